Context: an optimization exercise on an open-source flow, tuned for small area. The choices shown serve that exercise and are no tape-out recipe. Function was checked by simulation only, so behaviour that the tests miss may differ from the original. Order is by start time. A run may have started before the one above it ended, and the first run may already hold edits. Some runs may be left out. An edit can pass the tests and still lose a function that they never use. The clock cells of runs 4 to 10 come from the design's own scripts or RTL, not from TritonCTS. The clock port is modelled as an ideal driver, which makes a skipped or thinned clock tree look cheaper than it is; a real chip needs a root buffer or a tree. Power and IR drop assume default switching activity.

## flow/run.sh

```bash
#!/bin/bash
# synth_recipe.tcl (not shown) runs the flow's synth.tcl, then flattens the netlist and writes it again
# the make line also repeats each setting of config.mk as NAME=value (left out here)
make -C /OpenROAD-flow-scripts/flow DESIGN_CONFIG=/design/flow/config.mk WORK_HOME=/design/flow/orfs CLKGATE_MAP_FILE= SYNTH_SCRIPT=/design/flow/synth_recipe.tcl finish
```

## flow/config.mk

```make
export PLATFORM = sky130hd
export DESIGN_NAME = sdes12_engine
export DESIGN_NICKNAME = sdes12_engine
export VERILOG_FILES = /design/flow/design.v
export SDC_FILE = /design/flow/constraint.sdc
export NUM_CORES = 4
export LEC_CHECK = 0
export CAP_MARGIN = 20
export CORE_MARGIN = 2
export CORE_UTILIZATION = 40
export SLEW_MARGIN = 20
```

## flow/constraint.sdc

```tcl
create_clock -name core_clock -period 10.0 [get_ports {clk}]
set_input_delay 2.0000 -clock core_clock [delete_from_list [all_inputs] [get_ports {clk}]]
set_output_delay 2.0000 -clock core_clock [all_outputs]
set_load 0.01 [all_outputs]
```

## flow/design.v

```verilog
module sdes12_engine (
    input  wire        clk,
    input  wire        rst,
    input  wire        cmd_valid,
    input  wire [31:0] cmd,
    output wire        cmd_ready,
    output wire [31:0] status,
    output wire [11:0] result
);
    localparam [3:0] OP_NOP     = 4'h0;
    localparam [3:0] OP_KEYGEN  = 4'h1;
    localparam [3:0] OP_ENCRYPT = 4'h2;
    localparam [3:0] OP_DECRYPT = 4'h3;
    localparam [3:0] OP_WRKEY   = 4'h4;
    localparam [3:0] OP_RDKEY   = 4'h5;
    localparam [3:0] OP_EXPAND  = 4'h6;
    localparam [3:0] OP_SUBST   = 4'h7;
    localparam [3:0] OP_ROUNDF  = 4'h8;
    localparam [3:0] OP_ROUND   = 4'h9;
    localparam [3:0] OP_FPERM   = 4'hA;
    localparam [2:0] E_NONE         = 3'd0;
    localparam [2:0] E_ROUNDS_RANGE = 3'd1;
    localparam [2:0] E_KEY_INVALID  = 3'd2;
    localparam [2:0] E_INDEX_RANGE  = 3'd3;
    localparam [2:0] E_ILLEGAL_CMD  = 3'd4;
    function [7:0] expand;
        input [5:0] h;
        expand = {h[5], h[4], h[2], h[3], h[2], h[3], h[1], h[0]};
    endfunction
    function [2:0] s1;
        input [3:0] j;
        case (j)
            4'd0:  s1 = 3'd5;  4'd1:  s1 = 3'd2;  4'd2:  s1 = 3'd1;  4'd3:  s1 = 3'd6;
            4'd4:  s1 = 3'd3;  4'd5:  s1 = 3'd4;  4'd6:  s1 = 3'd7;  4'd7:  s1 = 3'd0;
            4'd8:  s1 = 3'd1;  4'd9:  s1 = 3'd4;  4'd10: s1 = 3'd6;  4'd11: s1 = 3'd2;
            4'd12: s1 = 3'd0;  4'd13: s1 = 3'd7;  4'd14: s1 = 3'd5;  default: s1 = 3'd3;
        endcase
    endfunction
    function [2:0] s2;
        input [3:0] j;
        case (j)
            4'd0:  s2 = 3'd4;  4'd1:  s2 = 3'd0;  4'd2:  s2 = 3'd6;  4'd3:  s2 = 3'd5;
            4'd4:  s2 = 3'd7;  4'd5:  s2 = 3'd1;  4'd6:  s2 = 3'd3;  4'd7:  s2 = 3'd2;
            4'd8:  s2 = 3'd5;  4'd9:  s2 = 3'd3;  4'd10: s2 = 3'd0;  4'd11: s2 = 3'd7;
            4'd12: s2 = 3'd6;  4'd13: s2 = 3'd2;  4'd14: s2 = 3'd1;  default: s2 = 3'd4;
        endcase
    endfunction
    function [5:0] sbox;
        input [7:0] y;
        sbox = {s1(y[7:4]), s2(y[3:0])};
    endfunction
    function [5:0] feistel;
        input [5:0] h;
        input [7:0] k;
        feistel = sbox(expand(h) ^ k);
    endfunction
    function [11:0] feistel_round;
        input [11:0] s;
        input [7:0]  k;
        feistel_round = {s[5:0], s[11:6] ^ feistel(s[5:0], k)};
    endfunction
    function [11:0] final_perm;
        input [11:0] s;
        final_perm = {s[5:0], s[11:6]};
    endfunction
    function [7:0] key_sched;
        input [8:0] k;
        input [3:0] i;
        reg [15:0] right;
        reg [15:0] left;
        reg [15:0] mixed;
        begin
            right = {7'd0, k} & (16'h01FE >> i);
            left  = {7'd0, k} & (16'hFC00 >> i);
            if (i == 4'd0)
                mixed = right >> 1;
            else
                mixed = (left >> (4'd10 - i)) | (right << (i - 4'd1));
            key_sched = mixed[7:0];
        end
    endfunction
    reg        busy;
    reg        done;
    reg [2:0]  err;
    reg [8:0]  rkv;
    reg [7:0]  rk [0:8];
    reg [11:0] res;
    reg [31:0] cmd_q;    
    reg        first;    
    reg [3:0]  rc;       
    reg [11:0] st;       
    wire [3:0]  op = cmd_q[31:28];
    wire [3:0]  n  = cmd_q[27:24];
    wire [11:0] d  = cmd_q[11:0];
    reg illegal;
    always @* begin
        illegal = (cmd_q[23:12] != 12'd0);
        case (op)
            OP_NOP:     if (n != 4'd0 || d != 12'd0)       illegal = 1'b1;
            OP_KEYGEN:  if (d[11:9] != 3'd0)               illegal = 1'b1;
            OP_ENCRYPT: ;
            OP_DECRYPT: ;
            OP_WRKEY:   if (d[11:8] != 4'd0)               illegal = 1'b1;
            OP_RDKEY:   if (d != 12'd0)                    illegal = 1'b1;
            OP_EXPAND:  if (n != 4'd0 || d[11:6] != 6'd0)  illegal = 1'b1;
            OP_SUBST:   if (n != 4'd0 || d[11:8] != 4'd0)  illegal = 1'b1;
            OP_ROUNDF:  if (d[11:6] != 6'd0)               illegal = 1'b1;
            OP_ROUND:   ;
            OP_FPERM:   if (n != 4'd0)                     illegal = 1'b1;
            default:    illegal = 1'b1;
        endcase
    end
    wire [8:0] need_mask  = (9'd1 << n) - 9'd1;
    wire       keys_valid = ((rkv & need_mask) == need_mask);
    wire       key_valid  = rkv[n];
    reg [2:0] chk_err;
    always @* begin
        chk_err = E_NONE;
        if (illegal)
            chk_err = E_ILLEGAL_CMD;
        else case (op)
            OP_KEYGEN:
                if (n > 4'd9) chk_err = E_ROUNDS_RANGE;
            OP_ENCRYPT, OP_DECRYPT:
                if (n > 4'd9)         chk_err = E_ROUNDS_RANGE;
                else if (!keys_valid) chk_err = E_KEY_INVALID;
            OP_WRKEY:
                if (n > 4'd8) chk_err = E_INDEX_RANGE;
            OP_RDKEY, OP_ROUNDF, OP_ROUND:
                if (n > 4'd8)        chk_err = E_INDEX_RANGE;
                else if (!key_valid) chk_err = E_KEY_INVALID;
            default: ;
        endcase
    end
    reg [3:0] kidx;
    always @* begin
        case (op)
            OP_ENCRYPT: kidx = rc;
            OP_DECRYPT: kidx = n - 4'd1 - rc;
            default:    kidx = n;
        endcase
    end
    wire [7:0]  rkey      = rk[kidx];
    wire [11:0] round_in  = (op == OP_ROUND) ? d : st;
    wire [11:0] round_out = feistel_round(round_in, rkey);
    assign cmd_ready = ~busy & ~rst;
    wire accept = cmd_valid & cmd_ready;
    always @(posedge clk) begin
        if (rst) begin
            busy <= 1'b0;
            done <= 1'b0;
            err  <= E_NONE;
            rkv  <= 9'd0;
            res  <= 12'd0;
        end else if (accept) begin
            cmd_q <= cmd;
            busy  <= 1'b1;
            done  <= 1'b0;
            err   <= E_NONE;
            first <= 1'b1;
            rc    <= 4'd0;
            st    <= cmd[11:0];
        end else if (busy) begin
            first <= 1'b0;
            if (first && chk_err != E_NONE) begin
                busy <= 1'b0;
                done <= 1'b1;
                err  <= chk_err;
                if (op == OP_KEYGEN && chk_err == E_ROUNDS_RANGE)
                    rkv <= 9'd0;
            end else begin
                case (op)
                    OP_KEYGEN: begin
                        if (n == 4'd0) begin
                            rkv  <= 9'd0;
                            busy <= 1'b0;
                            done <= 1'b1;
                        end else begin
                            rk[rc] <= key_sched(d[8:0], rc);
                            rkv    <= (first ? 9'd0 : rkv) | (9'd1 << rc);
                            rc     <= rc + 4'd1;
                            if (rc == n - 4'd1) begin
                                busy <= 1'b0;
                                done <= 1'b1;
                            end
                        end
                    end
                    OP_ENCRYPT, OP_DECRYPT: begin
                        if (rc == n) begin
                            res  <= final_perm(st);
                            busy <= 1'b0;
                            done <= 1'b1;
                        end else begin
                            st <= round_out;
                            rc <= rc + 4'd1;
                        end
                    end
                    OP_WRKEY: begin
                        rk[n]  <= d[7:0];
                        rkv[n] <= 1'b1;
                        busy   <= 1'b0;
                        done   <= 1'b1;
                    end
                    OP_RDKEY: begin
                        res  <= {4'd0, rk[n]};
                        busy <= 1'b0;
                        done <= 1'b1;
                    end
                    OP_EXPAND: begin
                        res  <= {4'd0, expand(d[5:0])};
                        busy <= 1'b0;
                        done <= 1'b1;
                    end
                    OP_SUBST: begin
                        res  <= {6'd0, sbox(d[7:0])};
                        busy <= 1'b0;
                        done <= 1'b1;
                    end
                    OP_ROUNDF: begin
                        res  <= {6'd0, feistel(d[5:0], rkey)};
                        busy <= 1'b0;
                        done <= 1'b1;
                    end
                    OP_ROUND: begin
                        res  <= round_out;
                        busy <= 1'b0;
                        done <= 1'b1;
                    end
                    OP_FPERM: begin
                        res  <= final_perm(d);
                        busy <= 1'b0;
                        done <= 1'b1;
                    end
                    default: begin   
                        busy <= 1'b0;
                        done <= 1'b1;
                    end
                endcase
            end
        end
    end
    assign status = {7'd0, rkv, 11'd0, err, done, busy};
    assign result = res;
endmodule
```

==> reports/metrics.csv, run 1 <==
stage,metric,value,unit
routing,drt_pre_antenna_iters,5,
cells_and_area,nets,1210,
cells_and_area,final-seq-area,4354,µm²
synthesis,synth_fa_ha_area_frac,0.05567,
routing,vias,8904,
routing,drt-vias-per-instance,6.012,
run,cap_violations,0,
synthesis,synth.most_common_cell,edfxtp_1,
synthesis,yosysUniqueCellTypes,86,
synthesis,synth.top_cells.by_area,"edfxtp_1 33%, dfxtp_1 6.6%, mux4_2 6.2%",
cts,cts_tree,built,
cts,clock_sinks,157,
synthesis,ys_warn_count,1,
sta,tightest_slew,1.010,ns
power,ir_drop,0.00009404,V
global_routing,grt_max_degree,39,
sta,rsz0062_at_grt,no,
synthesis,synthXorXnorAreaFrac,0.03734,
synthesis,yosysTopAreaCell,edfxtp_1,
cts,clkLatencyLatePin,0.45,ns
floorplan,row_count,60,
power,p_leak,4.346,nW
min_path,hold_path_class,register to register,
cells_and_area,multiInputGateArea,5927,µm²
cts,cts-resized-gates,0,
cts,ctsLongestPathBuffers,2,
synthesis,yosysSeqAreaShare,0.3986,
floorplan,die_w,169.3,µm
sta,max_slew_margin,0.3194,
power,power_density,142.8,nW/µm²
min_path,whs_endpoint,err[0]$_SDFFE_PP0P_,
cells_and_area,fill_cells,2520,
placed_design,portBuffers,61,
setup_path,crit_arrival,6.59,ns
synthesis,synth-edff-count,121,
global_routing,antenna_found_initial,0,
cts,numCtsBuffers,17,
routing,post-route-drc-count,0,
synthesis,syn_inst,1114,
placed_design,dp_slack,3.539,ns
setup_path,reg2reg_slack,3.47,ns
global_routing,track_usage,0.2223,
routing,routedWlPerCell,21.36,µm
routing,totalWireLength,31640,µm
setup_path,endpoint_kind,register,
floorplan,die_y,169.3,µm
min_path,hold_start,err[0]$_SDFFE_PP0P_,
cts,path_clk_slew,0.07,ns
synthesis,synth_comb_area_leader,compound AO/OA/AOI/OAI gates,
setup_path,cp.required,10.06,ns
sta,maxSlewViolCount,0,
synthesis,synth_seq_cells,157,
sta,hold_viol,0,
setup_path,r2r.worst_path.cells,14,
cts,ctsHoldBuffers,0,
sta,min_period,6.528,ns
setup_path,critPathLaunchType,register,
floorplan,dieArea,28650,µm²
cts,cts_setup_buffers,0,
floorplan,ios,80,
sta,clock-skew-final,0.01612,ns
sta,tns,0,ns
placed_design,gp_congestion,0.9162,
global_routing,grt_pass1_wl,48730,µm
routing,drt-initial-drc-count,1099,
placed_design,dpl.hpwl,22550,µm
sta,worst_slack,3.472,ns
cells_and_area,drive_gt1_frac,0.1088,
cts,cts_max_level,4,
synthesis,syn_avg_cell_area,9.805,µm²
min_path,hold_depth,2,
synthesis,synth-compound-area-share,0.1709,
cells_and_area,diodes,0,
synthesis,post_synth_mux_area_share,0.1249,
sta,max_freq,0.1532,GHz
setup_path,path_max_fanout,18,
synthesis,ys.flop_type,edfxtp_1,
synthesis,async_flop_share,0,
synthesis,yosysTopAreaCellShare,0.3326,
run_status,status,finished clean,
setup_path,path_class,register to register,
sta,min_period_over_period,0.6528,
global_routing,overflow,0,
global_routing,grt_pass1_vias,8182,
cells_and_area,synthToLayoutAreaGrowth,11.51,%
cts,root_buffer,clkbuf_16,
synthesis,yosys.area_share.simple,0.1477,
synthesis,synth_common_cells,"121 x edfxtp_1, 93 x nor2_1, 86 x nand2_1, 73 x o21ai_0, 70 x a21oi_1",
synthesis,synth_area,10920,µm²
setup_path,reg2reg_from,cmd_q[26]$_DFFE_PP_,
floorplan,start_util,0.4064,
floorplan,core_area,26880,µm²
routing,ant_nets,0,
sta,final-setup-viol-count,0,
setup_path,reg2reg_to,rk[6][7]$_DFFE_PP_,
==> layout by cell type (no fill, tap or decap), drive strengths merged, types with 15 or more instances in the layout <==
cell and instances:
inv 55, and3 15, nor2 93, mux2 19
xor2 25, a21oi 71, buf 18, mux4 30
nand3 24, o21ai 75, conb 18, ha 47
edfxtp 121, clkbuf 17, xnor2 19, a22oi 16
a211oi 20, nand2 89, mux2i 47, clkdlybuf4s50 61
a31oi 22, nor3 42, dfxtp 36
==> critical path: stages, from the launching register on <==
cell and delay, ns:
edfxtp_1 0.78, clkinv_1 0.47, ha_1 0.42, nand2b_1 0.13, ha_1 0.33, nand2_1 0.09, mux2i_1 0.14, a211oi_1 0.08
or4_1 0.54, o41a_1 0.40, o41ai_4 0.87, nand2_2 0.20, a211oi_1 0.56, o21ai_0 0.32, nor2_1 0.81
==> layout make-up <==
type / instances / area share
inverters: 47 / 0.01448
well taps: 341 / 0.03503
multi-input cells: 825 / 0.4866
clock buffers: 17 / 0.03493
flip-flops and latches: 157 / 0.3575
repair buffers: 79 / 0.06122
clock inverters: 15 / 0.01027
==> power breakdown <==
group / internal, mW / switching, mW
Clock: 0.326 / 0.302
Sequential: 0.735 / 0.0290
Combinational: 0.141 / 0.206
==> per-stage QoR <==
step / util / cell area (µm²) / std cells / total power [mW] / hold slack, ns
after floorplan: - / 10990 / 1131 / 1.024 / 0.4687
after global placement: 0.4327 / 11630 / 1449 / 1.116 / 0.4512
after detailed placement: 0.4327 / 11630 / 1449 / 1.120 / 0.4576
after CTS: 0.4532 / 12180 / 1481 / 1.743 / 0.4677
after global routing: 0.4532 / 12180 / 1481 / 1.808 / 0.4873
final: 0.4532 / 12180 / 1481 / 1.739 / 0.4658
==> logic make-up after synthesis <==
group           Yosys count
xor+xnor                 44
buf+inv                 149
mux                      96
simple gates            332
fa+ha+maj                48
flops                   157
other cells               1
compound gates          287
==> how the worst max path moves through the flow <==
stage | slack (ns) | from | cells past startpoint | endpoint
floorplan | 5.02 | cmd_q[24]$_DFFE_PP_ | 17 | rk[8][0]$_DFFE_PP_
global placement | 3.64 | cmd_q[26]$_DFFE_PP_ | 14 | rk[6][4]$_DFFE_PP_
detailed placement | 3.54 | cmd_q[26]$_DFFE_PP_ | 14 | rk[7][6]$_DFFE_PP_
CTS | 3.48 | cmd_q[26]$_DFFE_PP_ | 14 | rk[6][7]$_DFFE_PP_
global route | 3.09 | cmd_q[26]$_DFFE_PP_ | 14 | rk[6][7]$_DFFE_PP_
finish | 3.47 | cmd_q[26]$_DFFE_PP_ | 14 | rk[6][7]$_DFFE_PP_
==> state kept, by name, summed over array words and instances (netlist names), 3 cells and up, named ones only <==
| signal | cells |
|---|---|
| cmd_q | 32 |
| err | 3 |
| rc | 4 |
| res | 12 |
| rk | 72 |
| rkv | 9 |
| st | 12 |
==> metal layers <==
| layer | global-route usage | vias to the layer above | part of all wire |
|---|---|---|---|
| met5 | 0 | - | 0 |
| met4 | 0.07246 | 0 | 0.025 |
| met3 | 0.03708 | 61 | 0.073 |
| met2 | 0.3462 | 421 | 0.46 |
| met1 | 0.3160 | 4272 | 0.44 |
| li1 | - | 4150 | - |
==> run 2, diff against run 1 <==
==> flow/design.v (replaced) <==
module sdes12_engine (
    input  wire        clk,
    input  wire        rst,
    input  wire        cmd_valid,
    input  wire [31:0] cmd,
    output wire        cmd_ready,
    output wire [31:0] status,
    output wire [11:0] result
);
    localparam [3:0] S_IDLE = 4'd0;
    localparam [3:0] S_FIN  = 4'd1;    
    localparam [3:0] S_E1   = 4'd2;    
    localparam [3:0] S_E2   = 4'd3;
    localparam [3:0] S_E3   = 4'd4;
    localparam [3:0] S_E4   = 4'd5;
    localparam [3:0] S_KGW  = 4'd6;    
    localparam [3:0] S_KGR  = 4'd7;    
    localparam [3:0] S_WR   = 4'd8;    
    localparam [3:0] S_IW   = 4'd9;    
    localparam [3:0] S_IG   = 4'd10;   
    localparam [3:0] S_EW   = 4'd11;   
    localparam [3:0] S_DW   = 4'd12;   
    localparam [3:0] S_DR   = 4'd13;   
    localparam [3:0] S_SW   = 4'd14;   
    localparam [3:0] S_SB   = 4'd15;   
    function [7:0] expand;
        input [5:0] h;
        expand = {h[5], h[4], h[2], h[3], h[2], h[3], h[1], h[0]};
    endfunction
    function [2:0] s1;
        input [3:0] j;
        case (j)
            4'd0:  s1 = 3'd5;  4'd1:  s1 = 3'd2;  4'd2:  s1 = 3'd1;  4'd3:  s1 = 3'd6;
            4'd4:  s1 = 3'd3;  4'd5:  s1 = 3'd4;  4'd6:  s1 = 3'd7;  4'd7:  s1 = 3'd0;
            4'd8:  s1 = 3'd1;  4'd9:  s1 = 3'd4;  4'd10: s1 = 3'd6;  4'd11: s1 = 3'd2;
            4'd12: s1 = 3'd0;  4'd13: s1 = 3'd7;  4'd14: s1 = 3'd5;  default: s1 = 3'd3;
        endcase
    endfunction
    function [2:0] s2;
        input [3:0] j;
        case (j)
            4'd0:  s2 = 3'd4;  4'd1:  s2 = 3'd0;  4'd2:  s2 = 3'd6;  4'd3:  s2 = 3'd5;
            4'd4:  s2 = 3'd7;  4'd5:  s2 = 3'd1;  4'd6:  s2 = 3'd3;  4'd7:  s2 = 3'd2;
            4'd8:  s2 = 3'd5;  4'd9:  s2 = 3'd3;  4'd10: s2 = 3'd0;  4'd11: s2 = 3'd7;
            4'd12: s2 = 3'd6;  4'd13: s2 = 3'd2;  4'd14: s2 = 3'd1;  default: s2 = 3'd4;
        endcase
    endfunction
    reg        busy;
    reg        done;
    reg [2:0]  err;
    reg [8:0]  rkv;
    reg [11:0] res;
    reg [3:0]  h;         
    reg [7:0]  ring [0:8];
    reg [8:0]  kr;        
    reg [3:0]  ix;        
    reg [3:0]  fsm;
    reg [1:0]  tp;        
    reg        ph;        
    reg [1:0]  iop;       
    wire [3:0]  c_op = cmd[31:28];
    wire [3:0]  c_n  = cmd[27:24];
    wire [11:0] c_d  = cmd[11:0];
    reg illegal;
    always @* begin
        illegal = (cmd[23:12] != 12'd0);
        case (c_op)
            4'h0: if (c_n != 4'd0 || c_d != 12'd0)       illegal = 1'b1;
            4'h1: if (c_d[11:9] != 3'd0)                 illegal = 1'b1;
            4'h2, 4'h3, 4'h9: ;
            4'h4: if (c_d[11:8] != 4'd0)                 illegal = 1'b1;
            4'h5: if (c_d != 12'd0)                      illegal = 1'b1;
            4'h6: if (c_n != 4'd0 || c_d[11:6] != 6'd0)  illegal = 1'b1;
            4'h7: if (c_n != 4'd0 || c_d[11:8] != 4'd0)  illegal = 1'b1;
            4'h8: if (c_d[11:6] != 6'd0)                 illegal = 1'b1;
            4'hA: if (c_n != 4'd0)                       illegal = 1'b1;
            default: illegal = 1'b1;
        endcase
    end
    reg [8:0] nmask;
    integer k;
    always @* begin
        for (k = 0; k < 9; k = k + 1)
            nmask[k] = (c_n > k);
    end
    wire keys_ok = &(rkv | ~nmask);
    wire key_ok  = rkv[c_n];
    wire n_gt9   = (c_n > 4'd9);
    wire n_gt8   = (c_n > 4'd8);
    reg [3:0] nxt;    
    always @* begin
        if (illegal) nxt = S_E4;
        else case (c_op)
            4'h1: nxt = n_gt9 ? S_E1 : (c_n == 4'd0) ? S_FIN : S_KGW;
            4'h2: nxt = n_gt9 ? S_E1 : !keys_ok ? S_E2 : (c_n == 4'd0) ? S_SW : S_EW;
            4'h3: nxt = n_gt9 ? S_E1 : !keys_ok ? S_E2 : (c_n == 4'd0) ? S_SW : S_DW;
            4'h4: nxt = n_gt8 ? S_E3 : S_WR;
            4'h5, 4'h8, 4'h9: nxt = n_gt8 ? S_E3 : !key_ok ? S_E2 : S_IW;
            4'h6, 4'h7: nxt = S_SB;
            4'hA: nxt = S_SW;
            default: nxt = S_FIN;
        endcase
    end
    wire ld_res = (nxt == S_SW) || (nxt == S_EW) || (nxt == S_DW) ||
                  (nxt == S_IW) || (nxt == S_SB);
    wire [3:0] h_nx = (h == 4'd8) ? 4'd0 : h + 4'd1;
    wire at_ix = (h == ix);
    wire at_0  = (tp == 2'd0 && h == 4'd1) || (tp == 2'd2 && h == 4'd4) ||
                 (tp == 2'd1 && h == 4'd7);
    wire [7:0] key = (tp == 2'd0) ? ring[0] : (tp == 2'd2) ? ring[3] : ring[6];
    wire [7:0] y   = (fsm == S_SB) ? res[7:0] : (expand(res[5:0]) ^ key);
    wire [5:0] fo  = {s1(y[7:4]), s2(y[3:0])};
    wire [11:0] rnd = {res[5:0], res[11:6] ^ fo};
    reg       wr;
    wire [7:0] wdata = {kr[0], kr[1] & ~(fsm == S_KGR && h == 4'd8),
                        kr[2], kr[3], kr[4], kr[5], kr[6], kr[7]};
    wire accept = cmd_valid & ~busy & ~rst;
    assign cmd_ready = ~busy & ~rst;
    reg fin;           
    reg [2:0] fin_err;
    reg [3:0] fsm_nx;
    reg [11:0] res_nx;
    reg rot;           
    reg rnd_en;
    reg tp_step;
    reg ph_set;
    always @* begin
        ph_set = 1'b0;
        fin = 1'b0;
        fin_err = 3'd0;
        fsm_nx = fsm;
        res_nx = res;
        wr = 1'b0;
        rot = 1'b0;
        tp_step = 1'b0;
        case (fsm)
            S_FIN: fin = 1'b1;
            S_E1: begin fin = 1'b1; fin_err = 3'd1; end
            S_E2: begin fin = 1'b1; fin_err = 3'd2; end
            S_E3: begin fin = 1'b1; fin_err = 3'd3; end
            S_E4: begin fin = 1'b1; fin_err = 3'd4; end
            S_KGW: if (h == 4'd1) begin
                wr = 1'b1; rot = 1'b1; fsm_nx = S_KGR;
            end
            S_KGR: begin
                wr = 1'b1; rot = 1'b1;
                if (h == 4'd0) fin = 1'b1;
            end
            S_WR: if (at_ix) begin wr = 1'b1; fin = 1'b1; end
            S_IW: if (at_ix) fsm_nx = S_IG;
            S_IG: begin
                fin = 1'b1;
                case (iop)
                    2'd0: res_nx = {4'd0, ring[0]};
                    2'd1: res_nx = {6'd0, fo};
                    default: res_nx = rnd;
                endcase
            end
            S_EW: if (ph || at_0) begin
                ph_set = 1'b1;
                res_nx = rnd;
                if (at_ix) fsm_nx = S_SW;
            end
            S_DW: if (at_ix) begin
                res_nx = rnd;
                tp_step = 1'b1;
                if (at_0) fsm_nx = S_SW;
                else fsm_nx = S_DR;
            end
            S_DR: if (ph) begin
                res_nx = rnd;
                tp_step = 1'b1;
                if (at_0) fsm_nx = S_SW;
            end
            S_SW: begin fin = 1'b1; res_nx = {res[5:0], res[11:6]}; end
            S_SB: begin
                fin = 1'b1;
                res_nx = iop[0] ? {4'd0, expand(res[5:0])} : {6'd0, fo};
            end
            default: ;
        endcase
    end
    integer i;
    always @(posedge clk) begin
        ring[0] <= wr ? wdata : ring[8];
        for (i = 1; i < 9; i = i + 1)
            ring[i] <= ring[i-1];
        if (accept)
            kr <= {cmd[8], cmd[0], cmd[1], cmd[2], cmd[3], cmd[4], cmd[5], cmd[6], cmd[7]};
        else if (rot)
            kr <= {kr[0], kr[8:1]};
        if (rst) begin
            busy <= 1'b0;
            done <= 1'b0;
            err  <= 3'd0;
            rkv  <= 9'd0;
            res  <= 12'd0;
            h    <= 4'd0;
            fsm  <= S_IDLE;
        end else begin
            h <= h_nx;
            if (accept) begin
                busy <= 1'b1;
                done <= 1'b0;
                err  <= 3'd0;
                fsm  <= nxt;
                tp   <= 2'd0;
                ph   <= 1'b0;
                ix   <= {c_n[3] & ~c_n[0], c_n[2:1], c_n[0] & ~c_n[3]};
                iop  <= (c_op == 4'h5 || c_op == 4'h7) ? 2'd0 :
                        (c_op == 4'h8 || c_op == 4'h6) ? 2'd1 : 2'd2;
                if (ld_res) res <= c_d;
                if (!illegal && c_op == 4'h1)
                    rkv <= n_gt9 ? 9'd0 : nmask;
                if (!illegal && c_op == 4'h4 && !n_gt8)
                    rkv[c_n] <= 1'b1;
            end else if (busy) begin
                res <= res_nx;
                fsm <= fsm_nx;
                if (fsm == S_DR) ph <= ~ph;
                if (ph_set) ph <= 1'b1;
                if (tp_step) tp <= {~tp[1] & ~tp[0], tp[1]};
                if (fin) begin
                    busy <= 1'b0;
                    done <= 1'b1;
                    err  <= fin_err;
                    fsm  <= S_IDLE;
                end
            end
        end
    end
    assign status = {7'd0, rkv, 11'd0, err, done, busy};
    assign result = res;
endmodule
==> reports/metrics.csv, run 2 <==
stage,metric,value,unit,change
cells_and_area,diodes,0,,unchanged
cts,cts_setup_buffers,0,,unchanged
synthesis,yosysSeqAreaShare,0.4053,,was 0.3986
routing,totalWireLength,18020,µm,was 31640 µm
sta,hold_viol,0,,unchanged
sta,tightest_slew,0.9750,ns,was 1.010 ns
cts,ctsHoldBuffers,0,,unchanged
synthesis,yosysUniqueCellTypes,82,,was 86
setup_path,critPathLaunchType,primary input,,was register
sta,final-setup-viol-count,0,,unchanged
sta,max_slew_margin,0.3457,,was 0.3194
sta,max_freq,0.1843,GHz,was 0.1532 GHz
placed_design,gp_congestion,0.9060,,was 0.9162
cells_and_area,nets,830,,was 1210
routing,drt-initial-drc-count,434,,was 1099
synthesis,synth_area,6570,µm²,was 10920 µm²
routing,routedWlPerCell,17.84,µm,was 21.36 µm
setup_path,crit_cells,4,,was 14
cts,path_clk_slew,0.06,ns,was 0.07 ns
cts,clkLatencyLatePin,0.43,ns,was 0.45 ns
sta,min_period,5.427,ns,was 6.528 ns
synthesis,synth_common_cells,"106 x dfxtp_1, 81 x nand2_1, 56 x a21oi_1, 55 x nor2_1, 39 x o21ai_0",,"was 121 x edfxtp_1, 93 x nor2_1, 86 x nand2_1, 73 x o21ai_0, 70 x a21oi_1"
setup_path,crit_family,buffers and inverters,,was compound AO/OA/AOI/OAI gates
cells_and_area,multiInputGateArea,3428,µm²,was 5927 µm²
cells_and_area,final-seq-area,2663,µm²,was 4354 µm²
global_routing,grt_pass1_vias,5223,,was 8182
synthesis,yosysTopAreaCell,dfxtp_1,,was edfxtp_1
floorplan,die_y,132.2,µm,was 169.3 µm
placed_design,portBuffers,61,,unchanged
synthesis,ys_warn_count,2,,was 1
setup_path,path_class,primary input to output pin,,was register to register
power,power_density,200.0,nW/µm²,was 142.8 nW/µm²
floorplan,row_count,46,,was 60
setup_path,slowest_stage,clkdlybuf4s50_1,,was o41ai_4
sta,clock-skew-final,0.008245,ns,was 0.01612 ns
setup_path,endpoint_kind,output pin,,was register
synthesis,yosysTopAreaCellShare,0.3230,,was 0.3326
synthesis,synth-edff-count,18,,was 121
cells_and_area,largest-register,ring,,was rk
placed_design,dpl.hpwl,13030,µm,was 22550 µm
setup_path,critPathMostFrequentCell,clkdlybuf4s50_1,,
setup_path,r2r.worst_path.cells,10,,was 14
synthesis,syn_inst,748,,was 1114
floorplan,core_area,15940,µm²,was 26880 µm²
global_routing,antenna_found_initial,0,,unchanged
setup_path,crit_arrival,3.43,ns,was 6.59 ns
global_routing,overflow,0,,unchanged
routing,ant_nets,0,,unchanged
routing,vias,5668,,was 8904
synthesis,synth.top_cells.by_area,"dfxtp_1 32%, edfxtp_1 8.2%, nand2_1 4.6%",,"was edfxtp_1 33%, dfxtp_1 6.6%, mux4_2 6.2%"
sta,rsz0062_at_grt,no,,unchanged
cells_and_area,drive_gt1_frac,0.09446,,was 0.1088
setup_path,crit_chain,"clkdlybuf4s50_1, buf_4, nor2_1, clkdlybuf4s50_1",,"was clkinv_1, ha_1, nand2b_1, ha_1, nand2_1, mux2i_1, a211oi_1, or4_1, o41a_1, o41ai_4, nand2_2, a211oi_1, o21ai_0, nor2_1"
sta,maxSlewViolCount,0,,unchanged
power,total_power,1.546,mW,was 1.739 mW
floorplan,dieArea,17470,µm²,was 28650 µm²
cts,cts_max_level,4,,unchanged
synthesis,syn_avg_cell_area,8.783,µm²,was 9.805 µm²
global_routing,grt_max_degree,41,,was 39
min_path,hold_depth,0,,was 2
run,cap_violations,0,,unchanged
global_routing,track_usage,0.2093,,was 0.2223
floorplan,start_util,0.4121,,was 0.4064
cts,ctsLongestPathBuffers,2,,unchanged
cells_and_area,largest_reg_flops,72,,unchanged
synthesis,synth_seq_cells,124,,was 157
cts,cts-resized-gates,0,,unchanged
cells_and_area,reg_top3,"ring (72), res (12)",,"was rk (72), cmd_q (32)"
cells_and_area,final_common_cell,dfxtp_1,,was edfxtp_1
power,p_leak,2.842,nW,was 4.346 nW
sta,tns,0,ns,unchanged
synthesis,async_flop_share,0,,unchanged
floorplan,die_w,132.2,µm,was 169.3 µm
cts,numCtsBuffers,17,,unchanged
cells_and_area,final_cell_mix,"106 x dfxtp_1, 81 x nand2_1, 61 x clkdlybuf4s50_1, 56 x a21oi_1, 55 x nor2_1",,"was 121 x edfxtp_1, 93 x nor2_1, 86 x nand2_1, 73 x o21ai_0, 70 x a21oi_1"
sta,worst_slack,4.573,ns,was 3.472 ns
cts,clock_sinks,124,,was 157
sta,min_period_over_period,0.5427,,was 0.6528
synthesis,ys.flop_type,dfxtp_1,,was edfxtp_1
setup_path,cp.required,8.00,ns,was 10.06 ns
routing,drt-vias-per-instance,5.612,,was 6.012
cts,cts_tree,built,,unchanged
cells_and_area,fill_cells,1541,,was 2520
cts,root_buffer,clkbuf_16,,unchanged
placed_design,dp_slack,4.365,ns,was 3.539 ns
setup_path,critical_path_buf_inv_count,3,,was 1
synthesis,synth.most_common_cell,dfxtp_1,,was edfxtp_1
setup_path,slowest_delay,0.49,ns,was 0.87 ns
routing,drt_pre_antenna_iters,7,,was 5
routing,post-route-drc-count,0,,unchanged
power,ir_drop,0.0001240,V,was 0.00009404 V
setup_path,path_max_fanout,40,,was 18
cells_and_area,synthToLayoutAreaGrowth,17.65,%,was 11.51%
floorplan,ios,80,,unchanged
min_path,hold_path_class,register to register,,unchanged
run_status,status,finished clean,,unchanged
global_routing,grt_pass1_wl,28750,µm,was 48730 µm
==> run 2: cell count changes after synthesis, moves of 20 or more <==
cell,delta
dfxtp_1,+70
edfxtp_1,-103
clkbuf_1,-26
o21ai_0,-34
mux4_2,-28
nor2_1,-38
xor2_1,-20
ha_1,-33
mux2i_1,-28
==> run 2: final cells by class <==
class | instances | share of cell area
inverters | 38 | 0.01845
flip-flops and latches | 124 | 0.3444
well taps | 216 | 0.03496
clock inverters | 14 | 0.01748
repair buffers | 65 | 0.08287
multi-input cells | 535 | 0.4435
clock buffers | 18 | 0.05827
==> run 2: kinds of logic (layout without fill, tap and decap cells) <==
| group | Yosys count | count (layout) | share of synthesized area |
|---|---|---|---|
| adders and majority gates | 14 | 14 | 0.02666 |
| buffers and inverters | 106 | 135 | 0.08303 |
| AOI/OAI and AO/OA | 211 | 211 | 0.2280 |
| xor gates and xnor gates | 17 | 17 | 0.02266 |
| muxes | 32 | 32 | 0.05504 |
| other | 1 | 18 | 0.0005708 |
| DFF | 124 | 124 | 0.4053 |
| and+or+nand+nor | 243 | 243 | 0.1788 |
==> run 2: power breakdown <==
group | internal (mW) | total, mW | switching, mW
registers | 0.565 | 0.636 | 0.0713
clock network | 0.347 | 0.613 | 0.266
logic | 0.126 | 0.296 | 0.171
==> run 2: metrics by stage <==
stage | hold WS [ns] | util | cell area [µm²] | cells
finish | 0.3252 | 0.4849 | 7730 | 1010
global route | 0.3292 | 0.4849 | 7730 | 1010
CTS | 0.3257 | 0.4849 | 7730 | 1010
detailed placement | 0.3121 | 0.4481 | 7144 | 978
global placement | 0.3099 | 0.4481 | 7144 | 978
floorplan | 0.3096 | - | 6634 | 765
==> run 2: routing by layer <==
| metal | vias up | share of wire | global-route usage |
|---|---|---|---|
| met5 | - | 0 | 0 |
| met4 | 0 | 0.020 | 0.07186 |
| met3 | 29 | 0.070 | 0.04344 |
| met2 | 217 | 0.45 | 0.3171 |
| met1 | 2707 | 0.46 | 0.2958 |
| li1 | 2715 | - | - |
==> run 2: path summary, 6_finish.rpt <==
kind                                     startpoint                   to  slack (ns)
worst max-delay path                            rst            cmd_ready        4.57
worst min-delay path             ring[2][6]$_DFF_P_   ring[3][6]$_DFF_P_        0.33
worst max register to register  fsm[3]$_SDFFE_PP0P_  res[3]$_SDFFE_PP0P_        5.88
worst min register to register   ring[2][6]$_DFF_P_   ring[3][6]$_DFF_P_        0.33
==> run 3, diff against run 2 <==
==> flow/design.v (replaced) <==
module sdes12_engine (
    input  wire        clk,
    input  wire        rst,
    input  wire        cmd_valid,
    input  wire [31:0] cmd,
    output wire        cmd_ready,
    output wire [31:0] status,
    output wire [11:0] result
);
    localparam [3:0] S_FIN  = 4'd0;    
    localparam [3:0] S_KG   = 4'd1;    
    localparam [3:0] S_WR   = 4'd2;    
    localparam [3:0] S_IRD  = 4'd3;    
    localparam [3:0] S_IRF  = 4'd4;    
    localparam [3:0] S_IRN  = 4'd5;    
    localparam [3:0] S_EW   = 4'd6;    
    localparam [3:0] S_DW   = 4'd7;    
    localparam [3:0] S_DR   = 4'd8;    
    localparam [3:0] S_SW   = 4'd9;    
    localparam [3:0] S_SBS  = 4'd10;   
    localparam [3:0] S_SBE  = 4'd11;   
    function [7:0] expand;
        input [5:0] h;
        expand = {h[5], h[4], h[2], h[3], h[2], h[3], h[1], h[0]};
    endfunction
    function [2:0] s1;
        input [3:0] j;
        case (j)
            4'd0:  s1 = 3'd5;  4'd1:  s1 = 3'd2;  4'd2:  s1 = 3'd1;  4'd3:  s1 = 3'd6;
            4'd4:  s1 = 3'd3;  4'd5:  s1 = 3'd4;  4'd6:  s1 = 3'd7;  4'd7:  s1 = 3'd0;
            4'd8:  s1 = 3'd1;  4'd9:  s1 = 3'd4;  4'd10: s1 = 3'd6;  4'd11: s1 = 3'd2;
            4'd12: s1 = 3'd0;  4'd13: s1 = 3'd7;  4'd14: s1 = 3'd5;  default: s1 = 3'd3;
        endcase
    endfunction
    function [2:0] s2;
        input [3:0] j;
        case (j)
            4'd0:  s2 = 3'd4;  4'd1:  s2 = 3'd0;  4'd2:  s2 = 3'd6;  4'd3:  s2 = 3'd5;
            4'd4:  s2 = 3'd7;  4'd5:  s2 = 3'd1;  4'd6:  s2 = 3'd3;  4'd7:  s2 = 3'd2;
            4'd8:  s2 = 3'd5;  4'd9:  s2 = 3'd3;  4'd10: s2 = 3'd0;  4'd11: s2 = 3'd7;
            4'd12: s2 = 3'd6;  4'd13: s2 = 3'd2;  4'd14: s2 = 3'd1;  default: s2 = 3'd4;
        endcase
    endfunction
    reg        busy;
    reg        done;
    reg [2:0]  err;
    reg [8:0]  rkv;
    reg [11:0] res;
    reg [3:0]  h;         
    reg [7:0]  ring [0:8];
    reg [8:0]  kr;        
    reg [3:0]  ix;        
    reg [3:0]  fsm;
    reg [1:0]  tp;        
    reg        ph;        
    wire [3:0]  c_op = cmd[31:28];
    wire [3:0]  c_n  = cmd[27:24];
    wire [11:0] c_d  = cmd[11:0];
    wire z_n   = (c_n == 4'd0);
    wire z_hi3 = (c_d[11:9] == 3'd0);
    wire z_hi4 = z_hi3 & ~c_d[8];
    wire z_hi6 = z_hi4 & ~c_d[7] & ~c_d[6];
    wire z_d   = z_hi6 & (c_d[5:0] == 6'd0);
    reg illegal;
    always @* begin
        case (c_op)
            4'h0: illegal = ~(z_n & z_d);
            4'h1: illegal = ~z_hi3;
            4'h2, 4'h3, 4'h9: illegal = 1'b0;
            4'h4: illegal = ~z_hi4;
            4'h5: illegal = ~z_d;
            4'h6: illegal = ~(z_n & z_hi6);
            4'h7: illegal = ~(z_n & z_hi4);
            4'h8: illegal = ~z_hi6;
            4'hA: illegal = ~z_n;
            default: illegal = 1'b1;
        endcase
        if (cmd[23:12] != 12'd0) illegal = 1'b1;
    end
    wire [8:0] nmask;
    assign nmask[8] = c_n[3] & c_n[0] | c_n[3] & c_n[1] | c_n[3] & c_n[2];
    assign nmask[7] = c_n[3];
    assign nmask[6] = c_n[3] | c_n[2] & c_n[1] & c_n[0];
    assign nmask[5] = c_n[3] | c_n[2] & c_n[1];
    assign nmask[4] = c_n[3] | c_n[2] & (c_n[1] | c_n[0]);
    assign nmask[3] = c_n[3] | c_n[2];
    assign nmask[2] = c_n[3] | c_n[2] | c_n[1] & c_n[0];
    assign nmask[1] = c_n[3] | c_n[2] | c_n[1];
    assign nmask[0] = ~z_n;
    wire n_gt9   = c_n[3] & (c_n[2] | c_n[1]);
    wire n_gt8   = n_gt9 | c_n[3] & c_n[0];
    wire keys_ok = &(rkv | ~nmask);
    wire key_ok  = rkv[c_n];
    reg [3:0] nxt;    
    reg [2:0] nerr;   
    always @* begin
        nerr = 3'd0;
        if (illegal) nerr = 3'd4;
        else case (c_op)
            4'h1: if (n_gt9) nerr = 3'd1;
            4'h2, 4'h3: if (n_gt9) nerr = 3'd1; else if (!keys_ok) nerr = 3'd2;
            4'h4: if (n_gt8) nerr = 3'd3;
            4'h5, 4'h8, 4'h9: if (n_gt8) nerr = 3'd3; else if (!key_ok) nerr = 3'd2;
            default: ;
        endcase
        nxt = S_FIN;
        if (nerr == 3'd0) case (c_op)
            4'h1: nxt = z_n ? S_FIN : S_KG;
            4'h2: nxt = z_n ? S_SW : S_EW;
            4'h3: nxt = z_n ? S_SW : S_DW;
            4'h4: nxt = S_WR;
            4'h5: nxt = S_IRD;
            4'h6: nxt = S_SBE;
            4'h7: nxt = S_SBS;
            4'h8: nxt = S_IRF;
            4'h9: nxt = S_IRN;
            4'hA: nxt = S_SW;
            default: nxt = S_FIN;
        endcase
    end
    wire ld_res = (nerr == 3'd0) && (c_op[3] | c_op[2] & (c_op[1] | c_op[0]) | c_op[1]);
    reg [3:0] h_nx;
    always @* begin
        case (h)
            4'd0: h_nx = 4'd1; 4'd1: h_nx = 4'd2; 4'd2: h_nx = 4'd3;
            4'd3: h_nx = 4'd4; 4'd4: h_nx = 4'd5; 4'd5: h_nx = 4'd6;
            4'd6: h_nx = 4'd7; 4'd7: h_nx = 4'd8; default: h_nx = 4'd0;
        endcase
    end
    wire at_ix = (h == ix);
    wire at_0  = (tp == 2'd0 && h == 4'd1) || (tp == 2'd2 && h == 4'd4) ||
                 (tp == 2'd1 && h == 4'd7);
    wire [7:0] key = (tp == 2'd0) ? ring[0] : (tp == 2'd2) ? ring[3] : ring[6];
    wire [7:0] y   = (fsm == S_SBS) ? res[7:0] : (expand(res[5:0]) ^ key);
    wire [5:0] fo  = {s1(y[7:4]), s2(y[3:0])};
    wire [11:0] rnd = {res[5:0], res[11:6] ^ fo};
    reg       wr;
    wire [7:0] wdata = {kr[0], kr[1] & ~(fsm == S_KG && h == 4'd8),
                        kr[2], kr[3], kr[4], kr[5], kr[6], kr[7]};
    wire accept = cmd_valid & ~busy & ~rst;
    assign cmd_ready = ~busy & ~rst;
    reg fin;           
    reg [3:0] fsm_nx;
    reg [11:0] res_nx;
    reg rot;           
    reg tp_step;
    reg ph_nx;
    always @* begin
        ph_nx = ph;
        fin = 1'b0;
        fsm_nx = fsm;
        res_nx = res;
        wr = 1'b0;
        rot = 1'b0;
        tp_step = 1'b0;
        case (fsm)
            S_FIN: fin = 1'b1;
            S_KG: if (ph || h == 4'd1) begin
                wr = 1'b1; rot = 1'b1; ph_nx = 1'b1;
                if (h == 4'd0) fin = 1'b1;
            end
            S_WR: if (at_ix) begin wr = 1'b1; fin = 1'b1; end
            S_IRD, S_IRF, S_IRN: begin
                if (at_ix) ph_nx = 1'b1;
                if (ph) begin
                    fin = 1'b1;
                    res_nx = (fsm == S_IRD) ? {4'd0, ring[0]} :
                             (fsm == S_IRF) ? {6'd0, fo} : rnd;
                end
            end
            S_EW: if (ph || at_0) begin
                ph_nx = 1'b1;
                res_nx = rnd;
                if (at_ix) fsm_nx = S_SW;
            end
            S_DW: if (at_ix) begin
                res_nx = rnd;
                tp_step = 1'b1;
                if (at_0) fsm_nx = S_SW;
                else fsm_nx = S_DR;
            end
            S_DR: begin
                ph_nx = ~ph;
                if (ph) begin
                    res_nx = rnd;
                    tp_step = 1'b1;
                    if (at_0) fsm_nx = S_SW;
                end
            end
            S_SW: begin fin = 1'b1; res_nx = {res[5:0], res[11:6]}; end
            S_SBS: begin fin = 1'b1; res_nx = {6'd0, fo}; end
            S_SBE: begin fin = 1'b1; res_nx = {4'd0, expand(res[5:0])}; end
            default: ;
        endcase
    end
    integer i;
    always @(posedge clk) begin
        ring[0] <= wr ? wdata : ring[8];
        for (i = 1; i < 9; i = i + 1)
            ring[i] <= ring[i-1];
        if (accept)
            kr <= {cmd[8], cmd[0], cmd[1], cmd[2], cmd[3], cmd[4], cmd[5], cmd[6], cmd[7]};
        else if (rot)
            kr <= {kr[0], kr[8:1]};
        if (accept) begin
            fsm <= nxt;
            {tp, ph} <= nerr;
            ix  <= {c_n[3] & ~c_n[0], c_n[2:1], c_n[0] & ~c_n[3]};
        end else begin
            fsm <= fsm_nx;
            ph  <= ph_nx;
            if (tp_step) tp <= {~tp[1] & ~tp[0], tp[1]};
        end
        if (rst) begin
            busy <= 1'b0;
            done <= 1'b0;
            err  <= 3'd0;
            rkv  <= 9'd0;
            res  <= 12'd0;
            h    <= 4'd0;
        end else begin
            h <= h_nx;
            if (accept) begin
                busy <= 1'b1;
                done <= 1'b0;
                err  <= 3'd0;
                if (ld_res) res <= c_d;
                if (!illegal && c_op == 4'h1)
                    rkv <= n_gt9 ? 9'd0 : nmask;
                if (nerr == 3'd0 && c_op == 4'h4)
                    rkv[c_n] <= 1'b1;
            end else if (busy) begin
                res <= res_nx;
                if (fin) begin
                    busy <= 1'b0;
                    done <= 1'b1;
                    err  <= (fsm == S_FIN) ? {tp, ph} : 3'd0;
                end
            end
        end
    end
    assign status = {7'd0, rkv, 11'd0, err, done, busy};
    assign result = res;
endmodule
==> flow/flow/run.sh (new file) <==
#!/bin/bash
# Standard ORFS layout with two layout choices changed:
#  - port buffers use the smallest buffer cell (buf_1);
#  - CTS builds its tree from clkbuf_8 cells without dummy loads.
set -euo pipefail
export BUFFER_PORTS_ARGS="-buffer_cell sky130_fd_sc_hd__buf_1"
export CTS_ARGS="-sink_clustering_enable -repair_clock_nets -dont_use_dummy_load -buf_list sky130_fd_sc_hd__clkbuf_8"
bash standard.sh > standard_flow.log 2>&1
==> flow/standard.sh (new file) <==
#!/bin/bash
# synth_recipe.tcl (not shown) runs the flow's synth.tcl, then flattens the netlist and writes it again
# the make line also repeats each setting of config.mk as NAME=value (left out here)
make -C /OpenROAD-flow-scripts/flow DESIGN_CONFIG=/design/flow/config.mk WORK_HOME=/design/flow/orfs CLKGATE_MAP_FILE= SYNTH_SCRIPT=/design/flow/synth_recipe.tcl "${@:-finish}"
removed: flow/run.sh
==> reports/metrics.csv, run 3 <==
stage,metric,value,unit,change
run_status,status,finished clean,,unchanged
sta,max_slew_margin,0.2453,,was 0.3457
cells_and_area,largest_reg_flops,72,,unchanged
sta,max_freq,0.1893,GHz,was 0.1843 GHz
cts,ctsHoldBuffers,0,,unchanged
global_routing,grt_pass1_vias,4927,,was 5223
floorplan,core_area,15770,µm²,was 15940 µm²
routing,post-route-drc-count,0,,unchanged
cts,path_clk_slew,0.06,ns,about the same
routing,routedWlPerCell,17.99,µm,was 17.84 µm
cells_and_area,final_cell_mix,"102 x dfxtp_1, 85 x nand2_1, 61 x buf_1, 53 x nor2_1, 35 x o21ai_0",,"was 106 x dfxtp_1, 81 x nand2_1, 61 x clkdlybuf4s50_1, 56 x a21oi_1, 55 x nor2_1"
synthesis,synth_common_cells,"102 x dfxtp_1, 85 x nand2_1, 53 x nor2_1, 35 x o21ai_0",,"was 106 x dfxtp_1, 81 x nand2_1, 56 x a21oi_1, 55 x nor2_1, 39 x o21ai_0"
cells_and_area,fin_util,0.4340,,was 0.4849
placed_design,dpl.hpwl,12370,µm,was 13030 µm
setup_path,slowest_stage,nor3_4,,was clkdlybuf4s50_1
global_routing,grt_pass1_wl,26670,µm,was 28750 µm
sta,worst_slack,4.717,ns,was 4.573 ns
synthesis,synth-edff-count,20,,was 18
setup_path,path_max_fanout,18,,was 40
synthesis,async_flop_share,0,,unchanged
synthesis,synth_area,6411,µm²,was 6570 µm²
cts,ctsLongestPathBuffers,2,,unchanged
setup_path,endpoint_kind,register,,was output pin
routing,drt-vias-per-instance,5.674,,was 5.612
setup_path,cp.required,10.33,ns,was 8.00 ns
cells_and_area,final_common_cell,dfxtp_1,,unchanged
cells_and_area,synthToLayoutAreaGrowth,6.752,%,was 17.65%
synthesis,synth_seq_cells,122,,was 124
setup_path,slowest_delay,0.71,ns,was 0.49 ns
floorplan,die_w,130.6,µm,was 132.2 µm
cells_and_area,stdcell_count,960,,was 1010
routing,totalWireLength,17270,µm,was 18020 µm
synthesis,syn_avg_cell_area,9.043,µm²,was 8.783 µm²
cts,numCtsBuffers,17,,unchanged
placed_design,placed_area,6610,µm²,was 7144 µm²
setup_path,crit_arrival,5.62,ns,was 3.43 ns
cts,cts_max_level,4,,unchanged
cts,clock_sinks,122,,was 124
placed_design,gp_congestion,0.8818,,was 0.9060
sta,min_period,5.283,ns,was 5.427 ns
cts,cts-resized-gates,0,,unchanged
sta,rsz0062_at_grt,no,,unchanged
synthesis,yosysSeqAreaShare,0.4122,,was 0.4053
sta,tns,0,ns,unchanged
global_routing,antenna_found_initial,0,,unchanged
cells_and_area,drive_gt1_frac,0.08333,,was 0.09446
cells_and_area,nets,794,,was 830
synthesis,ys_warn_count,2,,unchanged
cells_and_area,multiInputGateArea,3337,µm²,was 3428 µm²
power,ir_drop,0.0001092,V,was 0.0001240 V
floorplan,die_y,130.6,µm,was 132.2 µm
run,cap_violations,0,,unchanged
floorplan,start_util,0.4065,,was 0.4121
global_routing,overflow,0,,unchanged
power,p_leak,2.560,nW,was 2.842 nW
cts,cts_tree,built,,unchanged
cells_and_area,reg_top3,"ring (72), res (12)",,unchanged
synthesis,yosysTopAreaCellShare,0.3185,,was 0.3230
min_path,hold_path_class,register to register,,unchanged
sta,hold_viol,0,,unchanged
cells_and_area,design_area,6844,µm²,was 7730 µm²
synthesis,synth.top_cells.by_area,"dfxtp_1 32%, edfxtp_1 9.4%, nand2_1 5.0%",,"was dfxtp_1 32%, edfxtp_1 8.2%, nand2_1 4.6%"
sta,tightest_slew,1.123,ns,was 0.9750 ns
global_routing,track_usage,0.2061,,was 0.2093
cells_and_area,largest-register,ring,,unchanged
synthesis,synth.most_common_cell,dfxtp_1,,unchanged
setup_path,critical_path_buf_inv_count,2,,was 3
routing,vias,5447,,was 5668
setup_path,critPathLaunchType,primary input,,unchanged
routing,drt_pre_antenna_iters,4,,was 7
synthesis,syn_inst,709,,was 748
sta,maxSlewViolCount,0,,unchanged
synthesis,yosysTopAreaCell,dfxtp_1,,unchanged
sta,min_period_over_period,0.5283,,was 0.5427
cells_and_area,diodes,0,,unchanged
sta,final-setup-viol-count,0,,unchanged
global_routing,grt_max_degree,35,,was 41
setup_path,crit_chain,"buf_1, inv_1, ha_1, nor3b_1, nor3_1, or4_4, nor4b_4, a41oi_2, nor3_4, o211ai_1, o32ai_1",,"was clkdlybuf4s50_1, buf_4, nor2_1, clkdlybuf4s50_1"
power,power_density,164.2,nW/µm²,was 200.0 nW/µm²
routing,drt-initial-drc-count,418,,was 434
cts,clkLatencyLatePin,0.44,ns,was 0.43 ns
placed_design,portBuffers,61,,unchanged
setup_path,path_class,primary input to register,,was primary input to output pin
cells_and_area,fill_cells,1605,,was 1541
cells_and_area,final-seq-area,2643,µm²,was 2663 µm²
synthesis,ys.flop_type,dfxtp_1,,unchanged
cts,cts_setup_buffers,0,,unchanged
placed_design,dp.cells,943,,was 978
floorplan,row_count,46,,unchanged
placed_design,dp_slack,4.372,ns,was 4.365 ns
routing,ant_nets,0,,unchanged
sta,clock-skew-final,0.03309,ns,was 0.008245 ns
floorplan,dieArea,17060,µm²,was 17470 µm²
setup_path,crit_family,simple AND/OR/NAND/NOR gates,,was buffers and inverters
cts,root_buffer,clkbuf_8,,was clkbuf_16
floorplan,ios,80,,unchanged
synthesis,yosysUniqueCellTypes,87,,was 82
-- run 3: cells by family after synthesis --
kind of cell	after synthesis	share of synthesized area
flip-flops	122	0.4122
buffers and inverters	90	0.07767
AO/OA/AOI/OAI	170	0.1876
XOR/XNOR	15	0.02283
other	1	0.0005849
multiplexers	39	0.06850
AND/OR/NAND/NOR	259	0.2053
adder cells (fa/ha/maj)	13	0.02537
-- run 3: worst paths after layout --
check                                      endpoint  slack [ns]  cells past startpoint            startpoint
worst min-delay path             ring[3][1]$_DFF_P_        0.32                      0    ring[2][1]$_DFF_P_
worst min register to register   ring[3][1]$_DFF_P_        0.32                      0    ring[2][1]$_DFF_P_
worst max-delay path            res[4]$_SDFFE_PP0P_        4.72                     11               cmd[24]
worst max register to register  res[5]$_SDFFE_PP0P_        5.85                      7  fsm[3]$_SDFFCE_PN1P_
-- run 3: area by class of cell --
| type | count | share of cell area |
|---|---|---|
| clock buffers | 17 | 0.03419 |
| inverters | 25 | 0.01371 |
| multi-input cells | 514 | 0.4876 |
| flip-flops and latches | 122 | 0.3861 |
| well taps | 216 | 0.03949 |
| repair buffers | 66 | 0.03894 |
-- run 3: report_power, final --
part	total [mW]	switching, mW	internal (mW)
Clock	0.317	0.168	0.149
Sequential	0.578	0.0375	0.540
Combinational	0.229	0.135	0.0941
Total	1.12	0.341	0.783
-- run 3: layer usage --
metal / GRT usage / up-vias / wire [µm]
met1: 0.2832 / 2563 / 7573
met5: 0 / - / 0
li1: - / 2601 / -
met4: 0.07134 / 0 / 355
met2: 0.3217 / 255 / 7975
met3: 0.04560 / 28 / 1363
-- run 3: worst register-to-register path: cells and delay by family, from the launching register on --
family | cells | cell delay, ns
compound gates | 4 | 1.93
simple gates | 2 | 1.06
flops | 1 | 0.74
xor+xnor | 1 | 0.26
-- run 3: metrics by stage --
stage | power, mW | hold WS [ns]
final | 1.124 | 0.3195
after detailed placement | 0.8123 | 0.3121
after CTS | 1.131 | 0.3265
after floorplan | 0.7570 | 0.3096
after global placement | 0.8063 | 0.3107
after global routing | 1.181 | 0.3315
==> run 4, diff against run 3 <==
==> flow/flow/run.sh (replaced) <==
#!/bin/bash
# Own layout flow: the standard ORFS flow (standard.sh) with these
# layout choices changed:
#  - synthesis: the ABC mapping step uses an area script (flow/area.abc)
#    and no adder extraction; everything else, including the registers, is
#    the standard synthesis (synth_recipe.tcl);
#  - port buffers use the smallest buffer cell (buf_1);
#  - clock tree: a one-level tree of MCTS_GROUPS clkbuf_16 buffers, each
#    driving a placement cluster of flip-flops (flow/manual_cts.tcl),
#    instead of TritonCTS's H-tree.
# Every tool's output goes to the ORFS logs under orfs/logs and to
# flow_make.log in the work folder.
set -euo pipefail
W=$(pwd)
F=$W/flow
{ cat "$F/abc_override.tcl"; cat "$W/synth_recipe.tcl"; } > "$W/own_synth.tcl"
export MY_ABC_SCRIPT=$F/area.abc
export ADDER_MAP_FILE=
export BUFFER_PORTS_ARGS="-buffer_cell sky130_fd_sc_hd__buf_1"
export PRE_CTS_TCL=$F/manual_cts.tcl
export MCTS_GROUPS=4 MCTS_BUF=sky130_fd_sc_hd__clkbuf_16 MCTS_CLK=clk MCTS_ROOT=
sed "s#SYNTH_SCRIPT=[^ ]*#SYNTH_SCRIPT=$W/own_synth.tcl#" "$W/standard.sh" > "$W/own_standard.sh"
bash "$W/own_standard.sh" > "$W/flow_make.log" 2>&1
==> flow/flow/abc_override.tcl (new file) <==
# Prepended to the standard flow's synthesis script: ORFS's technology-mapping call to
# ABC runs with the area-oriented script named by MY_ABC_SCRIPT instead of
# the platform's default speed script. Registers are untouched (ABC maps only
# the combinational logic).
proc abc {args} {
  set i [lsearch -exact $args -script]
  if { $i >= 0 && [info exists ::env(MY_ABC_SCRIPT)] } {
    lset args [expr {$i + 1}] $::env(MY_ABC_SCRIPT)
  }
  puts "abc (area script override): $args"
  yosys abc {*}$args
}
==> flow/flow/area.abc (new file) <==
strash
&get -n
&deepsyn -T 20
&nf -R 1000
&put
==> flow/flow/manual_cts.tcl (new file) <==
# Pre-CTS hook: replace TritonCTS with a one-level clock tree. The clock
# sinks are split into MCTS_GROUPS groups of about equal size by recursive
# median cuts of their placement, and each group gets its own clock buffer
# (MCTS_BUF) placed at the group's centroid, driven from the clock port or,
# when MCTS_ROOT names a cell, from one root buffer of that cell.
proc mcts_split {pins n axis} {
  if {$n <= 1 || [llength $pins] < 2} { return [list $pins] }
  set keyed {}
  foreach p $pins {
    set loc [[sta::sta_to_db_pin $p] getAvgXY]
    lappend keyed [list [lindex $loc [expr {$axis + 1}]] $p]
  }
  set keyed [lsort -integer -index 0 $keyed]
  set half [expr {$n / 2}]
  set cut [expr {([llength $keyed] * $half) / $n}]
  set a {}; set b {}
  set i 0
  foreach kp $keyed {
    if {$i < $cut} { lappend a [lindex $kp 1] } else { lappend b [lindex $kp 1] }
    incr i
  }
  set na [expr {1 - $axis}]
  return [concat [mcts_split $a $half $na] [mcts_split $b [expr {$n - $half}] $na]]
}

proc clock_tree_synthesis {args} {
  set ngroups $::env(MCTS_GROUPS)
  set buf $::env(MCTS_BUF)
  set clk_net [get_nets $::env(MCTS_CLK)]
  set sinks {}
  foreach p [get_pins -of_objects $clk_net] {
    if {[get_property $p direction] == "input"} { lappend sinks $p }
  }
  puts "manual CTS: [llength $sinks] sinks, $ngroups groups of $buf"
  set groups [mcts_split $sinks $ngroups 0]
  set gi 0
  foreach g $groups {
    set sx 0; set sy 0
    foreach p $g {
      set loc [[sta::sta_to_db_pin $p] getAvgXY]
      set sx [expr {$sx + [lindex $loc 1]}]
      set sy [expr {$sy + [lindex $loc 2]}]
    }
    set dbu [[ord::get_db_block] getDbUnitsPerMicron]
    set cx [expr {double($sx) / [llength $g] / $dbu}]
    set cy [expr {double($sy) / [llength $g] / $dbu}]
    puts "manual CTS: group $gi: [llength $g] sinks at ($cx, $cy)"
    insert_buffer -buffer_cell $buf -net $clk_net -load_pins $g \
      -location [list $cx $cy] -buffer_name mcts_buf_$gi -net_name mcts_clk_$gi
    incr gi
  }
  if {[info exists ::env(MCTS_ROOT)] && $::env(MCTS_ROOT) != ""} {
    # one root buffer between the clock port and the group buffers
    set loads {}
    set sx 0; set sy 0
    foreach p [get_pins -of_objects $clk_net] {
      if {[get_property $p direction] != "input"} { continue }
      lappend loads $p
      set loc [[sta::sta_to_db_pin $p] getAvgXY]
      set sx [expr {$sx + [lindex $loc 1]}]
      set sy [expr {$sy + [lindex $loc 2]}]
    }
    set dbu [[ord::get_db_block] getDbUnitsPerMicron]
    set cx [expr {double($sx) / [llength $loads] / $dbu}]
    set cy [expr {double($sy) / [llength $loads] / $dbu}]
    puts "manual CTS: root $::env(MCTS_ROOT) at ($cx, $cy)"
    insert_buffer -buffer_cell $::env(MCTS_ROOT) -net $clk_net -load_pins $loads \
      -location [list $cx $cy] -buffer_name mcts_root -net_name mcts_clk_root
  }
}
--- a/flow/config.mk
+++ b/flow/config.mk
@@ -9,3 +9,3 @@
 export CORE_MARGIN = 2
-export CORE_UTILIZATION = 40
+export CORE_UTILIZATION = 70
 export SLEW_MARGIN = 20
==> reports/metrics.csv, run 4 <==
stage,metric,value,unit,change
setup_path,crit_arrival,6.46,ns,was 5.62 ns
sta,rsz0062_at_grt,no,,unchanged
routing,drt-vias-per-instance,6.281,,was 5.674
cells_and_area,final_cell_mix,"102 x dfxtp_1, 61 x buf_1, 59 x nor2_1, 56 x nand2_1, 36 x o21ai_0",,"was 102 x dfxtp_1, 85 x nand2_1, 61 x buf_1, 53 x nor2_1, 35 x o21ai_0"
setup_path,crit_family,compound AO/OA/AOI/OAI gates,,was simple AND/OR/NAND/NOR gates
setup_path,path_class,primary input to register,,unchanged
synthesis,ys_warn_count,2,,unchanged
global_routing,track_usage,0.3174,,was 0.2061
global_routing,antenna_found_initial,0,,unchanged
synthesis,syn_avg_cell_area,9.739,µm²,was 9.043 µm²
cts,cts-resized-gates,0,,unchanged
global_routing,grt_pass1_wl,18770,µm,was 26670 µm
setup_path,cp.required,10.07,ns,was 10.33 ns
sta,min_period_over_period,0.6396,,was 0.5283
cts,ctsHoldBuffers,0,,unchanged
sta,min_period,6.396,ns,was 5.283 ns
placed_design,dp.cells,632,,was 943
cells_and_area,stdcell_count,636,,was 960
routing,totalWireLength,11960,µm,was 17270 µm
cells_and_area,reg_top3,"ring (72), res (12)",,unchanged
floorplan,die_w,86.66,µm,was 130.6 µm
routing,ant_nets,0,,unchanged
floorplan,dieArea,7509,µm²,was 17060 µm²
global_routing,overflow,0,,unchanged
synthesis,synth_common_cells,"102 x dfxtp_1, 59 x nor2_1, 56 x nand2_1, 36 x o21ai_0, 23 x a21oi_1",,"was 102 x dfxtp_1, 85 x nand2_1, 53 x nor2_1, 35 x o21ai_0"
cts,path_clk_slew,0.11,ns,was 0.06 ns
cells_and_area,nets,593,,was 794
sta,hold_viol,0,,unchanged
cells_and_area,drive_gt1_frac,0.01259,,was 0.08333
placed_design,gp_congestion,0.9798,,was 0.8818
floorplan,core_area,6719,µm²,was 15770 µm²
routing,drt_pre_antenna_iters,5,,was 4
synthesis,synth-edff-count,20,,unchanged
placed_design,portBuffers,61,,unchanged
sta,tns,0,ns,unchanged
routing,post-route-drc-count,0,,unchanged
sta,max_slew_margin,0.3238,,was 0.2453
global_routing,grt_pass1_vias,3765,,was 4927
placed_design,dpl.hpwl,9004,µm,was 12370 µm
setup_path,endpoint_kind,register,,unchanged
synthesis,synth.top_cells.by_area,"dfxtp_1 43%, edfxtp_1 13%, nor2_1 4.6%",,"was dfxtp_1 32%, edfxtp_1 9.4%, nand2_1 5.0%"
power,ir_drop,0.0001535,V,was 0.0001092 V
sta,final-setup-viol-count,0,,unchanged
synthesis,yosysUniqueCellTypes,50,,was 87
sta,clock-skew-final,0.009353,ns,was 0.03309 ns
sta,maxSlewViolCount,0,,unchanged
floorplan,start_util,0.7117,,was 0.4065
min_path,hold_path_class,register to register,,unchanged
synthesis,synth_area,4782,µm²,was 6411 µm²
synthesis,ys.flop_type,dfxtp_1,,unchanged
synthesis,yosysSeqAreaShare,0.5526,,was 0.4122
sta,max_freq,0.1564,GHz,was 0.1893 GHz
run,cap_violations,0,,unchanged
setup_path,crit_chain,"buf_1, nor2_1, nand2_1, a2111oi_0, a21oi_1, nor4_1, o21ai_0, or2_0, a31oi_1, nand3b_1, clkinv_1, nand2_1, o21ai_0, a21oi_1, nor2b_1, a21oi_1, mux2_1",,"was buf_1, inv_1, ha_1, nor3b_1, nor3_1, or4_4, nor4b_4, a41oi_2, nor3_4, o211ai_1, o32ai_1"
sta,tightest_slew,1.014,ns,was 1.123 ns
cts,clkLatencyLatePin,0.17,ns,was 0.44 ns
power,power_density,171.0,nW/µm²,was 164.2 nW/µm²
cells_and_area,largest-register,ring,,unchanged
setup_path,critPathLaunchType,primary input,,unchanged
setup_path,critical_path_buf_inv_count,2,,unchanged
placed_design,placed_area,5047,µm²,was 6610 µm²
synthesis,async_flop_share,0,,unchanged
cells_and_area,largest_reg_flops,72,,unchanged
cells_and_area,final-seq-area,2643,µm²,unchanged
floorplan,ios,80,,unchanged
run_status,status,finished clean,,unchanged
routing,vias,3995,,was 5447
setup_path,path_max_fanout,11,,was 18
floorplan,die_y,86.66,µm,was 130.6 µm
power,p_leak,1.944,nW,was 2.560 nW
cells_and_area,fill_cells,486,,was 1605
synthesis,syn_inst,491,,was 709
synthesis,synth_seq_cells,122,,unchanged
synthesis,yosysTopAreaCellShare,0.4270,,was 0.3185
synthesis,yosysTopAreaCell,dfxtp_1,,unchanged
cts,cts_setup_buffers,0,,unchanged
setup_path,slowest_stage,o21ai_0,,was nor3_4
floorplan,row_count,30,,was 46
cells_and_area,final_common_cell,dfxtp_1,,unchanged
routing,drt-initial-drc-count,377,,was 418
cells_and_area,diodes,0,,unchanged
routing,routedWlPerCell,18.81,µm,was 17.99 µm
cells_and_area,design_area,5147,µm²,was 6844 µm²
cells_and_area,multiInputGateArea,1978,µm²,was 3337 µm²
cells_and_area,synthToLayoutAreaGrowth,7.640,%,was 6.752%
setup_path,critPathMostFrequentCell,a21oi_1,,
setup_path,slowest_delay,0.73,ns,was 0.71 ns
global_routing,grt_max_degree,32,,was 35
synthesis,synth.most_common_cell,dfxtp_1,,unchanged
==> run 4: cell count changes after synthesis, moves of 10 or more <==
cell | before | now
a211oi_1 | 14 | 3
clkbuf_1 | 26 | 0
clkinv_1 | 0 | 20
ha_1 | 13 | 0
inv_1 | 25 | 0
mux2_2 | 15 | 0
mux2i_1 | 21 | 2
nand2_1 | 85 | 56
nor3_1 | 24 | 7
o211ai_1 | 13 | 3
==> run 4: power breakdown <==
| part | switching (mW) | internal [mW] | leakage, nW |
|---|---|---|---|
| combinational | 0.0809 | 0.0465 | 0.870 |
| clock | 0.114 | 0.0742 | 0.0493 |
| sequential | 0.0254 | 0.539 | 1.03 |
| total | 0.220 | 0.660 | 1.94 |
==> run 4: final cells by class, clock buffers not listed <==
cell class                      instances  share of cell area
Inverter                               20             0.01458
Multi-Input combinational cell        346              0.3843
Sequential cell                       122              0.5134
Tap cell                               80             0.01945
Timing Repair Buffer                   64             0.04886
==> run 4: cells by family (layout without fill, tap and decap cells) <==
logic type | count (synthesis) | in the layout | synth area share
xor+xnor | 14 | 14 | 0.02564
buf+inv | 40 | 88 | 0.04709
mux | 10 | 10 | 0.02303
compound gates | 130 | 130 | 0.1858
simple gates | 174 | 174 | 0.1651
flops | 122 | 122 | 0.5526
other cells | 1 | 18 | 0.0007842
==> run 4: through the flow <==
| stage | setup WS (ns) | total power [mW] | utilization | hold WS (ns) |
|---|---|---|---|---|
| after global placement | 3.740 | 0.6894 | 0.7512 | 0.3101 |
| final | 3.604 | 0.8803 | 0.7661 | 0.3380 |
| after floorplan | 4.499 | 0.6565 | - | 0.3096 |
| after detailed placement | 3.556 | 0.6984 | 0.7512 | 0.3121 |
| after CTS | 3.530 | 0.8468 | 0.7661 | 0.3121 |
| after global routing | 3.152 | 0.9122 | 0.7661 | 0.3435 |
==> run 4: final timing paths <==
kind | endpoint | depth (start not counted) | startpoint | slack (ns)
setup / recovery | res[1]$_SDFFE_PP0P_ | 17 | cmd[25] | 3.60
setup reg to reg | res[3]$_SDFFE_PP0P_ | 15 | tp[0]$_DFFE_PP_ | 5.96
hold reg to reg | ring[6][5]$_DFF_P_ | 0 | ring[5][5]$_DFF_P_ | 0.34
hold / removal | ring[6][5]$_DFF_P_ | 0 | ring[5][5]$_DFF_P_ | 0.34
==> run 4: layer usage <==
metal	wire [µm]	track usage	up-vias
met5	0	0	-
met3	923	0.02476	28
met2	5896	0.5497	214
met1	4814	0.4373	1881
met4	329	0.07386	0
li1	-	-	1872
==> run 5, diff against run 4 <==
--- a/flow/design.v
+++ b/flow/design.v
@@ -132,6 +132,12 @@
                  (tp == 2'd1 && h == 4'd7);
-    wire [7:0] key = (tp == 2'd0) ? ring[0] : (tp == 2'd2) ? ring[3] : ring[6];
-    wire [7:0] y   = (fsm == S_SBS) ? res[7:0] : (expand(res[5:0]) ^ key);
+    wire       subst = (fsm == S_SBS);
+    wire [7:0] key = (tp == 2'd0) ? ring[0] : (tp == 2'd2) ? ring[3] :
+                     (tp == 2'd1) ? ring[6] : 8'd0;
+    wire [7:0] xin = subst ? res[7:0] : expand(res[5:0]);
+    wire [7:0] y   = xin ^ key;
     wire [5:0] fo  = {s1(y[7:4]), s2(y[3:0])};
-    wire [11:0] rnd = {res[5:0], res[11:6] ^ fo};
+    reg        sw, zl;
+    wire [5:0] rhi = res[5:0] & {6{~zl}};
+    wire [5:0] rlo = res[11:6] & {6{~zl}};
+    wire [11:0] rnd = {rhi, rlo ^ (fo & {6{~sw}})};
     reg       wr;
@@ -149,2 +155,4 @@
         ph_nx = ph;
+        sw = 1'b0;
+        zl = 1'b0;
         fin = 1'b0;
@@ -166,4 +174,4 @@
                     fin = 1'b1;
-                    res_nx = (fsm == S_IRD) ? {4'd0, ring[0]} :
-                             (fsm == S_IRF) ? {6'd0, fo} : rnd;
+                    zl = (fsm == S_IRF);
+                    res_nx = (fsm == S_IRD) ? {4'd0, y} : rnd;
                 end
@@ -189,5 +197,5 @@
             end
-            S_SW: begin fin = 1'b1; res_nx = {res[5:0], res[11:6]}; end
-            S_SBS: begin fin = 1'b1; res_nx = {6'd0, fo}; end
-            S_SBE: begin fin = 1'b1; res_nx = {4'd0, expand(res[5:0])}; end
+            S_SW: begin fin = 1'b1; sw = 1'b1; res_nx = rnd; end
+            S_SBS: begin fin = 1'b1; zl = 1'b1; res_nx = rnd; end
+            S_SBE: begin fin = 1'b1; res_nx = {4'd0, y}; end
             default: ;
@@ -206,3 +214,3 @@
             fsm <= nxt;
-            {tp, ph} <= nerr;
+            {tp, ph} <= (nxt == S_SBS || nxt == S_SBE) ? 3'b110 : nerr;
             ix  <= {c_n[3] & ~c_n[0], c_n[2:1], c_n[0] & ~c_n[3]};
--- a/flow/flow/run.sh
+++ b/flow/flow/run.sh
@@ -9,3 +9,4 @@
 #    driving a placement cluster of flip-flops (flow/manual_cts.tcl),
-#    instead of TritonCTS's H-tree.
+#    instead of TritonCTS's H-tree;
+#  - one tie cell drives all constant outputs (no per-port tie copies).
 # Every tool's output goes to the ORFS logs under orfs/logs and to
@@ -18,2 +19,3 @@
 export ADDER_MAP_FILE=
+export SKIP_REPAIR_TIE_FANOUT=1
 export BUFFER_PORTS_ARGS="-buffer_cell sky130_fd_sc_hd__buf_1"
==> reports/metrics.csv, run 5 <==
stage,metric,value,unit,change
run_status,status,finished clean,,unchanged
routing,vias,3941,,was 3995
placed_design,dpl.hpwl,8202,µm,was 9004 µm
setup_path,crit_arrival,6.05,ns,was 6.46 ns
synthesis,post_synth_mux_area_share,0.02052,,was 0.02302
sta,tightest_slew,1.021,ns,was 1.014 ns
placed_design,placed_area,4995,µm²,was 5047 µm²
routing,drt-initial-drc-count,372,,was 377
min_path,hold_start,ring[1][0]$_DFF_P_,,was ring[5][5]$_DFF_P_
cells_and_area,final_common_cell,dfxtp_1,,unchanged
sta,hold_viol,0,,unchanged
power,p_comb_frac,0.126,,was 0.145
sta,clock-skew-final,0.01707,ns,was 0.009353 ns
cts,clkLatencyLatePin,0.18,ns,was 0.17 ns
synthesis,synth_fa_ha_area_frac,0,,unchanged
synthesis,ys_warn_count,2,,unchanged
cts,ctsHoldBuffers,0,,unchanged
setup_path,cp.required,10.09,ns,was 10.07 ns
floorplan,die_w,86.95,µm,was 86.66 µm
sta,maxSlewViolCount,0,,unchanged
floorplan,core_area,6719,µm²,unchanged
min_path,hold_depth,0,,unchanged
synthesis,async_flop_share,0,,unchanged
power,ir_drop,0.0001619,V,was 0.0001535 V
cells_and_area,reg_top3,"ring (72), res (12)",,unchanged
setup_path,reg2reg_from,busy$_SDFF_PP0_,,was tp[0]$_DFFE_PP_
synthesis,synth_common_cells,"102 x dfxtp_1, 63 x nand2_1, 44 x nor2_1, 24 x o21ai_0",,"was 102 x dfxtp_1, 59 x nor2_1, 56 x nand2_1, 36 x o21ai_0, 23 x a21oi_1"
setup_path,reg2reg_slack,5.72,ns,was 5.96 ns
cells_and_area,nets,567,,was 593
global_routing,antenna_found_initial,0,,unchanged
synthesis,synth-edff-count,20,,unchanged
setup_path,worstSetupStartpoint,rst,,was cmd[25]
floorplan,row_count,30,,unchanged
routing,ant_nets,0,,unchanged
global_routing,top_usage_layer,met2,,unchanged
routing,drt_pre_antenna_iters,7,,was 5
synthesis,synth_area,4816,µm²,was 4782 µm²
power,switchingPower,0.2048,mW,was 0.2203 mW
global_routing,use_met1,0.4283,,was 0.4373
placed_design,dp_slack,3.895,ns,was 3.556 ns
run,cap_violations,0,,unchanged
synthesis,yosys.area_share.simple,0.1764,,was 0.1651
sta,max_slew_margin,0.3098,,was 0.3238
cts,cts_setup_buffers,0,,unchanged
cts,path_clk_slew,0.12,ns,was 0.11 ns
sta,rsz0062_at_grt,no,,unchanged
power,total_power,0.8472,mW,was 0.8803 mW
routing,drt-vias-per-instance,6.461,,was 6.281
global_routing,grt_max_degree,32,,unchanged
power,power_density,166.2,nW/µm²,was 171.0 nW/µm²
synthesis,yosysSeqAreaShare,0.5487,,was 0.5526
global_routing,met3_usage,0.04360,,was 0.02476
synthesis,synth_comb_area_leader,compound AO/OA/AOI/OAI gates,,unchanged
synthesis,yosysTopAreaCellShare,0.4240,,was 0.4270
routing,post-route-drc-count,0,,unchanged
global_routing,grt_use_met2,0.4608,,was 0.5497
global_routing,grt_pass1_wl,17920,µm,was 18770 µm
min_path,hold_path_class,register to register,,unchanged
setup_path,critPathLaunchType,primary input,,unchanged
placed_design,gp_congestion,0.8914,,was 0.9798
setup_path,r2r.worst_path.cells,10,,was 15
global_routing,track_usage,0.2963,,was 0.3174
cells_and_area,design_area,5099,µm²,was 5147 µm²
synthesis,synth.top_cells.by_area,"dfxtp_1 42%, edfxtp_1 12%, nand2_1 4.9%",,"was dfxtp_1 43%, edfxtp_1 13%, nor2_1 4.6%"
synthesis,syn_inst,485,,was 491
min_path,whs_endpoint,ring[2][0]$_DFF_P_,,was ring[6][5]$_DFF_P_
routing,totalWireLength,11330,µm,was 11960 µm
sta,hold_slack,0.3346,ns,was 0.3380 ns
cts,cts-resized-gates,0,,unchanged
floorplan,ios,80,,unchanged
cells_and_area,largest-register,ring,,unchanged
setup_path,path_class,primary input to register,,unchanged
sta,worst_slack,4.041,ns,was 3.604 ns
power,swShare,0.2418,,was 0.2502
synthesis,yosysTopAreaCell,dfxtp_1,,unchanged
floorplan,dieArea,7559,µm²,was 7509 µm²
synthesis,synth-compound-area-share,0.1850,,was 0.1858
cells_and_area,drive_gt1_frac,0.009434,,was 0.01259
power,intPower,0.6423,mW,was 0.6600 mW
sta,final-setup-viol-count,0,,unchanged
power,power_frac_clock,0.224,,was 0.214
setup_path,reg2reg_to,res[1]$_SDFFE_PP0P_,,was res[3]$_SDFFE_PP0P_
power,power_frac_seq,0.650,,was 0.641
global_routing,grt_pass1_vias,3615,,was 3765
sta,min_period_over_period,0.5959,,was 0.6396
cells_and_area,final_cell_mix,"102 x dfxtp_1, 63 x nand2_1, 61 x buf_1, 44 x nor2_1, 24 x o21ai_0",,"was 102 x dfxtp_1, 61 x buf_1, 59 x nor2_1, 56 x nand2_1, 36 x o21ai_0"
global_routing,overflow,0,,unchanged
sta,tns,0,ns,unchanged
setup_path,path_max_fanout,23,,was 11
synthesis,synth_seq_cells,122,,unchanged
synthesis,synth.most_common_cell,dfxtp_1,,unchanged
synthesis,synthXorXnorAreaFrac,0.02728,,was 0.02564
synthesis,yosysUniqueCellTypes,50,,unchanged
sta,min_period,5.959,ns,was 6.396 ns
setup_path,endpoint_kind,register,,unchanged
placed_design,portBuffers,61,,unchanged
cells_and_area,diodes,0,,unchanged
synthesis,ys.flop_type,dfxtp_1,,unchanged
routing,routedWlPerCell,18.57,µm,was 18.81 µm
floorplan,start_util,0.7168,,was 0.7117
synthesis,syn_avg_cell_area,9.930,µm²,was 9.739 µm²
cells_and_area,synthToLayoutAreaGrowth,5.872,%,was 7.640%
cells_and_area,largest_reg_flops,72,,unchanged
floorplan,die_y,86.95,µm,was 86.66 µm
sta,max_freq,0.1678,GHz,was 0.1564 GHz
power,p_leak,1.869,nW,was 1.944 nW
==> run 5: stage by stage <==
step                  util  instances
floorplan                -        485
global placement    0.7434        606
detailed placement  0.7434        606
CTS                 0.7583        610
global route        0.7588        610
finish              0.7588        610
==> run 5: worst max path at each step <==
| stage | end | cells past startpoint |
|---|---|---|
| after floorplan | res[8]$_SDFFE_PP0P_ | 12 |
| after global placement | res[5]$_SDFFE_PP0P_ | 11 |
| after detailed placement | res[1]$_SDFFE_PP0P_ | 11 |
| after CTS | res[1]$_SDFFE_PP0P_ | 11 |
| after global routing | res[1]$_SDFFE_PP0P_ | 11 |
| final | res[1]$_SDFFE_PP0P_ | 11 |
==> run 5: power groups by stage <==
| stage | Clock, mW | Combinational (mW) | Sequential (mW) |
|---|---|---|---|
| global route | 0.212 | 0.119 | 0.553 |
| CTS | 0.146 | 0.105 | 0.561 |
| finish | 0.190 | 0.107 | 0.550 |
| floorplan | 0 | 0.0781 | 0.554 |
| global placement | 0 | 0.102 | 0.559 |
| detailed placement | 0 | 0.105 | 0.561 |
==> run 5: cell type report, clock buffers not listed <==
| class | count | area (µm²) |
|---|---|---|
| fill | 479 | 1620 |
| inverter | 13 | 48.80 |
| multi-input combinational | 330 | 1978 |
| sequential | 122 | 2643 |
| tap | 80 | 100.1 |
| timing repair buffer | 61 | 229.0 |
==> run 5: kinds of logic after synthesis <==
| kind of cell | Yosys count |
|---|---|
| compound gates | 124 |
| xor+xnor | 15 |
| buf+inv | 33 |
| flops | 122 |
| mux | 9 |
| other cells | 1 |
| simple gates | 181 |
==> run 5: worst max-delay path, stage by stage <==
cell      delay [ns]
buf_1           0.40
nor2_1          0.11
nand2_1         0.51
clkinv_1        0.76
or3_1           0.60
or2_0           0.21
a31oi_1         0.17
or2_0           0.20
nor2b_1         0.77
a22oi_1         0.19
o21ai_0         0.11
==> run 5: layer usage <==
layer	vias up	part of all wire
met5	-	0
met4	0	0.028
met3	34	0.086
met2	204	0.45
met1	1850	0.43
li1	1853	-
==> run 6, diff against run 5 <==
--- a/flow/design.v
+++ b/flow/design.v
@@ -9,14 +9,14 @@
 );
-    localparam [3:0] S_FIN  = 4'd0;    
-    localparam [3:0] S_KG   = 4'd1;    
-    localparam [3:0] S_WR   = 4'd2;    
-    localparam [3:0] S_IRD  = 4'd3;    
-    localparam [3:0] S_IRF  = 4'd4;    
-    localparam [3:0] S_IRN  = 4'd5;    
-    localparam [3:0] S_EW   = 4'd6;    
-    localparam [3:0] S_DW   = 4'd7;    
-    localparam [3:0] S_DR   = 4'd8;    
-    localparam [3:0] S_SW   = 4'd9;    
-    localparam [3:0] S_SBS  = 4'd10;   
-    localparam [3:0] S_SBE  = 4'd11;   
+    localparam [3:0] S_FIN  = 4'h0;    
+    localparam [3:0] S_KG   = 4'h1;    
+    localparam [3:0] S_EW   = 4'h2;    
+    localparam [3:0] S_DW   = 4'h3;    
+    localparam [3:0] S_WR   = 4'h4;    
+    localparam [3:0] S_IRD  = 4'h5;    
+    localparam [3:0] S_SBE  = 4'h6;    
+    localparam [3:0] S_SBS  = 4'h7;    
+    localparam [3:0] S_IRF  = 4'h8;    
+    localparam [3:0] S_IRN  = 4'h9;    
+    localparam [3:0] S_SW   = 4'hA;    
+    localparam [3:0] S_DR   = 4'hB;    
     function [7:0] expand;
@@ -105,16 +105,5 @@
         endcase
-        nxt = S_FIN;
-        if (nerr == 3'd0) case (c_op)
-            4'h1: nxt = z_n ? S_FIN : S_KG;
-            4'h2: nxt = z_n ? S_SW : S_EW;
-            4'h3: nxt = z_n ? S_SW : S_DW;
-            4'h4: nxt = S_WR;
-            4'h5: nxt = S_IRD;
-            4'h6: nxt = S_SBE;
-            4'h7: nxt = S_SBS;
-            4'h8: nxt = S_IRF;
-            4'h9: nxt = S_IRN;
-            4'hA: nxt = S_SW;
-            default: nxt = S_FIN;
-        endcase
+        if (nerr != 3'd0) nxt = S_FIN;
+        else if (c_op[3:1] == 3'b001 && z_n) nxt = S_SW;
+        else nxt = c_op;
     end
--- a/flow/flow/run.sh
+++ b/flow/flow/run.sh
@@ -3,4 +3,5 @@
 # layout choices changed:
-#  - synthesis: the ABC mapping step uses an area script (flow/area.abc)
-#    and no adder extraction; everything else, including the registers, is
+#  - synthesis: the ABC mapping step uses an area script (flow/area.abc),
+#    run once per seed in MY_ABC_SEEDS keeping the smallest result, and no
+#    adder extraction; everything else, including the registers, is
 #    the standard synthesis (synth_recipe.tcl);
@@ -18,2 +19,3 @@
 export MY_ABC_SCRIPT=$F/area.abc
+export MY_ABC_SEEDS="1 2 3 4"
 export ADDER_MAP_FILE=
==> flow/flow/abc_override.tcl (replaced) <==
# Prepended to the standard flow's synthesis script: ORFS's technology-mapping call to
# ABC runs with the area-oriented script MY_ABC_SCRIPT instead of the
# platform's default speed script. The script's &deepsyn step is randomised:
# the mapping is run once per seed in MY_ABC_SEEDS (the string SEED in the
# script is replaced by the seed) and the smallest result (liberty cell
# area) is kept. Registers are untouched: ABC maps only the combinational
# logic between them.
proc abc {args} {
  set i [lsearch -exact $args -script]
  if { $i < 0 || ![info exists ::env(MY_ABC_SCRIPT)] } {
    yosys abc {*}$args
    return
  }
  set lib [lindex $args [expr {[lsearch -exact $args -liberty] + 1}]]
  set tmpl [read [open $::env(MY_ABC_SCRIPT)]]
  set best -1
  design -save own_abc_pre
  foreach seed $::env(MY_ABC_SEEDS) {
    design -load own_abc_pre
    set scr $::env(RESULTS_DIR)/own_abc_$seed.script
    set f [open $scr w]
    puts -nonewline $f [string map [list SEED $seed] $tmpl]
    close $f
    lset args [expr {$i + 1}] $scr
    puts "abc (area script, seed $seed): $args"
    yosys abc {*}$args
    yosys opt_clean
    set rpt $::env(RESULTS_DIR)/own_abc_$seed.stat
    yosys tee -q -o $rpt stat -liberty $lib
    set area -1
    foreach line [split [read [open $rpt]] "\n"] {
      if {[regexp {Chip area for module.*:\s*([0-9.]+)} $line -> a]} { set area $a }
    }
    puts "abc seed $seed: cell area $area"
    if { $best < 0 || $area < $best } {
      set best $area
      design -save own_abc_best
    }
  }
  design -load own_abc_best
  puts "abc: kept cell area $best"
}
==> flow/flow/area.abc (replaced) <==
strash
&get -n
&deepsyn -T 100 -S SEED
&nf -R 1000 -p -F 8 -A 4
&put
==> reports/metrics.csv, run 6 <==
stage,metric,value,unit,change
cts,ctsHoldBuffers,0,,unchanged
cts,cts_setup_buffers,0,,unchanged
floorplan,die_w,85.73,µm,was 86.95 µm
synthesis,async_flop_share,0,,unchanged
placed_design,portBuffers,61,,unchanged
setup_path,path_class,primary input to register,,unchanged
sta,min_period_over_period,0.6031,,was 0.5959
synthesis,yosysTopAreaCell,dfxtp_1,,unchanged
cells_and_area,largest-register,ring,,unchanged
setup_path,cp.required,10.13,ns,was 10.09 ns
synthesis,synth_seq_cells,122,,unchanged
cts,path_clk_slew,0.12,ns,about the same
routing,met3RoutedLength,1103,µm,was 976 µm
setup_path,slowest_stage,nor2b_1,,unchanged
setup_path,worstSetupStartpoint,cmd[26],,was rst
global_routing,grt_pass1_vias,3560,,was 3615
floorplan,row_count,29,,was 30
floorplan,core_area,6422,µm²,was 6719 µm²
power,p_leak,1.766,nW,was 1.869 nW
routing,post-route-drc-count,0,,unchanged
cells_and_area,largest_reg_flops,72,,unchanged
routing,highest_layer,met4,,unchanged
routing,drt-initial-drc-count,381,,was 372
cells_and_area,final_common_cell,dfxtp_1,,unchanged
run,cap_violations,0,,unchanged
cts,clkLatencyLatePin,0.18,ns,about the same
cells_and_area,reg_top3,"ring (72), res (12)",,unchanged
min_path,hold_path_class,register to register,,unchanged
cts,cts-resized-gates,0,,unchanged
sta,tns,0,ns,unchanged
routing,vias,3777,,was 3941
routing,totalWireLength,11170,µm,was 11330 µm
synthesis,syn_avg_cell_area,10.06,µm²,was 9.930 µm²
global_routing,grt_max_degree,32,,unchanged
global_routing,track_usage,0.3043,,was 0.2963
setup_path,reg2reg_from,rkv[6]$_SDFFE_PP0P_,,was busy$_SDFF_PP0_
sta,max_slew_margin,0.3759,,was 0.3098
sta,tightest_slew,0.9290,ns,was 1.021 ns
power,power_density,165.9,nW/µm²,was 166.2 nW/µm²
sta,maxSlewViolCount,0,,unchanged
run_status,status,finished clean,,unchanged
setup_path,crit_family,simple AND/OR/NAND/NOR gates,,unchanged
placed_design,gp_congestion,0.9213,,was 0.8914
placed_design,placed_area,4858,µm²,was 4995 µm²
synthesis,synth-edff-count,20,,unchanged
routing,ant_nets,0,,unchanged
global_routing,antenna_found_initial,0,,unchanged
synthesis,yosysSeqAreaShare,0.5652,,was 0.5487
setup_path,critical_path_buf_inv_count,2,,unchanged
power,ir_drop,0.0001157,V,was 0.0001619 V
floorplan,start_util,0.7280,,was 0.7168
cells_and_area,design_area,4959,µm²,was 5099 µm²
synthesis,synth_common_cells,"102 x dfxtp_1, 70 x nand2_1, 33 x nor2_1, 24 x o21ai_0, 23 x a21oi_1",,"was 102 x dfxtp_1, 63 x nand2_1, 44 x nor2_1, 24 x o21ai_0"
setup_path,crit_arrival,6.16,ns,was 6.05 ns
cells_and_area,fill_cells,444,,was 479
floorplan,ios,80,,unchanged
synthesis,synth.top_cells.by_area,"dfxtp_1 44%, edfxtp_1 13%, nand2_1 5.6%",,"was dfxtp_1 42%, edfxtp_1 12%, nand2_1 4.9%"
cells_and_area,diodes,0,,unchanged
min_path,hold_depth,0,,unchanged
routing,drt_pre_antenna_iters,22,,was 7
setup_path,slowest_delay,0.54,ns,was 0.77 ns
cells_and_area,nets,548,,was 567
synthesis,ys_warn_count,2,,unchanged
synthesis,syn_inst,465,,was 485
placed_design,dpl.hpwl,8138,µm,was 8202 µm
global_routing,grt_pass1_wl,17980,µm,was 17920 µm
sta,hold_viol,0,,unchanged
global_routing,overflow,0,,unchanged
sta,max_freq,0.1658,GHz,was 0.1678 GHz
setup_path,crit_chain,"buf_1, nand2b_1, nor2_1, nor2_1, a211oi_1, o211ai_1, a21boi_0, o21ai_0, a21oi_1, nor4bb_1, nand2_1, nor2_1, nor2_1, a21oi_1, nor2b_1, and2_0, a222oi_1, clkinv_1",,"was buf_1, nor2_1, nand2_1, clkinv_1, or3_1, or2_0, a31oi_1, or2_0, nor2b_1, a22oi_1, o21ai_0"
setup_path,endpoint_kind,register,,unchanged
floorplan,dieArea,7350,µm²,was 7559 µm²
routing,routedWlPerCell,18.99,µm,was 18.57 µm
min_path,hold_start,ring[1][4]$_DFF_P_,,was ring[1][0]$_DFF_P_
sta,rsz0062_at_grt,no,,unchanged
sta,min_period,6.031,ns,was 5.959 ns
synthesis,synth.most_common_cell,dfxtp_1,,unchanged
setup_path,path_max_fanout,9,,was 23
setup_path,reg2reg_slack,6.00,ns,was 5.72 ns
cells_and_area,final_cell_mix,"102 x dfxtp_1, 70 x nand2_1, 61 x buf_1, 33 x nor2_1, 24 x o21ai_0",,"was 102 x dfxtp_1, 63 x nand2_1, 61 x buf_1, 44 x nor2_1, 24 x o21ai_0"
sta,clock-skew-final,0.01880,ns,was 0.01707 ns
synthesis,yosysUniqueCellTypes,43,,was 50
sta,final-setup-viol-count,0,,unchanged
setup_path,critPathMostFrequentCell,nor2_1,,was or2_0
synthesis,ys.flop_type,dfxtp_1,,unchanged
routing,route.met2.wl,5108,µm,was 5130 µm
synthesis,yosysTopAreaCellShare,0.4367,,was 0.4240
setup_path,critPathLaunchType,primary input,,unchanged
routing,routedLengthMet1,4717,µm,was 4903 µm
cells_and_area,synthToLayoutAreaGrowth,6.048,%,was 5.872%
cells_and_area,drive_gt1_frac,0.009785,,was 0.009434
synthesis,synth_area,4676,µm²,was 4816 µm²
floorplan,die_y,85.73,µm,was 86.95 µm
routing,drt-vias-per-instance,6.423,,was 6.461
setup_path,crit_cells,18,,was 11
setup_path,r2r.worst_path.cells,15,,was 10
[run 6: logic make-up (layout without fill, tap and decap cells)]
logic type / after synthesis / after routing / share of synthesized area
buf+inv: 33 / 79 / 0.04255
other cells: 1 / 1 / 0.0008020
compound gates: 106 / 106 / 0.1560
xor+xnor: 22 / 22 / 0.04121
simple gates: 171 / 171 / 0.1710
mux: 10 / 10 / 0.02328
flops: 122 / 122 / 0.5652
[run 6: power by group]
part	leakage [nW]	switching (mW)	total (mW)	internal [mW]
registers	1.02	0.0165	0.542	0.525
logic	0.695	0.0579	0.0891	0.0312
clock network	0.0493	0.117	0.192	0.0744
total	1.77	0.192	0.823	0.631
[run 6: cell type report, clock buffers not listed]
cell class / instances / area, µm² / share of cell area
Sequential cell: 122 / 2643 / 0.5329
Timing Repair Buffer: 62 / 236.5 / 0.04769
Inverter: 13 / 48.80 / 0.009841
Multi-Input combinational cell: 310 / 1834 / 0.3699
Tap cell: 77 / 96.34 / 0.01943
[run 6: routing by layer]
metal	GRT usage	vias up
met5	0	-
met4	0.06349	0
met3	0.03754	26
met2	0.5014	253
met1	0.4369	1740
li1	-	1758
[run 6: per-stage QoR]
stage	power, mW	utilization	setup WS [ns]	instances	hold slack [ns]
after floorplan	0.6113	-	5.026	465	0.3096
after global placement	0.6350	0.7565	3.995	584	0.3097
after detailed placement	0.6390	0.7565	3.888	584	0.3121
after CTS	0.7870	0.7721	3.844	588	0.3121
after global routing	0.8545	0.7721	3.397	588	0.3368
final	0.8228	0.7721	3.969	588	0.3259
[run 6: worst paths after layout]
kind,end
max,res[10]$_SDFFE_PP0P_
min,ring[2][4]$_DFF_P_
max reg2reg,res[10]$_SDFFE_PP0P_
min reg2reg,ring[2][4]$_DFF_P_
==> run 7, diff against run 6 <==
--- a/flow/design.v
+++ b/flow/design.v
@@ -106,3 +106,3 @@
         if (nerr != 3'd0) nxt = S_FIN;
-        else if (c_op[3:1] == 3'b001 && z_n) nxt = S_SW;
+        else if (c_op[3:2] == 2'b00 && c_op[1:0] != 2'b00 && z_n) nxt = c_op[1] ? S_SW : S_FIN;
         else nxt = c_op;
@@ -141,2 +141,4 @@
     reg tp_step;
+    reg kv_set;        
+    reg tp_nx0;
     reg ph_nx;
@@ -144,2 +146,4 @@
         ph_nx = ph;
+        kv_set = 1'b0;
+        tp_nx0 = tp[0];
         sw = 1'b0;
@@ -156,5 +160,7 @@
                 wr = 1'b1; rot = 1'b1; ph_nx = 1'b1;
+                kv_set = (h == 4'd0) || !(tp[0] || at_ix);
+                if (at_ix) tp_nx0 = 1'b1;
                 if (h == 4'd0) fin = 1'b1;
             end
-            S_WR: if (at_ix) begin wr = 1'b1; fin = 1'b1; end
+            S_WR: if (at_ix) begin wr = 1'b1; kv_set = 1'b1; fin = 1'b1; end
             S_IRD, S_IRF, S_IRN: begin
@@ -209,2 +215,3 @@
             if (tp_step) tp <= {~tp[1] & ~tp[0], tp[1]};
+            else tp[0] <= tp_nx0;
         end
@@ -225,7 +232,6 @@
                 if (!illegal && c_op == 4'h1)
-                    rkv <= n_gt9 ? 9'd0 : nmask;
-                if (nerr == 3'd0 && c_op == 4'h4)
-                    rkv[c_n] <= 1'b1;
+                    rkv <= 9'd0;
             end else if (busy) begin
                 res <= res_nx;
+                if (kv_set) rkv[h] <= 1'b1;
                 if (fin) begin
==> reports/metrics.csv, run 7 <==
stage,metric,value,unit,change
run_status,status,finished clean,,unchanged
sta,clock-skew-final,0.009743,ns,was 0.01880 ns
cts,cts-resized-gates,0,,unchanged
synthesis,yosysTopAreaCell,dfxtp_1,,unchanged
routing,vias,3662,,was 3777
cells_and_area,diodes,0,,unchanged
cells_and_area,largest_reg_flops,72,,unchanged
global_routing,antenna_found_initial,0,,unchanged
setup_path,reg2reg_from,rkv[0]$_SDFFE_PP0P_,,was rkv[6]$_SDFFE_PP0P_
sta,max_slew_margin,0.3402,,was 0.3759
sta,final-setup-viol-count,0,,unchanged
synthesis,synth_area,4639,µm²,was 4676 µm²
synthesis,syn_avg_cell_area,10.26,µm²,was 10.06 µm²
synthesis,async_flop_share,0,,unchanged
routing,ant_nets,0,,unchanged
synthesis,synth.most_common_cell,dfxtp_1,,unchanged
sta,hold_viol,0,,unchanged
setup_path,slowest_stage,nor4_1,,was nor2b_1
cells_and_area,final_common_cell,dfxtp_1,,unchanged
placed_design,gp_congestion,1.005,,was 0.9213
setup_path,reg2reg_to,res[7]$_SDFFE_PP0P_,,was res[10]$_SDFFE_PP0P_
power,ir_drop,0.0002625,V,was 0.0001157 V
synthesis,ys.flop_type,dfxtp_1,,unchanged
floorplan,dieArea,7295,µm²,was 7350 µm²
global_routing,track_usage,0.2791,,was 0.3043
cells_and_area,reg_top3,"ring (72), res (12)",,unchanged
global_routing,grt_pass1_wl,16700,µm,was 17980 µm
power,p_leak,1.798,nW,was 1.766 nW
routing,drt_pre_antenna_iters,6,,was 22
floorplan,ios,80,,unchanged
synthesis,syn_inst,452,,was 465
placed_design,portBuffers,61,,unchanged
setup_path,critPathMostFrequentCell,o21ai_0,,was nor2_1
cts,path_clk_slew,0.11,ns,was 0.12 ns
setup_path,path_class,primary input to register,,unchanged
sta,hold_slack,0.3360,ns,was 0.3259 ns
synthesis,synth.top_cells.by_area,"dfxtp_1 44%, edfxtp_1 13%, nand2_1 4.8%",,"was dfxtp_1 44%, edfxtp_1 13%, nand2_1 5.6%"
setup_path,crit_arrival,5.76,ns,was 6.16 ns
routing,drt-vias-per-instance,6.336,,was 6.423
setup_path,crit_end,res[7]$_SDFFE_PP0P_,,was res[10]$_SDFFE_PP0P_
sta,min_period_over_period,0.5655,,was 0.6031
synthesis,ys_warn_count,2,,unchanged
synthesis,yosysUniqueCellTypes,47,,was 43
cells_and_area,drive_gt1_frac,0.01796,,was 0.009785
routing,totalWireLength,10450,µm,was 11170 µm
setup_path,endpoint_kind,register,,unchanged
routing,post-route-drc-count,0,,unchanged
placed_design,dpl.hpwl,7539,µm,was 8138 µm
synthesis,yosysSeqAreaShare,0.5696,,was 0.5652
cts,clkLatencyLatePin,0.17,ns,was 0.18 ns
synthesis,synth-edff-count,20,,unchanged
cells_and_area,fin_util,0.7743,,was 0.7721
synthesis,yosysTopAreaCellShare,0.4401,,was 0.4367
floorplan,core_area,6386,µm²,was 6422 µm²
placed_design,placed_area,4845,µm²,was 4858 µm²
sta,min_period,5.655,ns,was 6.031 ns
sta,max_freq,0.1768,GHz,was 0.1658 GHz
cts,ctsHoldBuffers,0,,unchanged
cells_and_area,design_area,4945,µm²,was 4959 µm²
floorplan,die_y,85.41,µm,was 85.73 µm
cts,cts_setup_buffers,0,,unchanged
min_path,hold_path_class,register to register,,unchanged
sta,rsz0062_at_grt,no,,unchanged
synthesis,synth_seq_cells,122,,unchanged
setup_path,reg2reg_slack,6.26,ns,was 6.00 ns
setup_path,r2r.worst_path.cells,12,,was 15
power,total_power,0.8088,mW,was 0.8228 mW
cells_and_area,largest-register,ring,,unchanged
global_routing,overflow,0,,unchanged
setup_path,worstSetupStartpoint,cmd[26],,unchanged
global_routing,grt_pass1_vias,3420,,was 3560
setup_path,cp.required,10.10,ns,was 10.13 ns
sta,tightest_slew,0.9877,ns,was 0.9290 ns
cells_and_area,nets,538,,was 548
floorplan,die_w,85.41,µm,was 85.73 µm
floorplan,row_count,29,,unchanged
setup_path,path_max_fanout,8,,was 9
sta,tns,0,ns,unchanged
cells_and_area,final_cell_mix,"102 x dfxtp_1, 61 x buf_1, 59 x nand2_1, 31 x nor2_1, 31 x o21ai_0",,"was 102 x dfxtp_1, 70 x nand2_1, 61 x buf_1, 33 x nor2_1, 24 x o21ai_0"
cells_and_area,synthToLayoutAreaGrowth,6.580,%,was 6.048%
routing,routedWlPerCell,18.08,µm,was 18.99 µm
global_routing,grt_max_degree,32,,unchanged
setup_path,slowest_delay,0.71,ns,was 0.54 ns
power,power_density,163.6,nW/µm²,was 165.9 nW/µm²
synthesis,synth_common_cells,"102 x dfxtp_1, 59 x nand2_1, 31 x nor2_1, 31 x o21ai_0, 21 x a21oi_1",,"was 102 x dfxtp_1, 70 x nand2_1, 33 x nor2_1, 24 x o21ai_0, 23 x a21oi_1"
sta,maxSlewViolCount,0,,unchanged
floorplan,start_util,0.7265,,was 0.7280
routing,drt-initial-drc-count,393,,was 381
setup_path,crit_chain,"buf_1, or2_0, nor3_1, a221oi_1, nor3_1, o21ai_0, nor3b_1, and2_0, o21a_1, o21ai_0, or2_0, nor4_1, a222oi_1, o21ai_0",,"was buf_1, nand2b_1, nor2_1, nor2_1, a211oi_1, o211ai_1, a21boi_0, o21ai_0, a21oi_1, nor4bb_1, nand2_1, nor2_1, nor2_1, a21oi_1, nor2b_1, and2_0, a222oi_1, clkinv_1"
run,cap_violations,0,,unchanged
setup_path,critPathLaunchType,primary input,,unchanged
run 7: changes by cell type in the layout (fill, tap and decap cells not counted), moves of 5 or more:
cell / previous run / this run
o31ai_1: 0 / 5
o21ai_0: 24 / 31
nand2_1: 70 / 59
xnor2_1: 17 / 10
o211ai_1: 11 / 1
o221ai_1: 0 / 5
run 7: layout make-up, clock buffers not listed:
| cell class | count | area, µm² |
|---|---|---|
| multi-input cells | 297 | 1798 |
| flip-flops and latches | 122 | 2643 |
| fillers | 458 | 1441 |
| repair buffers | 65 | 259.0 |
| well taps | 77 | 96.34 |
| inverters | 13 | 48.80 |
run 7: through the flow:
| stage | std cells | setup slack [ns] |
|---|---|---|
| finish | 578 | 4.345 |
| global route | 578 | 3.870 |
| CTS | 578 | 4.274 |
| detailed placement | 574 | 4.282 |
| global placement | 574 | 4.588 |
| floorplan | 452 | 5.160 |
run 7: worst min path at each step:
| stage | from | to | slack [ns] | depth (start not counted) |
|---|---|---|---|---|
| after floorplan | ring[1][0]$_DFF_P_ | ring[2][0]$_DFF_P_ | 0.31 | 0 |
| after detailed placement | ring[1][1]$_DFF_P_ | ring[2][1]$_DFF_P_ | 0.31 | 0 |
| final | ring[2][7]$_DFF_P_ | ring[3][7]$_DFF_P_ | 0.34 | 0 |
| after global placement | ring[1][4]$_DFF_P_ | ring[2][4]$_DFF_P_ | 0.31 | 0 |
| after CTS | ring[2][1]$_DFF_P_ | ring[3][1]$_DFF_P_ | 0.31 | 0 |
| after global routing | ring[5][6]$_DFF_P_ | ring[6][6]$_DFF_P_ | 0.34 | 0 |
run 7: cells by family after synthesis:
group	share of synthesized area
AO/OA/AOI/OAI	0.1624
XOR/XNOR	0.02832
buffers and inverters	0.04288
flip-flops	0.5696
multiplexers	0.02832
other	0.0008083
AND/OR/NAND/NOR	0.1677
run 7: power breakdown:
group / internal [mW] / switching, mW / leakage [nW]
Sequential: 0.522 / 0.0141 / 1.02
Clock: 0.0743 / 0.115 / 0.0493
Combinational: 0.0287 / 0.0550 / 0.729
run 7: routing by layer:
metal | global-route usage | share of wire | up-vias | wire length [µm]
li1 | - | - | 1738 | -
met1 | 0.3816 | 0.43 | 1726 | 4486
met2 | 0.4964 | 0.50 | 176 | 5189
met3 | 0.02237 | 0.059 | 22 | 621
met4 | 0.04329 | 0.015 | 0 | 154
met5 | 0 | 0 | - | 0
run 7: worst max-delay path, delay by kind of cell:
family                 cells  cell delay (ns)
and+or+nand+nor            7             2.47
buffers and inverters      1             0.16
AOI/OAI and AO/OA          6             1.12
==> run 8, diff against run 7 <==
--- a/flow/flow/run.sh
+++ b/flow/flow/run.sh
@@ -11,3 +11,5 @@
 #    instead of TritonCTS's H-tree;
-#  - one tie cell drives all constant outputs (no per-port tie copies).
+#  - one tie cell drives all constant outputs (no per-port tie copies);
+#  - timing-driven global placement does not keep its trial buffering
+#    (GPL_KEEP_OVERFLOW=0); repair_design still fixes real slew/cap limits.
 # Every tool's output goes to the ORFS logs under orfs/logs and to
@@ -19,5 +21,6 @@
 export MY_ABC_SCRIPT=$F/area.abc
-export MY_ABC_SEEDS="1 2 3 4"
+export MY_ABC_SEEDS="1 2 3 4 5 6 7 8"
 export ADDER_MAP_FILE=
 export SKIP_REPAIR_TIE_FANOUT=1
+export GPL_KEEP_OVERFLOW=0
 export BUFFER_PORTS_ARGS="-buffer_cell sky130_fd_sc_hd__buf_1"
==> flow/flow/area.abc (replaced) <==
strash
&get -n
&deepsyn -T 60 -S SEED
&nf -R 1000 -p -F 8 -A 4
&put
==> reports/metrics.csv, run 8 <==
stage,metric,value,unit,change
cts,cts-resized-gates,0,,unchanged
power,ir_drop,0.0002496,V,was 0.0002625 V
setup_path,crit_chain,"buf_1, nand2b_1, o22ai_1, nand2b_1, a221oi_1, o21ai_0, nand4_1, o21ai_0, nand3b_1, nand2b_1, nor2_1, a31oi_1, nor3_1, and2_0, a222oi_1, o21ai_0",,"was buf_1, or2_0, nor3_1, a221oi_1, nor3_1, o21ai_0, nor3b_1, and2_0, o21a_1, o21ai_0, or2_0, nor4_1, a222oi_1, o21ai_0"
synthesis,yosys.area_share.simple,0.1700,,was 0.1677
synthesis,synth_common_cells,"102 x dfxtp_1, 65 x nand2_1, 39 x nor2_1, 23 x o21ai_0",,"was 102 x dfxtp_1, 59 x nand2_1, 31 x nor2_1, 31 x o21ai_0, 21 x a21oi_1"
setup_path,cp.required,10.10,ns,about the same
placed_design,gp_congestion,0.9474,,was 1.005
synthesis,post_synth_mux_area_share,0.02344,,was 0.02832
placed_design,portBuffers,61,,unchanged
synthesis,synthXorXnorAreaFrac,0.02829,,was 0.02832
global_routing,antenna_found_initial,0,,unchanged
floorplan,die_w,85.45,µm,was 85.41 µm
power,power_density,163.3,nW/µm²,was 163.6 nW/µm²
sta,hold_viol,0,,unchanged
setup_path,slowest_stage,nor3_1,,was nor4_1
sta,tns,0,ns,unchanged
routing,drt_pre_antenna_iters,5,,was 6
floorplan,ios,80,,unchanged
sta,final-setup-viol-count,0,,unchanged
synthesis,async_flop_share,0,,unchanged
synthesis,synth_area,4643,µm²,was 4639 µm²
floorplan,start_util,0.7271,,was 0.7265
sta,max_freq,0.1704,GHz,was 0.1768 GHz
sta,maxSlewViolCount,0,,unchanged
routing,met3RoutedLength,923,µm,was 621 µm
synthesis,ys.flop_type,dfxtp_1,,unchanged
routing,highest_layer,met4,,unchanged
floorplan,row_count,29,,unchanged
sta,tightest_slew,1.027,ns,was 0.9877 ns
floorplan,core_area,6386,µm²,unchanged
setup_path,crit_arrival,5.97,ns,was 5.76 ns
routing,totalWireLength,10810,µm,was 10450 µm
placed_design,placed_area,4818,µm²,was 4845 µm²
routing,routedLengthMet1,4706,µm,was 4486 µm
synthesis,synth-compound-area-share,0.1622,,was 0.1624
synthesis,yosysUniqueCellTypes,44,,was 47
cells_and_area,final_common_cell,dfxtp_1,,unchanged
min_path,hold_start,ring[7][6]$_DFF_P_,,was ring[2][7]$_DFF_P_
routing,post-route-drc-count,0,,unchanged
cells_and_area,synthToLayoutAreaGrowth,5.928,%,was 6.580%
cts,ctsHoldBuffers,0,,unchanged
setup_path,reg2reg_slack,6.05,ns,was 6.26 ns
synthesis,syn_inst,459,,was 452
global_routing,grt_pass1_wl,17030,µm,was 16700 µm
setup_path,critical_path_buf_inv_count,1,,unchanged
cells_and_area,design_area,4918,µm²,was 4945 µm²
routing,route.met2.wl,5043,µm,was 5189 µm
synthesis,synth_comb_area_leader,simple AND/OR/NAND/NOR gates,,unchanged
placed_design,dpl.hpwl,7950,µm,was 7539 µm
sta,rsz0062_at_grt,no,,unchanged
cts,cts_setup_buffers,0,,unchanged
cells_and_area,largest-register,ring,,unchanged
synthesis,synth-edff-count,20,,unchanged
min_path,hold_path_class,register to register,,unchanged
setup_path,path_max_fanout,10,,was 8
cells_and_area,final_cell_mix,"102 x dfxtp_1, 65 x nand2_1, 61 x buf_1, 39 x nor2_1, 23 x o21ai_0",,"was 102 x dfxtp_1, 61 x buf_1, 59 x nand2_1, 31 x nor2_1, 31 x o21ai_0"
setup_path,path_class,primary input to register,,unchanged
sta,hold_slack,0.3255,ns,was 0.3360 ns
cells_and_area,fill_cells,436,,was 458
setup_path,reg2reg_from,rkv[6]$_SDFFE_PP0P_,,was rkv[0]$_SDFFE_PP0P_
sta,min_period,5.870,ns,was 5.655 ns
synthesis,synth_seq_cells,122,,unchanged
floorplan,die_y,85.45,µm,was 85.41 µm
cells_and_area,nets,541,,was 538
synthesis,yosysTopAreaCell,dfxtp_1,,unchanged
run_status,status,finished clean,,unchanged
routing,ant_nets,0,,unchanged
global_routing,overflow,0,,unchanged
run,cap_violations,0,,unchanged
global_routing,grt_max_degree,32,,unchanged
cells_and_area,largest_reg_flops,72,,unchanged
synthesis,synth.top_cells.by_area,"dfxtp_1 44%, edfxtp_1 13%, nand2_1 5.3%",,"was dfxtp_1 44%, edfxtp_1 13%, nand2_1 4.8%"
setup_path,crit_family,simple AND/OR/NAND/NOR gates,,unchanged
setup_path,slowest_delay,0.66,ns,was 0.71 ns
cts,clkLatencyLatePin,0.17,ns,about the same
setup_path,critPathLaunchType,primary input,,unchanged
routing,routedWlPerCell,18.60,µm,was 18.08 µm
synthesis,yosysTopAreaCellShare,0.4398,,was 0.4401
sta,min_period_over_period,0.5870,,was 0.5655
global_routing,track_usage,0.2899,,was 0.2791
min_path,whs_endpoint,ring[8][6]$_DFF_P_,,was ring[3][7]$_DFF_P_
setup_path,endpoint_kind,register,,unchanged
cells_and_area,drive_gt1_frac,0.007937,,was 0.01796
synthesis,ys_warn_count,2,,unchanged
routing,drt-initial-drc-count,411,,was 393
synthesis,yosysSeqAreaShare,0.5691,,was 0.5696
cells_and_area,reg_top3,"ring (72), res (12)",,unchanged
sta,clock-skew-final,0.01562,ns,was 0.009743 ns
global_routing,grt_pass1_vias,3403,,was 3420
power,p_leak,1.779,nW,was 1.798 nW
cells_and_area,diodes,0,,unchanged
sta,max_slew_margin,0.3092,,was 0.3402
routing,vias,3679,,was 3662
setup_path,reg2reg_to,res[7]$_SDFFE_PP0P_,,unchanged
synthesis,synth.most_common_cell,dfxtp_1,,unchanged
routing,drt-vias-per-instance,6.332,,was 6.336
synthesis,synth_fa_ha_area_frac,0,,unchanged
setup_path,r2r.worst_path.cells,14,,was 12
floorplan,dieArea,7301,µm²,was 7295 µm²
synthesis,syn_avg_cell_area,10.12,µm²,was 10.26 µm²
min_path,hold_depth,0,,unchanged
cts,path_clk_slew,0.11,ns,about the same
## run 8: changes by cell type after synthesis, moves of 6 or more
cell / change
o21ai_0: -8
a21oi_1: -7
a211oi_1: +6
nor2_1: +8
nand2_1: +6
a31oi_1: +6
## run 8: power breakdown
| part | leakage (nW) | internal, mW | switching (mW) |
|---|---|---|---|
| registers | 1.01 | 0.521 | 0.0133 |
| clock network | 0.0493 | 0.0743 | 0.116 |
| logic | 0.715 | 0.0253 | 0.0534 |
| total | 1.78 | 0.620 | 0.183 |
## run 8: final cells by class, clock buffers not listed
type,instances,area (µm²),area share
tap,77,96.34,0.01959
multi-input combinational,300,1787,0.3633
timing repair buffer,61,229.0,0.04655
inverter,17,63.81,0.01297
sequential,122,2643,0.5373
## run 8: per-stage QoR
| stage | power (mW) | utilization | std cells | setup slack (ns) |
|---|---|---|---|---|
| finish | 0.8032 | 0.7702 | 581 | 4.130 |
| global route | 0.8328 | 0.7702 | 581 | 3.725 |
| CTS | 0.7687 | 0.7702 | 581 | 4.002 |
| detailed placement | 0.6206 | 0.7545 | 577 | 4.038 |
| global placement | 0.6182 | 0.7545 | 577 | 4.390 |
| floorplan | 0.5970 | - | 459 | 5.290 |
## run 8: cell families after synthesis
group,Yosys count
compound gates,104
xor+xnor,15
buf+inv,37
flops,122
mux,10
other cells,1
simple gates,170
## run 8: worst max-delay path by stage
stage / endpoint / depth (start not counted) / slack (ns) / from
after floorplan: res[6]$_SDFFE_PP0P_ / 15 / 5.29 / cmd[25]
after global placement: res[7]$_SDFFE_PP0P_ / 16 / 4.39 / cmd[25]
after detailed placement: res[7]$_SDFFE_PP0P_ / 16 / 4.04 / cmd[25]
after CTS: res[7]$_SDFFE_PP0P_ / 16 / 4.00 / cmd[25]
after global routing: res[6]$_SDFFE_PP0P_ / 16 / 3.72 / cmd[25]
final: res[7]$_SDFFE_PP0P_ / 16 / 4.13 / cmd[25]
## run 8: per-layer routing
metal,vias to the layer above,global-route usage
met5,-,0
met4,0,0.05051
met3,16,0.04086
met2,178,0.4893
met1,1736,0.4054
li1,1749,-
==> run 9, diff against run 8 <==
--- a/flow/flow/run.sh
+++ b/flow/flow/run.sh
@@ -8,3 +8,3 @@
 #  - port buffers use the smallest buffer cell (buf_1);
-#  - clock tree: a one-level tree of MCTS_GROUPS clkbuf_16 buffers, each
+#  - clock tree: a one-level tree of MCTS_GROUPS buf_12 buffers, each
 #    driving a placement cluster of flip-flops (flow/manual_cts.tcl),
@@ -27,3 +27,3 @@
 export PRE_CTS_TCL=$F/manual_cts.tcl
-export MCTS_GROUPS=4 MCTS_BUF=sky130_fd_sc_hd__clkbuf_16 MCTS_CLK=clk MCTS_ROOT=
+export MCTS_GROUPS=4 MCTS_BUF=sky130_fd_sc_hd__buf_12 MCTS_CLK=clk MCTS_ROOT=
 sed "s#SYNTH_SCRIPT=[^ ]*#SYNTH_SCRIPT=$W/own_synth.tcl#" "$W/standard.sh" > "$W/own_standard.sh"
==> flow/flow/area.abc (replaced) <==
strash
&get -n
&deepsyn -T 75 -S SEED
&nf -R 1000 -p -F 8 -A 4
&put
==> reports/metrics.csv, run 9 <==
stage,metric,value,unit,change
sta,max_freq,0.1865,GHz,was 0.1704 GHz
placed_design,gp_congestion,0.9283,,was 0.9474
power,p_comb_frac,0.097,,was 0.098
placed_design,dpl.hpwl,7539,µm,was 7950 µm
floorplan,core_area,6386,µm²,unchanged
synthesis,yosysTopAreaCellShare,0.4405,,was 0.4398
sta,clock-skew-final,0.01601,ns,was 0.01562 ns
sta,final-setup-viol-count,0,,unchanged
synthesis,synth-edff-count,20,,unchanged
setup_path,path_class,primary input to register,,unchanged
setup_path,crit_family,compound AO/OA/AOI/OAI gates,,was simple AND/OR/NAND/NOR gates
cells_and_area,final_cell_mix,"102 x dfxtp_1, 61 x buf_1, 60 x nand2_1, 32 x o21ai_0, 26 x nor2_1",,"was 102 x dfxtp_1, 65 x nand2_1, 61 x buf_1, 39 x nor2_1, 23 x o21ai_0"
routing,vias,3614,,was 3679
synthesis,yosysUniqueCellTypes,49,,was 44
global_routing,overflow,0,,unchanged
cts,cts_setup_buffers,0,,unchanged
cells_and_area,reg_top3,"ring (72), res (12)",,unchanged
power,power_frac_seq,0.676,,was 0.665
synthesis,ys_warn_count,2,,unchanged
cells_and_area,stdcell_count,570,,was 581
synthesis,synth_seq_cells,122,,unchanged
min_path,hold_path_class,register to register,,unchanged
routing,drt-initial-drc-count,323,,was 411
cts,ctsHoldBuffers,0,,unchanged
cells_and_area,fill_cells,438,,was 436
cells_and_area,final_common_cell,dfxtp_1,,unchanged
synthesis,synth.top_cells.by_area,"dfxtp_1 44%, edfxtp_1 13%, nand2_1 4.9%",,"was dfxtp_1 44%, edfxtp_1 13%, nand2_1 5.3%"
power,p_leak,1.763,nW,was 1.779 nW
global_routing,grt_max_degree,32,,unchanged
sta,min_period,5.363,ns,was 5.870 ns
floorplan,row_count,29,,unchanged
synthesis,ys.flop_type,dfxtp_1,,unchanged
sta,tightest_slew,0.9916,ns,was 1.027 ns
floorplan,start_util,0.7259,,was 0.7271
cells_and_area,multiInputGateArea,1794,µm²,was 1787 µm²
global_routing,grt_pass1_vias,3389,,was 3403
power,power_frac_clock,0.228,,was 0.237
synthesis,syn_inst,448,,was 459
routing,totalWireLength,10160,µm,was 10810 µm
synthesis,synth.most_common_cell,dfxtp_1,,unchanged
synthesis,async_flop_share,0,,unchanged
synthesis,syn_avg_cell_area,10.35,µm²,was 10.12 µm²
routing,ant_nets,0,,unchanged
sta,worst_slack,4.637,ns,was 4.130 ns
cts,path_clk_slew,0.12,ns,was 0.11 ns
floorplan,die_y,85.38,µm,was 85.45 µm
power,swShare,0.2242,,was 0.2279
setup_path,path_max_fanout,13,,was 10
cts,cts-resized-gates,0,,unchanged
placed_design,portBuffers,61,,unchanged
cells_and_area,final-seq-area,2643,µm²,unchanged
floorplan,die_w,85.38,µm,was 85.45 µm
cts,clkLatencyLatePin,0.15,ns,was 0.17 ns
sta,hold_viol,0,,unchanged
cells_and_area,diodes,0,,unchanged
routing,drt_pre_antenna_iters,10,,was 5
routing,post-route-drc-count,0,,unchanged
floorplan,ios,80,,unchanged
setup_path,slowest_delay,0.85,ns,was 0.66 ns
power,intPower,0.6102,mW,was 0.6202 mW
global_routing,antenna_found_initial,0,,unchanged
setup_path,critical_path_buf_inv_count,2,,was 1
setup_path,slowest_stage,a211oi_2,,was nor3_1
setup_path,crit_chain,"buf_1, nor4_1, a221oi_1, o311ai_0, nand4_1, a211oi_2, nor3b_2, a222oi_1, clkinv_1",,"was buf_1, nand2b_1, o22ai_1, nand2b_1, a221oi_1, o21ai_0, nand4_1, o21ai_0, nand3b_1, nand2b_1, nor2_1, a31oi_1, nor3_1, and2_0, a222oi_1, o21ai_0"
floorplan,dieArea,7290,µm²,was 7301 µm²
global_routing,track_usage,0.2711,,was 0.2899
cells_and_area,largest_reg_flops,72,,unchanged
placed_design,placed_area,4826,µm²,was 4818 µm²
routing,routedWlPerCell,17.82,µm,was 18.60 µm
cells_and_area,nets,530,,was 541
setup_path,cp.required,10.04,ns,was 10.10 ns
cells_and_area,design_area,4906,µm²,was 4918 µm²
power,ir_drop,0.0002623,V,was 0.0002496 V
synthesis,synth_common_cells,"102 x dfxtp_1, 60 x nand2_1, 33 x o21ai_0, 26 x nor2_1",,"was 102 x dfxtp_1, 65 x nand2_1, 39 x nor2_1, 23 x o21ai_0"
setup_path,critPathLaunchType,primary input,,unchanged
run,cap_violations,0,,unchanged
synthesis,yosysTopAreaCell,dfxtp_1,,unchanged
power,switchingPower,0.1763,mW,was 0.1830 mW
sta,max_slew_margin,0.3345,,was 0.3092
sta,rsz0062_at_grt,no,,unchanged
setup_path,endpoint_kind,register,,unchanged
placed_design,dp.cells,566,,was 577
cells_and_area,largest-register,ring,,unchanged
placed_design,dp_slack,4.541,ns,was 4.038 ns
synthesis,synth_area,4636,µm²,was 4643 µm²
sta,min_period_over_period,0.5363,,was 0.5870
cells_and_area,drive_gt1_frac,0.01623,,was 0.007937
power,power_density,160.3,nW/µm²,was 163.3 nW/µm²
run_status,status,finished clean,,unchanged
global_routing,grt_pass1_wl,16280,µm,was 17030 µm
synthesis,yosysSeqAreaShare,0.5700,,was 0.5691
cells_and_area,synthToLayoutAreaGrowth,5.830,%,was 5.928%
routing,drt-vias-per-instance,6.340,,was 6.332
sta,maxSlewViolCount,0,,unchanged
sta,tns,0,ns,unchanged
setup_path,crit_arrival,5.40,ns,was 5.97 ns
run 9: cell count changes after synthesis, sizes merged, moves of 7 or more:
| cell | before | now |
|---|---|---|
| nor2 | 39 | 26 |
| o21ai | 23 | 33 |
| xnor2 | 5 | 14 |
| xor2 | 10 | 1 |
| a221o | 0 | 7 |
run 9: per-layer routing:
| metal | GRT usage | up-vias | part of all wire |
|---|---|---|---|
| met1 | 0.3721 | 1684 | 0.41 |
| met5 | 0 | - | 0 |
| met4 | 0.07215 | 0 | 0.037 |
| met2 | 0.4631 | 172 | 0.47 |
| li1 | - | 1723 | - |
| met3 | 0.02529 | 35 | 0.075 |
run 9: power by group through the flow:
stage          clock, mW  combinational (mW)  sequential, mW
6_report           0.179              0.0759           0.532
2_1_floorplan          0              0.0553           0.538
4_1_cts            0.139              0.0745           0.543
3_3_place_gp           0              0.0717           0.542
3_5_place_dp           0              0.0740           0.542
5_1_grt            0.198              0.0837           0.533
run 9: path summary, 6_finish.rpt:
check,startpoint,end,slack [ns],cells after the start
setup / recovery,cmd[25],res[10]$_SDFFE_PP0P_,4.64,9
hold / removal,ring[2][0]$_DFF_P_,ring[3][0]$_DFF_P_,0.34,0
setup reg to reg,tp[1]$_DFFE_PP_,res[3]$_SDFFE_PP0P_,6.28,12
hold reg to reg,ring[2][0]$_DFF_P_,ring[3][0]$_DFF_P_,0.34,0
run 9: layout make-up, clock buffers not listed:
class | count | area share
sequential | 122 | 0.5386
inverter | 17 | 0.01301
timing repair buffer | 61 | 0.04667
tap | 77 | 0.01964
multi-input combinational | 289 | 0.3657
run 9: cell families (layout without fill, tap and decap cells):
kind of cell,Yosys count,in the layout,synth area share
mux,11,11,0.02834
simple gates,150,150,0.1533
xor+xnor,15,15,0.02834
compound gates,112,112,0.1730
flops,122,122,0.5700
buf+inv,37,82,0.04615
other cells,1,1,0.0008089
run 9: through the flow:
step,util,power (mW),hold WS [ns]
2_1_floorplan,-,0.5937,0.3096
3_3_place_gp,0.7533,0.6133,0.3099
3_5_place_dp,0.7557,0.6164,0.3121
4_1_cts,0.7682,0.7564,0.3121
5_1_grt,0.7682,0.8156,0.3432
6_report,0.7682,0.7865,0.3360
==> run 10, diff against run 9 <==
--- a/flow/flow/run.sh
+++ b/flow/flow/run.sh
@@ -21,3 +21,3 @@
 export MY_ABC_SCRIPT=$F/area.abc
-export MY_ABC_SEEDS="1 2 3 4 5 6 7 8"
+export MY_ABC_SEEDS="1 2 3 4 5 6 7 8 9 10 11 12 13 14 15 16"
 export ADDER_MAP_FILE=
==> flow/flow/area.abc (replaced) <==
strash
&get -n
&deepsyn -T 55 -S SEED
&nf -R 1000 -p -F 8 -A 4
&put
==> reports/metrics.csv, run 10 <==
stage,metric,value,unit,change
run_status,status,finished clean,,unchanged
floorplan,ios,80,,unchanged
cells_and_area,nets,537,,was 530
synthesis,synth-edff-count,20,,unchanged
routing,ant_nets,0,,unchanged
placed_design,portBuffers,61,,unchanged
synthesis,yosysTopAreaCellShare,0.4401,,was 0.4405
global_routing,grt_pass1_vias,3327,,was 3389
placed_design,dpl.hpwl,7886,µm,was 7539 µm
cells_and_area,fin_util,0.7665,,was 0.7682
cells_and_area,design_area,4895,µm²,was 4906 µm²
floorplan,start_util,0.7265,,was 0.7259
synthesis,synth.most_common_cell,dfxtp_1,,unchanged
placed_design,gp_congestion,0.9322,,was 0.9283
cells_and_area,reg_top3,"ring (72), res (12)",,unchanged
min_path,hold_path_class,register to register,,unchanged
floorplan,core_area,6386,µm²,unchanged
run,cap_violations,0,,unchanged
cells_and_area,final-seq-area,2643,µm²,unchanged
cells_and_area,largest-register,ring,,unchanged
global_routing,antenna_found_initial,0,,unchanged
cells_and_area,synthToLayoutAreaGrowth,5.502,%,was 5.830%
sta,max_slew_margin,0.4062,,was 0.3345
sta,rsz0062_at_grt,no,,unchanged
cells_and_area,final_common_cell,dfxtp_1,,unchanged
sta,min_period,5.870,ns,was 5.363 ns
sta,hold_viol,0,,unchanged
cts,clkLatencyLatePin,0.15,ns,about the same
sta,clock-skew-final,0.01354,ns,was 0.01601 ns
setup_path,endpoint_kind,register,,unchanged
cells_and_area,largest_reg_flops,72,,unchanged
power,ir_drop,0.0002474,V,was 0.0002623 V
synthesis,synth_seq_cells,122,,unchanged
floorplan,die_w,85.41,µm,was 85.38 µm
routing,vias,3655,,was 3614
sta,max_freq,0.1704,GHz,was 0.1865 GHz
sta,tightest_slew,0.8838,ns,was 0.9916 ns
floorplan,row_count,29,,unchanged
routing,drt-vias-per-instance,6.334,,was 6.340
routing,drt-initial-drc-count,356,,was 323
global_routing,grt_max_degree,32,,unchanged
setup_path,cp.required,10.08,ns,was 10.04 ns
cells_and_area,final_cell_mix,"102 x dfxtp_1, 67 x nand2_1, 61 x buf_1, 29 x nor2_1, 27 x o21ai_0",,"was 102 x dfxtp_1, 61 x buf_1, 60 x nand2_1, 32 x o21ai_0, 26 x nor2_1"
power,p_leak,1.726,nW,was 1.763 nW
sta,tns,0,ns,unchanged
synthesis,synth.top_cells.by_area,"dfxtp_1 44%, edfxtp_1 13%, nand2_1 5.4%",,"was dfxtp_1 44%, edfxtp_1 13%, nand2_1 4.9%"
sta,maxSlewViolCount,0,,unchanged
synthesis,syn_inst,455,,was 448
routing,post-route-drc-count,0,,unchanged
routing,drt_pre_antenna_iters,7,,was 10
synthesis,yosysUniqueCellTypes,45,,was 49
synthesis,syn_avg_cell_area,10.20,µm²,was 10.35 µm²
setup_path,path_max_fanout,10,,was 13
cells_and_area,diodes,0,,unchanged
cts,cts_setup_buffers,0,,unchanged
cells_and_area,drive_gt1_frac,0.008000,,was 0.01623
cts,ctsHoldBuffers,0,,unchanged
setup_path,crit_arrival,5.95,ns,was 5.40 ns
global_routing,track_usage,0.2791,,was 0.2711
placed_design,placed_area,4815,µm²,was 4826 µm²
cts,path_clk_slew,0.12,ns,about the same
power,total_power,0.7863,mW,was 0.7865 mW
synthesis,async_flop_share,0,,unchanged
sta,final-setup-viol-count,0,,unchanged
power,power_density,160.7,nW/µm²,was 160.3 nW/µm²
floorplan,die_y,85.41,µm,was 85.38 µm
synthesis,ys.flop_type,dfxtp_1,,unchanged
synthesis,synth_area,4639,µm²,was 4636 µm²
synthesis,yosysSeqAreaShare,0.5696,,was 0.5700
routing,totalWireLength,10390,µm,was 10160 µm
global_routing,overflow,0,,unchanged
synthesis,ys_warn_count,2,,unchanged
cells_and_area,multiInputGateArea,1794,µm²,unchanged
cts,cts-resized-gates,0,,unchanged
synthesis,yosysTopAreaCell,dfxtp_1,,unchanged
synthesis,synth_common_cells,"102 x dfxtp_1, 67 x nand2_1, 29 x nor2_1, 27 x o21ai_0, 21 x a21oi_1",,"was 102 x dfxtp_1, 60 x nand2_1, 33 x o21ai_0, 26 x nor2_1"
routing,routedWlPerCell,18.01,µm,was 17.82 µm
setup_path,path_class,primary input to register,,unchanged
sta,min_period_over_period,0.5870,,was 0.5363
global_routing,grt_pass1_wl,16470,µm,was 16280 µm
setup_path,critPathLaunchType,primary input,,unchanged
floorplan,dieArea,7295,µm²,was 7290 µm²
cells_and_area,fill_cells,452,,was 438
==> run 10: changes by cell type after synthesis, sizes merged, moves of 4 or more <==
cell   change
a221o      -7
nand2      +7
a21oi      +6
o21ai      -6
and2       +4
nand3      -4
==> run 10: cells by family after synthesis <==
family,after synthesis,share of synthesized area
AO/OA/AOI/OAI,108,0.1651
AND/OR/NAND/NOR,162,0.1632
multiplexers,11,0.02562
buffers and inverters,34,0.04369
XOR/XNOR,17,0.03209
other,1,0.0008083
flip-flops,122,0.5696
==> run 10: worst max-delay path, cell delays in order <==
cell       delay, ns
buf_1           0.29
nand2b_1        0.19
o22ai_1         0.09
a2111oi_0       0.35
o21ai_0         0.16
a221oi_1        0.59
nand4_1         0.25
nor2_1          0.62
o221ai_1        0.28
nor2_1          0.46
and2_0          0.38
a222oi_1        0.16
o21ai_0         0.12
==> run 10: per-stage QoR <==
step	cells	hold slack (ns)	setup WS [ns]
floorplan	455	0.3096	5.229
global placement	573	0.3100	4.149
detailed placement	573	0.3121	4.045
CTS	577	0.3121	4.023
global route	577	0.3439	3.805
finish	577	0.3372	4.130
==> run 10: worst paths after layout <==
kind	endpoint	from	depth (start not counted)	slack (ns)
hold / removal	ring[5][0]$_DFF_P_	ring[4][0]$_DFF_P_	0	0.34
setup reg to reg	res[7]$_SDFFE_PP0P_	rkv[7]$_SDFFE_PP0P_	15	5.83
setup / recovery	res[7]$_SDFFE_PP0P_	cmd[25]	13	4.13
hold reg to reg	ring[5][0]$_DFF_P_	ring[4][0]$_DFF_P_	0	0.34
==> run 10: where the power goes <==
part           switching (mW)  leakage [nW]  total [mW]  internal (mW)
clock                   0.114        0.0376       0.180         0.0654
sequential             0.0123          1.02       0.532          0.519
combinational          0.0496         0.673      0.0750         0.0253
==> run 10: layout make-up, clock buffers not listed <==
class	count	share of cell area
flip-flops and latches	122	0.5399
multi-input cells	299	0.3666
repair buffers	61	0.04678
well taps	77	0.01968
inverters	14	0.01074
==> run 10: routing by layer <==
layer,track usage,share of wire,vias to the layer above
li1,-,-,1738
met1,0.4102,0.44,1694
met2,0.4453,0.44,204
met3,0.03891,0.097,19
met4,0.05772,0.022,0
met5,0,0,-

-- afterwards: timing with drivers on the ports --
The results above use ideal ports. As a check the final layouts listed here were re-extracted and re-timed, cells and wires unchanged. Step 1 sets driving cells, clkbuf_16 on the clock port and buf_2 on the other inputs (assumed; they add their load-dependent delay and slew). Step 2 moves the port delays by t, midway between the first and last clock arrival at a register: inputs arrive t later, outputs are due t later. That takes back most of the time a late clock gives input paths. Slacks: ideal / step 1 / step 2; pairs: ideal / step 1.
run	t (ns)	setup WS [ns]	cell pins on the clock port's net
run 1	0.482	3.472 / 3.472 / 3.472	1
run 2	0.464	4.573 / 4.549 / 4.301	1
run 3	0.467	4.717 / 4.732 / 4.266	1
run 4	0.241	3.604 / 3.659 / 3.418	4
run 5	0.253	4.041 / 4.103 / 3.850	4
run 6	0.251	3.969 / 4.026 / 3.775	4
run 7	0.245	4.345 / 4.406 / 4.161	4
run 8	0.249	4.130 / 4.191 / 3.942	4
run 9	0.228	4.637 / 4.704 / 4.475	4
run 10	0.230	4.130 / 4.197 / 3.967	4
After both steps every run listed still meets setup and hold. For run 3, which loses most, drivers alone change the setup slack by +0.015 ns; drivers and shift together by -0.451 ns.
